Background: an optimization exercise with open tools, aiming at a short achievable clock period. Do not read the settings as production practice. The RTL was checked by simulation tests, not by an equivalence proof against the original design. Runs are listed by start time; runs that overlapped did not see each other's results, and the first one shown may already differ from the original design. Not every run is shown, and edits may drop behaviour that the tests do not exercise. No activity file was given, so power comes from the tool's default toggle rates.

===== design/flow/run.sh =====
#!/bin/bash
# synth_recipe.tcl (not shown) runs the flow's synth.tcl, then flattens the netlist and writes it again
# the make line also repeats each setting of config.mk as NAME=value (left out here)
make -C /OpenROAD-flow-scripts/flow DESIGN_CONFIG=/design/flow/config.mk WORK_HOME=/design/flow/orfs CLKGATE_MAP_FILE= SYNTH_SCRIPT=/design/flow/synth_recipe.tcl finish

===== design/flow/config.mk =====
export PLATFORM = sky130hd
export DESIGN_NAME = ck16v
export DESIGN_NICKNAME = ck16v
export VERILOG_FILES = /design/flow/design.v
export SDC_FILE = /design/flow/constraint.sdc
export NUM_CORES = 4
export LEC_CHECK = 0
export CAP_MARGIN = 20
export CORE_MARGIN = 2
export CORE_UTILIZATION = 40
export SLEW_MARGIN = 20

===== design/flow/constraint.sdc =====
create_clock -name core_clock -period 65.0 [get_ports {clk}]
set_input_delay 13.0000 -clock core_clock [delete_from_list [all_inputs] [get_ports {clk}]]
set_output_delay 13.0000 -clock core_clock [all_outputs]
set_load 0.01 [all_outputs]

===== design/flow/design.v =====
module ck16v #(
    parameter integer ENC_W              = 32,
    parameter integer CNT_W              = 32,
    parameter integer ANGLE_MIN          = -160,
    parameter integer ANGLE_MAX          = 25,
    parameter integer CAL_DUTY           = 50,
    parameter integer CAL_TOL            = 2,
    parameter integer CAL_STABLE_N       = 10,
    parameter integer CAL_SETTLE_TICKS   = 100,
    parameter integer CAL_TIMEOUT_TICKS  = 0,
    parameter integer SEEK_TOL           = 3,
    parameter integer SEEK_DUTY_PROP     = 0,     
    parameter integer SEEK_DUTY          = 50,
    parameter integer KP                 = 1,
    parameter integer DRIVE_TICKS        = 5,
    parameter integer STOP_TICKS         = 5,
    parameter integer SEEK_TIMEOUT_TICKS = 0
) (
    input  wire              clk,
    input  wire              rst,
    input  wire              tick,
    input  wire [ENC_W-1:0]  enc_pos,
    input  wire              dec_req,
    input  wire              frame_present,
    input  wire [95:0]       fb,
    output wire              dec_ack,
    output wire              result_valid,
    output wire [7:0]        result_code,
    input  wire              cal_req,
    output wire              cal_ack,
    output wire              speed_set_stb,
    output wire [7:0]        speed_set_id,
    output wire [7:0]        speed_set_pct,
    output wire [7:0]        speed_set_dir,
    output wire              angle_set_stb,
    output wire [15:0]       angle_set_angle,
    output wire [7:0]        angle_set_dir,
    output wire              horn_stb,
    output wire [16:0]       horn_ms,
    output wire              light_stb,
    output wire [1:0]        light_ch,
    output wire              light_on,
    input  wire [31:0]       enc_payload,
    input  wire [7:0]        enc_id,
    output wire [95:0]       enc_frame,
    output wire [15:0]       enc_ck,
    output wire              busy,
    output wire              calibrated,
    output wire [1:0]        ctl_state,
    output wire [2:0]        ctl_status,
    output wire [6:0]        act_duty,
    output wire              act_dir
);
    localparam [1:0] S_UNCAL = 2'd0, S_CALIB = 2'd1, S_READY = 2'd2, S_SEEK = 2'd3;
    localparam [1:0] SUB_SWEEP_MIN = 2'd0, SUB_SETTLE = 2'd1, SUB_SWEEP_MAX = 2'd2;
    localparam [1:0] SUB_SAMPLE    = 2'd0, SUB_DRIVE  = 2'd1, SUB_STOP      = 2'd2;
    localparam [2:0] ST_NONE = 3'd0, ST_CAL_OK = 3'd1, ST_SEEK_OK = 3'd2,
                     ST_NOT_CALIBRATED = 3'd3, ST_RANGE_FAULT = 3'd4,
                     ST_CAL_TIMEOUT = 3'd5, ST_SEEK_TIMEOUT = 3'd6;
    localparam [7:0] RC_OK = 8'd0, RC_NULL = 8'd1, RC_SENTINEL = 8'd2,
                     RC_CHECKSUM = 8'd3, RC_UNKNOWN_CMD = 8'd4,
                     RC_MOTOR_ID = 8'd5, RC_MOTOR_SPEED = 8'd6,
                     RC_MOTOR_DIR = 8'd7, RC_ANGLE = 8'd8,
                     RC_HORN_DURATION = 8'd9, RC_LIGHT_CODE = 8'd10;
    function [15:0] sum16;
        input [7:0] b0, b1, b2, b3, b4, b5;
        begin
            sum16 = {8'd0, b0} + {8'd0, b1} + {8'd0, b2}
                  + {8'd0, b3} + {8'd0, b4} + {8'd0, b5};
        end
    endfunction
    wire [15:0] enc_sum = sum16(enc_payload[7:0], enc_payload[15:8],
                                enc_payload[23:16], enc_payload[31:24],
                                enc_id, 8'd1);
    assign enc_ck    = enc_sum;
    assign enc_frame = {16'h0D0A, enc_sum, 8'd1, enc_payload, enc_id, 16'hAA55};
    reg [1:0]              state;
    reg [1:0]              sub;
    reg [2:0]              status;
    reg signed [ENC_W-1:0] enc_min, enc_max, enc_center;
    reg signed [ENC_W:0]   target;
    reg signed [ENC_W-1:0] db_last;
    reg                    db_valid;
    reg [CNT_W-1:0]        db_cnt;
    reg [CNT_W-1:0]        pace;
    reg [CNT_W-1:0]        tmo;
    reg [6:0]              duty;
    reg                    dir;
    wire idle = ~state[0];
    assign busy       = state[0];
    assign calibrated = state[1];
    assign ctl_state  = state;
    assign ctl_status = status;
    assign act_duty   = duty;
    assign act_dir    = dir;
    wire [15:0] f_start = fb[15:0];
    wire [7:0]  f_id    = fb[23:16];
    wire [7:0]  p0      = fb[31:24];
    wire [7:0]  p1      = fb[39:32];
    wire [7:0]  p2      = fb[47:40];
    wire [7:0]  p3      = fb[55:48];
    wire [7:0]  f_count = fb[63:56];
    wire [15:0] f_cks   = fb[79:64];
    wire [15:0] f_end   = fb[95:80];
    wire [15:0]       dec_sum = sum16(p0, p1, p2, p3, f_id, f_count);
    wire signed [15:0] angle  = {p2, p1};
    wire signed [7:0]  horn_s = p1;
    reg [7:0] rc;
    always @(*) begin
        if (!frame_present)
            rc = RC_NULL;
        else if (f_start != 16'hAA55 || f_end != 16'h0D0A)
            rc = RC_SENTINEL;
        else if (dec_sum != f_cks)
            rc = RC_CHECKSUM;
        else begin
            case (f_id)
                8'd1: begin
                    if (p0 != 8'd1 && p0 != 8'd2)      rc = RC_MOTOR_ID;
                    else if (p1 > 8'd100)              rc = RC_MOTOR_SPEED;
                    else if (p2 != 8'd0 && p2 != 8'd1) rc = RC_MOTOR_DIR;
                    else                               rc = RC_OK;
                end
                8'd2: begin
                    if (angle < ANGLE_MIN || angle > ANGLE_MAX) rc = RC_ANGLE;
                    else                                        rc = RC_OK;
                end
                8'd3: begin
                    if (horn_s < 0) rc = RC_HORN_DURATION;
                    else            rc = RC_OK;
                end
                8'd4: begin
                    if (p1 > 8'd7) rc = RC_LIGHT_CODE;
                    else           rc = RC_OK;
                end
                8'd5:    rc = RC_OK;
                default: rc = RC_UNKNOWN_CMD;
            endcase
        end
    end
    assign cal_ack      = ~rst & idle & cal_req;
    assign dec_ack      = ~rst & idle & ~cal_req & dec_req;
    assign result_valid = dec_ack;
    assign result_code  = dec_ack ? rc : 8'd0;
    wire dec_ok = dec_ack && (rc == RC_OK);
    assign speed_set_stb   = dec_ok && (f_id == 8'd1);
    assign speed_set_id    = p0;
    assign speed_set_pct   = p1;
    assign speed_set_dir   = p2;
    assign angle_set_stb   = dec_ok && (f_id == 8'd2);
    assign angle_set_angle = angle;
    assign angle_set_dir   = p3;
    assign horn_stb        = dec_ok && (f_id == 8'd3);
    assign horn_ms         = {10'd0, p1[6:0]} * 17'd1000;
    assign light_stb       = dec_ok && (f_id == 8'd4);
    assign light_ch        = p1[2:1];
    assign light_on        = ~p1[0];
    wire signed [7:0]        a_clamp = (angle < 0)   ? 8'sd0  :
                                       (angle > 90)  ? 8'sd90 : angle[7:0];
    wire signed [ENC_W:0]    range   = enc_max - enc_min;
    wire signed [ENC_W+8:0]  prod    = a_clamp * range;
    wire signed [ENC_W+8:0]  prod_h  = prod / 2;
    wire signed [ENC_W+8:0]  half    = prod_h / 90;
    wire signed [ENC_W+8:0]  tgt_cw  = enc_center + half;
    wire signed [ENC_W+8:0]  tgt_ccw = enc_center - half;
    wire                     goto_cw = (p3 == 8'd1);
    wire signed [ENC_W-1:0] e = enc_pos;
    wire signed [ENC_W:0]   db_diff  = e - db_last;
    wire [ENC_W:0]          db_abs   = db_diff[ENC_W] ? -db_diff : db_diff;
    wire                    db_match = db_valid && (db_abs <= CAL_TOL);
    wire [CNT_W-1:0]        db_next  = db_match ? db_cnt + 1'b1 : {CNT_W{1'b0}};
    wire                    db_found = (db_next >= CAL_STABLE_N);
    wire signed [ENC_W:0]   ctr_sum  = enc_min + e;
    wire signed [ENC_W:0]   ctr_half = ctr_sum / 2;
    wire signed [ENC_W+1:0] err      = e - target;
    wire [ENC_W+1:0]        err_abs  = err[ENC_W+1] ? -err : err;
    wire                    in_tol   = (err_abs <= SEEK_TOL);
    wire                    out_rng  = (target < enc_min) || (target > enc_max);
    wire [ENC_W+8:0]        kp_prod  = err_abs * KP;
    wire [6:0]              seek_duty = (SEEK_DUTY_PROP == 0) ? SEEK_DUTY[6:0] :
                                        (kp_prod > 100) ? 7'd100 : kp_prod[6:0];
    wire cal_tmo  = (CAL_TIMEOUT_TICKS  != 0) && (tmo + 1'b1 > CAL_TIMEOUT_TICKS);
    wire seek_tmo = (SEEK_TIMEOUT_TICKS != 0) && (tmo + 1'b1 > SEEK_TIMEOUT_TICKS);
    always @(posedge clk) begin
        if (rst) begin
            state      <= S_UNCAL;
            sub        <= 2'd0;
            status     <= ST_NONE;
            enc_min    <= 0;
            enc_max    <= 0;
            enc_center <= 0;
            target     <= 0;
            db_last    <= 0;
            db_valid   <= 1'b0;
            db_cnt     <= 0;
            pace       <= 0;
            tmo        <= 0;
            duty       <= 7'd0;
            dir        <= 1'b0;
        end else if (idle) begin
            if (cal_req) begin
                state    <= S_CALIB;
                sub      <= SUB_SWEEP_MIN;
                db_valid <= 1'b0;
                db_cnt   <= 0;
                pace     <= 0;
                tmo      <= 0;
                dir      <= 1'b0;
                duty     <= CAL_DUTY[6:0];
                status   <= ST_NONE;
            end else if (angle_set_stb) begin
                if (state == S_UNCAL) begin
                    status <= ST_NOT_CALIBRATED;
                end else begin
                    target <= goto_cw ? tgt_cw[ENC_W:0] : tgt_ccw[ENC_W:0];
                    state  <= S_SEEK;
                    sub    <= SUB_SAMPLE;
                    pace   <= 0;
                    tmo    <= 0;
                    status <= ST_NONE;
                end
            end
        end else if (tick) begin
            if (state == S_CALIB) begin
                if (sub == SUB_SETTLE) begin
                    if (pace + 1'b1 >= CAL_SETTLE_TICKS) begin
                        sub  <= SUB_SWEEP_MAX;
                        dir  <= 1'b1;
                        duty <= CAL_DUTY[6:0];
                        pace <= 0;
                    end else begin
                        pace <= pace + 1'b1;
                    end
                end else if (cal_tmo) begin
                    duty     <= 7'd0;
                    db_valid <= 1'b0;
                    db_cnt   <= 0;
                    tmo      <= 0;
                    pace     <= 0;
                    state    <= S_UNCAL;
                    sub      <= 2'd0;
                    status   <= ST_CAL_TIMEOUT;
                end else if (db_found) begin
                    duty     <= 7'd0;
                    db_valid <= 1'b0;
                    db_cnt   <= 0;
                    tmo      <= 0;
                    pace     <= 0;
                    if (sub == SUB_SWEEP_MIN) begin
                        enc_min <= e;
                        sub     <= SUB_SETTLE;
                    end else begin
                        enc_max    <= e;
                        enc_center <= ctr_half[ENC_W-1:0];
                        state      <= S_READY;
                        sub        <= 2'd0;
                        status     <= ST_CAL_OK;
                    end
                end else begin
                    db_last  <= e;
                    db_valid <= 1'b1;
                    db_cnt   <= db_next;
                    if (CAL_TIMEOUT_TICKS != 0) tmo <= tmo + 1'b1;
                end
            end else begin
                if (seek_tmo) begin
                    duty   <= 7'd0;
                    state  <= S_READY;
                    sub    <= 2'd0;
                    pace   <= 0;
                    tmo    <= 0;
                    status <= ST_SEEK_TIMEOUT;
                end else if (sub == SUB_SAMPLE) begin
                    if (out_rng || in_tol) begin
                        duty   <= 7'd0;
                        state  <= S_READY;
                        sub    <= 2'd0;
                        pace   <= 0;
                        tmo    <= 0;
                        status <= out_rng ? ST_RANGE_FAULT : ST_SEEK_OK;
                    end else begin
                        dir  <= err[ENC_W+1];
                        duty <= seek_duty;
                        sub  <= SUB_DRIVE;
                        pace <= 0;
                        if (SEEK_TIMEOUT_TICKS != 0) tmo <= tmo + 1'b1;
                    end
                end else if (sub == SUB_DRIVE) begin
                    if (pace + 1'b1 >= DRIVE_TICKS) begin
                        duty <= 7'd0;
                        sub  <= SUB_STOP;
                        pace <= 0;
                    end else begin
                        pace <= pace + 1'b1;
                    end
                    if (SEEK_TIMEOUT_TICKS != 0) tmo <= tmo + 1'b1;
                end else begin
                    if (pace + 1'b1 >= STOP_TICKS) begin
                        sub  <= SUB_SAMPLE;
                        pace <= 0;
                    end else begin
                        pace <= pace + 1'b1;
                    end
                    if (SEEK_TIMEOUT_TICKS != 0) tmo <= tmo + 1'b1;
                end
            end
        end
    end
endmodule

==> flow_summary.ini, run 1 <==
[clocking]
path_clk_slew_ps = 60
post_cts_buffers = 0
cts_max_level = 1
clock_path_buffers = 3
cts_tree = built
postCtsHoldBufs = 0
clock_latency_ps = 560
clockRootBuffer = clkbuf_16
cts_made_buffers = 27
cts_sinks = 235

[logic_synthesis]
synth_area_leader_cell = fa_1
yosysWarnings = 1
synth_edf_count = 0
async_flop_share_pct = 0
yosys-top-cells-area = fa_1 12%, ha_1 9.8%, dfxtp_1 9.6%, xnor2_1 6.9%, inv_1 5.1%
synth.top_cell.area_share_pct = 11.6
synth.avg_cell_area_um2 = 7.61
synthFlopType = dfxtp_1
synth_cell_type_count = 157
ys_seq_elements = 235
synth.cell_area_mm2 = 0.0489
seq_area_frac_synth_pct = 9.63
netlist_instances = 6421

[critical_path]
crit_family = compound AO/OA/AOI/OAI gates
cp-start-kind = input port
required_ps = 65470
path_buf_inv = 11
path_class = in2reg
reg2reg_depth = 199
worst_ep_arrival_time_ps = 61580
r2r_setup_slack_ps = 13010
r2r-start = enc_min[1]
critPathCaptureType = register
crit_fanout = 34
regToRegEndpoint = target[32]
crit_path_frequent_cell = a21oi_1
slowest_stage = clkdlybuf4s50_1
cp_slowest_stage_delay_ps = 990

[sta]
drv_slew = 0
hold_viol = 0
max_slew_margin_pct = 21.1
rsz0062_at_grt = no
tns_ps = 0
tightest_slew_ps = 1180
timing.fmax_ghz = 0.0164
setup_ws_ps = 3880
finalSetupViolCount = 0
period_needed_ps = 61120
period_share_pct = 94.0
skew_ps = 14.6

[cells_and_area]
fin_util_pct = 44.3
syn2layout_area_growth_pct = 10.1
layout_commonest_cell = inv_1
drive_gt1_share_pct = 5.72
fin_nets = 7392
n_fill_cell = 12330
final_cell_mix = 660 x inv_1, 656 x nor2_1, 409 x a21oi_1, 393 x nand2_1, 383 x ha_1

[grt]
grt_overflow = 0
grt_max_degree = 93
grt_usage_pct = 23.3
antenna_found_initial = 3
grt_pass1_vias = 44610
grt_pass1_wl_um = 243000

[placement]
io_buffers = 322
hpwl_um = 123000
pre_cts_ws_ps = 3130
place_congestion = 0.944

[drt]
vias_per_cell = 5.65
drt_wl_total_um = 151000
drc = 0
vias = 46291
drtPass1Iterations = 6
wl_per_cell_um = 18.4
dr.first_iter.drc_count = 3111
final_antenna_net_count = 0

[worst_hold_path]
hold_start = dir
hold_path_end = dir
hold_class = reg2reg
holdPathStages = 2

[floorplan]
ios = 384
core_area_mm2 = 0.122
die_w_um = 353
dieArea_mm2 = 0.125
dieHeight_um = 353
start_util_pct = 40.2
rows = 128

[flow_run]
maxCapViolations = 0

[outcome]
outcome = finished clean
sequential cells by signal (all words and copies together) (netlist names):
signal	count
state	2
db_cnt	32
pace	32
status	3
duty	1
dir	1
enc_center	32
db_valid	1
enc_min	32
db_last	32
enc_max	32
target	33
sub	2
cell usage after synthesis, types with 54 or more instances:
cell and instances:
ha_1 383, o21ai_1 58, nor3_1 177, a31oi_1 73, mux2i_1 143, and3_1 83, buf_4 182, fa_1 283
o21ai_0 201, nand3_1 147, a21oi_1 409, and2_1 113, a21o_1 118, nor2b_1 58, xnor2_1 384, nor4_1 54
nor2_1 657, inv_1 660, clkbuf_1 153, xor2_1 144, nand4_1 69, dfxtp_1 235, o21bai_1 124, a211oi_1 75
nand2_1 395
metal layers:
layer  GRT usage, %  vias to the layer above  routed length, µm
li1               -                    22640                  -
met1           33.1                    22318              71400
met2           39.4                     1198              70000
met3           1.57                      133               6780
met4           3.65                        2               2360
met5              0                        -                 17
cell families after synthesis:
kind of cell	after synthesis	share of synthesized area, %
AOI/OAI and AO/OA	1665	24.3
xor gates and xnor gates	542	9.93
adders and majority gates	677	21.6
buffers and inverters	1058	9.63
DFF	235	9.63
muxes	174	3.77
other	2	0.0154
and+or+nand+nor	2068	21.1
what timing repair did:
action	4_1_cts	5_1_grt
resized for setup	0	6
hold endpoints to repair	0	0
endpoints found under the setup margin	0	6
worst max-delay path by stage:
| stage | startpoint | cells after the start | endpoint | slack (ps) |
|---|---|---|---|---|
| 6_report | fb[34] | 171 | target[32] | 3880 |
| 2_1_floorplan | fb[34] | 172 | target[32] | 14230 |
| 3_3_place_gp | fb[34] | 165 | target[32] | 4180 |
| 3_5_place_dp | fb[34] | 166 | target[32] | 3130 |
| 4_1_cts | fb[34] | 166 | target[32] | 3490 |
| 5_1_grt | fb[34] | 169 | target[32] | 9 |
final cells by class:
| cell class | instances | area (µm²) | area share (%) |
|---|---|---|---|
| diodes | 2 | 5.00 | 0.00930 |
| clock buffers | 35 | 726 | 1.35 |
| clock inverters | 12 | 155 | 0.288 |
| inverters | 669 | 2510 | 4.67 |
| multi-input cells | 5220 | 39900 | 74.1 |
| flip-flops and latches | 235 | 4700 | 8.74 |
| well taps | 1625 | 2030 | 3.78 |
| repair buffers | 399 | 3800 | 7.06 |
metrics by stage:
| stage | std cells | hold slack (ps) | area (µm²) |
|---|---|---|---|
| 2_1_floorplan | 6513 | 437 | 49200 |
| 3_3_place_gp | 8146 | 458 | 52900 |
| 3_5_place_dp | 8146 | 464 | 52900 |
| 4_1_cts | 8193 | 477 | 53700 |
| 5_1_grt | 8196 | 485 | 53800 |
| 6_report | 8197 | 472 | 53800 |
tightest hold or removal path, stage by stage, from the launching register on:
cell and delay [ps]:
dfxtp_1 310, inv_1 50, a221oi_1 60
Power of run 1 is left out: the tool's default activity adds up to more than one toggle a clock period on the data nets, which glitch-free logic cannot reach.
--- run 2: outline of the changes from run 1 ---
design/flow/design.v: 309 -> 8668 lines; modules unchanged: 0
  ck16v: edited, 309 -> 8668 lines, shown in part
==> module ck16v as of run 2, first 41 of 8668 lines <==
module ck16v (
    input  wire              clk,
    input  wire              rst,
    input  wire              tick,
    input  wire [31:0]       enc_pos,
    input  wire              dec_req,
    input  wire              frame_present,
    input  wire [95:0]       fb,
    output wire              dec_ack,
    output wire              result_valid,
    output wire [7:0]        result_code,
    input  wire              cal_req,
    output wire              cal_ack,
    output wire              speed_set_stb,
    output wire [7:0]        speed_set_id,
    output wire [7:0]        speed_set_pct,
    output wire [7:0]        speed_set_dir,
    output wire              angle_set_stb,
    output wire [15:0]       angle_set_angle,
    output wire [7:0]        angle_set_dir,
    output wire              horn_stb,
    output wire [16:0]       horn_ms,
    output wire              light_stb,
    output wire [1:0]        light_ch,
    output wire              light_on,
    input  wire [31:0]       enc_payload,
    input  wire [7:0]        enc_id,
    output wire [95:0]       enc_frame,
    output wire [15:0]       enc_ck,
    output wire              busy,
    output wire              calibrated,
    output wire [1:0]        ctl_state,
    output wire [2:0]        ctl_status,
    output wire [6:0]        act_duty,
    output wire              act_dir
);
    localparam [1:0] S_UNCAL = 2'd0, S_CALIB = 2'd1, S_READY = 2'd2, S_SEEK = 2'd3;
    localparam [1:0] SUB_SWEEP_MIN = 2'd0, SUB_SETTLE = 2'd1, SUB_SWEEP_MAX = 2'd2;
    localparam [1:0] SUB_SAMPLE    = 2'd0, SUB_DRIVE  = 2'd1, SUB_STOP      = 2'd2;
    localparam [2:0] ST_NONE = 3'd0, ST_CAL_OK = 3'd1, ST_SEEK_OK = 3'd2,
                     ST_NOT_CALIBRATED = 3'd3, ST_RANGE_FAULT = 3'd4;
removed: design/flow/run.sh
==> design/flow/flow/run.sh (new file) <==
#!/bin/bash
# The standard layout (standard.sh, unchanged synthesis, floorplan, power
# grid, placement, CTS and routing), with the setup repairs of the floorplan, CTS
# and global-route steps asked to keep a margin above the constrained slack, so
# that they size and buffer the input-to-output paths instead of stopping at the
# first met slack. Constraints (constraint.sdc) are untouched.
set -euo pipefail
bash standard.sh SETUP_SLACK_MARGIN=38 finish > standard.log 2>&1
==> design/flow/standard.sh (new file) <==
#!/bin/bash
# synth_recipe.tcl (not shown) runs the flow's synth.tcl, then flattens the netlist and writes it again
# the make line also repeats each setting of config.mk as NAME=value (left out here)
make -C /OpenROAD-flow-scripts/flow DESIGN_CONFIG=/design/flow/config.mk WORK_HOME=/design/flow/orfs CLKGATE_MAP_FILE= SYNTH_SCRIPT=/design/flow/synth_recipe.tcl "${@:-finish}"
==> flow_summary.ini, run 2 <==
[grt]
grt_pass1_vias = 49005
grt_usage_pct = 33.1
grt_overflow = 0
grt_pass1_wl_um = 317000
antenna_found_initial = 11
grt_max_degree = 144

[floorplan]
core_area_mm2 = 0.122
ios = 384
rows = 128
dieArea_mm2 = 0.125
start_util_pct = 40.3
die_w_um = 354
dieHeight_um = 354

[cells_and_area]
final_cell_mix = 689 x inv_1, 655 x ha_1, 651 x nand2_1, 579 x a21oi_1, 456 x nor2_1
design_area_mm2 = 0.0548
fin_nets = 7837
largest_register_ffs = 33
largest-register = target
fin_cells = 8302
syn2layout_area_growth_pct = 12.0
drive_gt1_share_pct = 8.26
layout_commonest_cell = inv_1
fin_util_pct = 45.1

[clocking]
postCtsHoldBufs = 0
clockRootBuffer = clkbuf_16
clock_path_buffers = 3
cts_max_level = 1
clock_latency_ps = 600
cts_tree = built
path_clk_slew_ps = 60
cts_made_buffers = 25
cts_sinks = 215

[critical_path]
r2r-start = mag[18]
path_class = in2out
crit_fanout = 5
required_ps = 52000
worst_ep_arrival_time_ps = 16780
reg2reg_depth = 67
critPathCaptureType = output pin
r2r_setup_slack_ps = 44180
cp-start-kind = input port
regToRegEndpoint = target[31]
crit_path_end = angle_set_stb
startpoint = fb[46]

[sta]
skew_ps = 43.3
finalSetupViolCount = 0
max_slew_margin_pct = 24.8
timing.fmax_ghz = 0.0336
hold_viol = 0
rsz0062_at_grt = yes
period_needed_ps = 29780
tightest_slew_ps = 1130
period_share_pct = 45.8
drv_slew = 0
tns_ps = 0

[logic_synthesis]
yosysMostFrequentCell = inv_1
synth.top_cell.area_share_pct = 17.1
async_flop_share_pct = 0
synth.avg_cell_area_um2 = 7.48
synthFlopType = dfxtp_1
ys_seq_elements = 215
yosysWarnings = 1
synth_edf_count = 0
synth_area_leader_cell = ha_1
netlist_instances = 6546
synth_common_cells = 726 x inv_1, 670 x ha_1, 654 x nand2_1
synth.cell_area_mm2 = 0.0490
synth_cell_type_count = 110
yosys-top-cells-area = ha_1 17%, fa_1 14%, dfxtp_1 8.8%, a21oi_1 6.0%, inv_1 5.6%
seq_area_frac_synth_pct = 8.79

[outcome]
outcome = finished clean

[drt]
vias = 50161
dr.first_iter.drc_count = 5322
drc = 0
wl_per_cell_um = 25.9
vias_per_cell = 6.04
drt_wl_total_um = 215000
final_antenna_net_count = 0
drtPass1Iterations = 10

[pwr]
vdd_drop_max_v = 0.0000182
power_uw = 507
power.density_mw_per_mm2 = 9.25
leakage_uw = 0.0239

[placement]
hpwl_um = 166000
postPlaceCellArea_mm2 = 0.0533
placed_cells = 8194
io_buffers = 322
place_congestion = 1.08

[worst_hold_path]
hold_class = reg2reg

[flow_run]
maxCapViolations = 0
## run 2: how the worst min path moves through the flow
| stage | startpoint | to | cells past startpoint |
|---|---|---|---|
| after CTS | enc_max[10] | enc_max[10] | 2 |
| final | enc_max[14] | enc_max[14] | 2 |
| after global routing | enc_max[16] | enc_max[16] | 2 |
| after detailed placement | enc_max[6] | enc_max[6] | 2 |
| after global placement | enc_max[4] | enc_max[4] | 2 |
| after floorplan | db_valid | db_valid | 2 |
## run 2: layout make-up
class	count	area (µm²)
Inverter	735	2830
Clock buffer	34	709
Multi-Input combinational cell	5164	40300
Tap cell	1625	2030
Sequential cell	215	4300
Antenna cell	5	12.5
Clock inverter	11	110
Fill cell	12450	66700
Timing Repair Buffer	513	4590
## run 2: metal layers
| layer | share of wire, % | track usage, % |
|---|---|---|
| met1 | 39 | 40.4 |
| met2 | 45 | 53.9 |
| met3 | 9.2 | 8.09 |
| met4 | 6.6 | 17.3 |
| met5 | 0.055 | 0 |
## run 2: power by group
group	switching (µW)	internal, µW
Combinational	120	107
Clock	63.9	81.0
Sequential	2.45	133
## run 2: timing repair
item / CTS / global route
gates resized for setup: 529 / 69
setup buffers: 39 / 16
pin swaps: 99 / 59
hold endpoints to repair: 0 / 0
gates cloned: 2 / 0
endpoints found under the setup margin: 138 / 44
## run 2: cells by family (layout without fill, tap and decap cells)
kind of cell,count (synthesis),in the layout,share of synthesized area [%]
and+or+nand+nor,1962,1962,19.0
AOI/OAI and AO/OA,1721,1721,22.7
buffers and inverters,1226,1293,10.9
adders and majority gates,1014,1014,31.1
xor gates and xnor gates,346,346,6.20
DFF,215,215,8.79
muxes,60,60,1.30
other,2,66,0.0153
## run 2: worst max-delay path: stages
cell and delay, ps:
buf_12 90, inv_4 30, fa_2 560, inv_2 50
fa_2 430, fa_1 540, inv_2 50, fa_1 570
xor2_1 150, nand4_1 120, nor3_2 270, and2_4 190
nand4_1 150, nor3b_4 280, buf_12 170, buf_6 110
## run 2: per-stage QoR
step	hold WS [ps]	setup WS, ps
after floorplan	433	35730
after global placement	443	33150
after detailed placement	447	33100
after CTS	454	35270
after global routing	468	35100
final	454	35220
==> run 3: changes to the inputs <==
==> design/flow/flow/run.sh (replaced) <==
#!/bin/bash
# The standard layout (standard.sh: unchanged synthesis, floorplan, power
# grid, placement, CTS and routing) with two sizing settings changed:
#  * the setup repairs of the floorplan, CTS and global-route steps keep a margin
#    above the constrained slack, so they size and buffer the input-to-output
#    paths instead of stopping at the first met slack;
#  * cells may be resized across footprints (e.g. a port's delay buffer to a
#    strong buffer).
# Constraints (constraint.sdc) are untouched.
set -euo pipefail
bash standard.sh SETUP_SLACK_MARGIN=38 MATCH_CELL_FOOTPRINT=0 finish > standard.log 2>&1
--- a/design/flow/config.mk
+++ b/design/flow/config.mk
@@ -6,6 +6,7 @@
 export NUM_CORES = 4
 export LEC_CHECK = 0
-export CAP_MARGIN = 20
+export CAP_MARGIN = 30
 export CORE_MARGIN = 2
-export CORE_UTILIZATION = 40
+export CORE_UTILIZATION = 55
+export GPL_TIMING_DRIVEN = 1
 export SLEW_MARGIN = 20
==> flow_summary.ini, run 3 <==
[cells_and_area]
drive_gt1_share_pct = 7.26
syn2layout_area_growth_pct = 11.0
fin_nets = 7819
n_fill_cell = 7944
final_cell_mix = 700 x inv_1, 656 x ha_1, 651 x nand2_1, 581 x a21oi_1, 458 x nor2_1
fin_util_pct = 61.6
largest-register = target
layout_commonest_cell = inv_1
largest_register_ffs = 33
regArea_mm2 = 0.00430
multi_input_area_mm2 = 0.0402
design_area_mm2 = 0.0543

[logic_synthesis]
synth-xor-area-share_pct = 6.20
synth_common_cells = 726 x inv_1, 670 x ha_1, 654 x nand2_1
synth_cell_type_count = 110
yosysWarnings = 1
synth.cell_area_mm2 = 0.0490
synth_area_leader_cell = ha_1
seq_area_frac_synth_pct = 8.79
synthFlopType = dfxtp_1
netlist_instances = 6546
synth_comb_area_leader = adder cells
synth.avg_cell_area_um2 = 7.48
synth_compound_area_share_pct = 22.7
ys_seq_elements = 215
yosys-top-cells-area = ha_1 17%, fa_1 14%, dfxtp_1 8.8%, a21oi_1 6.0%, inv_1 5.6%
synth.top_cell.area_share_pct = 17.1
synth_edf_count = 0
yosysMostFrequentCell = inv_1
async_flop_share_pct = 0
muxShareOfSynthArea_pct = 1.30
synthAdderAreaFrac_pct = 31.1
synth_simple_gate_area_share_pct = 19.0

[worst_hold_path]
hold_class = reg2reg
hold_path_end = enc_max[2]
holdPathStages = 2
hold_start = enc_max[2]

[critical_path]
required_ps = 52000
r2r_setup_slack_ps = 44590
r2r-start = mag[6]
crit_family = adder cells
regToRegEndpoint = target[32]
path_class = in2out
cp-start-kind = input port
crit_fanout = 12
crit_path_frequent_cell = fa_1
path_cells = buf_8 -> inv_4 -> fa_1 -> inv_1 -> fa_2 -> fa_1 -> inv_2 -> fa_1 -> xnor2_2 -> nand4_1 -> nor3_2 -> and2_4 -> nand4_1 -> nor3b_4 -> buf_2
reg2reg_depth = 67
path_buf_inv = 5
cp_slowest_stage_delay_ps = 520
critPathCaptureType = output pin
slowest_stage = fa_1
startpoint = fb[34]
worst_ep_arrival_time_ps = 16730

[pwr]
vdd_drop_max_v = 0.0000265
leakage_uw = 0.0243
power.density_mw_per_mm2 = 9.31

[floorplan]
dieArea_mm2 = 0.0914
rows = 109
core_area_mm2 = 0.0882
die_w_um = 302
start_util_pct = 55.5
dieHeight_um = 302
ios = 384

[sta]
period_share_pct = 45.7
skew_ps = 28.5
timing.fmax_ghz = 0.0336
max_slew_margin_pct = 9.93
tightest_slew_ps = 1350
period_needed_ps = 29730
hold_viol = 0
tns_ps = 0
rsz0062_at_grt = yes
finalSetupViolCount = 0
drv_slew = 0

[clocking]
clock_path_buffers = 3
cts_made_buffers = 23
path_clk_slew_ps = 70
postCtsHoldBufs = 0
clockRootBuffer = clkbuf_16
cts_sinks = 215
cts_tree = built
cts_max_level = 1
clock_latency_ps = 570

[drt]
drc = 0
drt_wl_total_um = 209000
drtPass1Iterations = 9
vias_per_cell = 6.53
dr.first_iter.drc_count = 5635
wl_per_cell_um = 26.7
vias = 51078
final_antenna_net_count = 0

[flow_run]
maxCapViolations = 0

[grt]
grt_pass1_wl_um = 308000
antenna_found_initial = 7
grt_pass1_vias = 49651
grt_max_degree = 123
grt_overflow = 0
grt_usage_pct = 44.4

[placement]
hpwl_um = 160000
postPlaceCellArea_mm2 = 0.0526
io_buffers = 322
place_congestion = 1.08

[outcome]
outcome = finished clean
[run 3: through the flow]
| step | total power (µW) | cells | setup slack [ps] | hold slack, ps |
|---|---|---|---|---|
| floorplan | 274 | 6605 | 35730 | 433 |
| global placement | 340 | 7718 | 33470 | 442 |
| detailed placement | 345 | 7725 | 33390 | 447 |
| CTS | 490 | 7801 | 35260 | 456 |
| global route | 531 | 7818 | 35150 | 478 |
| finish | 506 | 7823 | 35270 | 458 |
[run 3: how the worst max path moves through the flow]
stage	endpoint	slack, ps	cells after the start
after detailed placement	angle_set_stb	33390	15
after CTS	angle_set_stb	35260	16
final	angle_set_stb	35270	15
after global placement	angle_set_stb	33470	15
after floorplan	angle_set_stb	35730	13
after global routing	angle_set_stb	35150	15
[run 3: area by class of cell]
cell class	instances	area share, %
antenna	5	0.0230
clock inverter	11	0.251
clock buffer	31	1.19
tap	1165	2.68
sequential	215	7.92
multi-input combinational	5164	74.0
timing repair buffer	497	8.78
inverter	735	5.16
[run 3: power breakdown]
part / internal [µW] / switching (µW)
clock: 78.6 / 61.6
combinational: 107 / 123
sequential: 133 / 2.54
[run 3: worst min-delay path, delay by kind of cell, from the launching register on]
family,cells,cell delay [ps]
compound gates,1,50
simple gates,1,50
flops,1,310
[run 3: kinds of logic (layout without fill, tap and decap cells)]
group / count (synthesis) / after routing
XOR/XNOR: 346 / 346
AND/OR/NAND/NOR: 1962 / 1962
adder cells (fa/ha/maj): 1014 / 1014
AO/OA/AOI/OAI: 1721 / 1721
flip-flops: 215 / 215
buffers and inverters: 1226 / 1274
other: 2 / 66
multiplexers: 60 / 60
[run 3: layer usage]
metal | GRT usage, % | wire length, µm | vias to the layer above
met1 | 52.6 | 76200 | 24264
met3 | 11.6 | 22300 | 903
met2 | 70.3 | 91400 | 3085
met4 | 30.9 | 18500 | 14
met5 | 0.259 | 139 | -
li1 | - | - | 22812
[run 3: repair_timing]
item / 4_1_cts / 5_1_grt
gates resized for setup: 376 / 49
cloned: 3 / 0
hold endpoints to repair: 0 / 0
setup buffers: 31 / 13
pin swaps: 80 / 34
endpoints found under the setup margin: 138 / 45
==> run 4: changes to the inputs <==
==> design/flow/flow/run.sh (replaced) <==
#!/bin/bash
# The standard layout (standard.sh: the standard synthesis script,
# floorplan, power grid, placement, CTS and routing) with these settings changed:
#  * synthesis leaves full/half adders to ABC (ADDER_MAP_FILE empty) instead of
#    mapping them to the library's adder cells before ABC, so ABC maps the
#    checksum test's carry-save tree together with the logic that follows it;
#    registers are untouched by this;
#  * the setup repairs of the floorplan, CTS and global-route steps keep a margin
#    above the constrained slack, so they size and buffer the input-to-output
#    paths instead of stopping at the first met slack;
#  * cells may be resized across footprints (e.g. a port's delay buffer to a
#    strong buffer).
# Constraints (constraint.sdc) are untouched.
set -euo pipefail
bash standard.sh ADDER_MAP_FILE= SETUP_SLACK_MARGIN=38 MATCH_CELL_FOOTPRINT=0 finish > standard.log 2>&1
==> flow_summary.ini, run 4 <==
[outcome]
outcome = finished clean

[logic_synthesis]
yosys-top-cells-area = xnor2_1 11%, dfxtp_1 7.7%, nand2_1 7.1%, maj3_1 6.5%, a21oi_1 6.5%
yosysMostFrequentCell = nand2_1
synth_compound_area_share_pct = 27.8
synth.avg_cell_area_um2 = 6.69
synthAdderAreaFrac_pct = 7.57
synth_edf_count = 0
netlist_instances = 8351
synth.top_cell.area_share_pct = 11.2
synth_area_leader_cell = xnor2_1
async_flop_share_pct = 0
muxShareOfSynthArea_pct = 3.43
seq_area_frac_synth_pct = 7.71
synth-xor-area-share_pct = 19.9
synth_simple_gate_area_share_pct = 24.7
synth_cell_type_count = 142
yosysWarnings = 1
synth_common_cells = 1054 x nand2_1, 956 x nor2_1, 724 x a21oi_1
synth.cell_area_mm2 = 0.0558
synthFlopType = dfxtp_1
ys_seq_elements = 215
synth_comb_area_leader = compound AO/OA/AOI/OAI gates

[sta]
period_share_pct = 45.4
tns_ps = 0
hold_viol = 0
timing.fmax_ghz = 0.0339
skew_ps = 25.4
period_needed_ps = 29510
drv_slew = 0
finalSetupViolCount = 0
rsz0062_at_grt = yes
max_slew_margin_pct = 22.6
tightest_slew_ps = 1150
setup_ws_ps = 35490

[critical_path]
cp-start-kind = input port
crit_path_end = enc_ck[8]
crit_fanout = 4
r2r-start = mag[7]
regToRegEndpoint = target[31]
required_ps = 52000
worst_ep_arrival_time_ps = 16510
startpoint = enc_payload[1]
r2r_setup_slack_ps = 45080
critPathCaptureType = output pin
reg2reg_depth = 61
path_class = in2out

[placement]
pre_cts_ws_ps = 33660
io_buffers = 322
placed_cells = 9520
place_congestion = 1.12
hpwl_um = 171000

[floorplan]
core_area_mm2 = 0.100
ios = 384
dieHeight_um = 323
start_util_pct = 55.6
die_w_um = 323
dieArea_mm2 = 0.104
rows = 116

[pwr]
switching_share_pct = 36.8
p_comb_share_pct = 47.6
leakage_uw = 0.0228
p_sw_uw = 188
p_clk_share_pct = 25.9
p_int_uw = 323
power.density_mw_per_mm2 = 8.24
vdd_drop_max_v = 0.0000200
seq_power_share_pct = 26.5

[grt]
grt_pass1_vias = 58899
grt_pass1_wl_um = 347000
grt_overflow = 0
grt_usage_pct = 42.3
grt_max_degree = 107
antenna_found_initial = 4

[clocking]
path_clk_slew_ps = 70
cts_tree = built
cts_max_level = 1
cts_sinks = 215
clockRootBuffer = clkbuf_16
clock_path_buffers = 3
cts_made_buffers = 23
clock_latency_ps = 550

[cells_and_area]
largest-register = target
fin_nets = 8517
syn2layout_area_growth_pct = 11.1
layout_commonest_cell = nand2_1
largest_register_ffs = 33
fin_cells = 9721
final_cell_mix = 1044 x nand2_1, 945 x nor2_1, 711 x a21oi_1, 649 x xnor2_1, 530 x o21ai_0
n_fill_cell = 9308
drive_gt1_share_pct = 11.3

[drt]
drc = 0
vias = 64365
drtPass1Iterations = 12
dr.first_iter.drc_count = 8356
vias_per_cell = 6.62
final_antenna_net_count = 0
wl_per_cell_um = 24.0
drt_wl_total_um = 234000

[worst_hold_path]
hold_class = reg2reg

[flow_run]
maxCapViolations = 0
[run 4: cell families after synthesis]
group / count (synthesis)
xor+xnor: 1084
compound gates: 2422
flops: 215
buf+inv: 1011
mux: 167
other cells: 2
fa+ha+maj: 416
simple gates: 3034
[run 4: worst min-delay path by stage]
stage | from | to | slack, ps | depth (start not counted)
after detailed placement | mag[22] | mag[22] | 440 | 2
after floorplan | center[24] | center[24] | 430 | 2
after CTS | mag[22] | mag[22] | 450 | 2
final | mag[22] | mag[22] | 450 | 2
after global routing | mag[10] | mag[10] | 470 | 2
after global placement | center[24] | center[24] | 440 | 2
[run 4: final cells by class]
cell class | count | area [µm²] | area share (%)
clock inverter | 7 | 66.3 | 0.107
timing repair buffer | 657 | 6160 | 9.93
inverter | 262 | 992 | 1.60
antenna | 6 | 15.0 | 0.0242
sequential | 215 | 4310 | 6.95
tap | 1357 | 1700 | 2.74
multi-input combinational | 7184 | 48100 | 77.6
clock buffer | 33 | 663 | 1.07
[run 4: worst max-delay path: stages]
cell and delay [ps]:
buf_6 110, xor2_2 180, xnor2_2 150, nand2_1 120
nand2_2 120, xnor2_4 170, xnor2_2 180, inv_1 70
a21oi_2 180, a21oi_4 50, maj3_2 340, inv_2 60
maj3_2 230, nand2_2 60, a21oi_2 160, maj3_2 290
or2_4 170, inv_4 40, a222oi_1 330, o21ai_1 150
xnor2_1 200, buf_2 170
[run 4: through the flow]
stage | total power [µW] | hold WS [ps] | area [µm²] | util [%]
after detailed placement | 331 | 445 | 58800 | 58.5
after floorplan | 273 | 432 | 56400 | -
after global routing | 535 | 466 | 62000 | 61.8
after global placement | 327 | 439 | 58700 | 58.4
final | 511 | 450 | 62100 | 61.8
after CTS | 488 | 453 | 61000 | 60.7
[run 4: per-layer routing]
layer	part of all wire, %	up-vias	global-route usage [%]
met5	0.018	-	0
met4	7.5	4	26.4
met3	12	905	12.5
met2	43	3807	66.1
met1	38	30133	51.0
li1	-	29516	-
[run 4: what timing repair did]
action,in CTS,in global routing
gates resized for setup,456,132
pin swaps,96,91
hold buffers,0,0
gates cloned,6,0
setup buffers,79,61
endpoints found under the setup margin,148,57
[run 4: power by group through the flow]
stage	sequential (µW)	clock (µW)	combinational, µW
2_1_floorplan	137	0	137
3_3_place_gp	138	0	189
3_5_place_dp	138	0	193
4_1_cts	135	134	219
5_1_grt	135	139	261
6_report	135	132	244
==> run 5: changes to the inputs <==
--- a/design/flow/design.v
+++ b/design/flow/design.v
@@ -40,9 +40,5 @@
     localparam [2:0] ST_NONE = 3'd0, ST_CAL_OK = 3'd1, ST_SEEK_OK = 3'd2,
                      ST_NOT_CALIBRATED = 3'd3, ST_RANGE_FAULT = 3'd4;
-    wire [10:0] enc_sum = {3'd0, enc_payload[7:0]} + {3'd0, enc_payload[15:8]}
-                        + {3'd0, enc_payload[23:16]} + {3'd0, enc_payload[31:24]}
-                        + {3'd0, enc_id} + 11'd1;
-    assign enc_ck    = {5'd0, enc_sum};
-    assign enc_frame = {16'h0D0A, 5'd0, enc_sum, 8'd1, enc_payload, enc_id, 16'hAA55};
+    ck16v_enc u_enc (.enc_payload(enc_payload), .enc_id(enc_id), .enc_frame(enc_frame), .enc_ck(enc_ck));
     reg [1:0]         state;
     reg [1:0]         sub;
@@ -65,72 +61,28 @@
     assign act_duty   = duty_on ? 7'd50 : 7'd0;
     assign act_dir    = dir;
-    wire [7:0]  f_id    = fb[23:16];
-    wire [7:0]  p0      = fb[31:24];
     wire [7:0]  p1      = fb[39:32];
     wire [7:0]  p2      = fb[47:40];
     wire [7:0]  p3      = fb[55:48];
-    wire [7:0]  f_count = fb[63:56];
-    wire [15:0] f_cks   = fb[79:64];
-    wire mk_ok = (fb[15:0] == 16'hAA55) && (fb[95:80] == 16'h0D0A);
-    wire [11:0] b0 = {4'd0, p0}, b1 = {4'd0, p1}, b2 = {4'd0, p2},
-                b3 = {4'd0, p3}, b4 = {4'd0, f_id}, b5 = {4'd0, f_count};
-    wire [11:0] s1 = b0 ^ b1 ^ b2;
-    wire [11:0] c1 = {(b0[10:0] & b1[10:0]) | (b0[10:0] & b2[10:0]) | (b1[10:0] & b2[10:0]), 1'b0};
-    wire [11:0] s2 = b3 ^ b4 ^ b5;
-    wire [11:0] c2 = {(b3[10:0] & b4[10:0]) | (b3[10:0] & b5[10:0]) | (b4[10:0] & b5[10:0]), 1'b0};
-    wire [11:0] s3 = s1 ^ c1 ^ s2;
-    wire [11:0] c3 = {(s1[10:0] & c1[10:0]) | (s1[10:0] & s2[10:0]) | (c1[10:0] & s2[10:0]), 1'b0};
-    wire [11:0] xs = s3 ^ c3 ^ c2;
-    wire [11:0] xc = {(s3[10:0] & c3[10:0]) | (s3[10:0] & c2[10:0]) | (c3[10:0] & c2[10:0]), 1'b0};
-    wire [11:0] kk = f_cks[11:0];
-    wire [11:0] cz = xs ^ xc ^ kk;                        
-    wire [10:0] cn = (xs[10:0] & xc[10:0]) | ((xs[10:0] ^ xc[10:0]) & ~kk[10:0]);
-    wire ck_ok = (f_cks[15:12] == 4'd0) && !cz[0] && (cz[11:1] == cn);
-    wire id1 = (f_id == 8'd1), id2 = (f_id == 8'd2), id3 = (f_id == 8'd3),
-         id4 = (f_id == 8'd4), id5 = (f_id == 8'd5);
-    wire m_id_bad  = !(p0 == 8'd1 || p0 == 8'd2);
-    wire m_spd_bad = (p1 > 8'd100);
-    wire m_dir_bad = !(p2 == 8'd0 || p2 == 8'd1);
-    wire ang_ok    = ((p2 == 8'h00) && (p1 <= 8'd25)) || ((p2 == 8'hFF) && (p1 >= 8'h60));
-    wire horn_bad  = p1[7];
-    wire light_bad = (p1 > 8'd7);
-    reg [3:0] rc;
-    always @(*) begin
-        if (!frame_present)
-            rc = 4'd1;
-        else if (!mk_ok)
-            rc = 4'd2;
-        else if (!ck_ok)
-            rc = 4'd3;
-        else if (id1)
-            rc = m_id_bad ? 4'd5 : m_spd_bad ? 4'd6 : m_dir_bad ? 4'd7 : 4'd0;
-        else if (id2)
-            rc = ang_ok ? 4'd0 : 4'd8;
-        else if (id3)
-            rc = horn_bad ? 4'd9 : 4'd0;
-        else if (id4)
-            rc = light_bad ? 4'd10 : 4'd0;
-        else if (id5)
-            rc = 4'd0;
-        else
-            rc = 4'd4;
-    end
-    wire frame_ok = frame_present & mk_ok & ck_ok;
     assign cal_ack      = ~rst & idle & cal_req;
     assign dec_ack      = ~rst & idle & ~cal_req & dec_req;
     assign result_valid = dec_ack;
-    assign result_code  = dec_ack ? {4'd0, rc} : 8'd0;
-    assign speed_set_stb   = dec_ack & frame_ok & id1 & ~m_id_bad & ~m_spd_bad & ~m_dir_bad;
-    assign speed_set_id    = p0;
-    assign speed_set_pct   = p1;
-    assign speed_set_dir   = p2;
-    assign angle_set_stb   = dec_ack & frame_ok & id2 & ang_ok;
-    assign angle_set_angle = {p2, p1};
-    assign angle_set_dir   = p3;
-    assign horn_stb        = dec_ack & frame_ok & id3 & ~horn_bad;
-    assign horn_ms         = ({3'd0, p1[6:0], 7'd0} << 3) - ({3'd0, p1[6:0], 7'd0} >> 3) - ({3'd0, p1[6:0], 7'd0} >> 4);
-    assign light_stb       = dec_ack & frame_ok & id4 & ~light_bad;
-    assign light_ch        = p1[2:1];
-    assign light_on        = ~p1[0];
+    wire angle_go;
+    ck16v_dec u_dec_ctl (
+        .dec_ack(dec_ack), .frame_present(frame_present), .fb(fb),
+        .result_code(), .speed_set_stb(), .speed_set_id(), .speed_set_pct(),
+        .speed_set_dir(), .angle_set_stb(angle_go), .angle_set_angle(),
+        .angle_set_dir(), .horn_stb(), .horn_ms(), .light_stb(), .light_ch(),
+        .light_on()
+    );
+    ck16v_dec u_dec (
+        .dec_ack(dec_ack), .frame_present(frame_present), .fb(fb),
+        .result_code(result_code),
+        .speed_set_stb(speed_set_stb), .speed_set_id(speed_set_id),
+        .speed_set_pct(speed_set_pct), .speed_set_dir(speed_set_dir),
+        .angle_set_stb(angle_set_stb), .angle_set_angle(angle_set_angle),
+        .angle_set_dir(angle_set_dir),
+        .horn_stb(horn_stb), .horn_ms(horn_ms),
+        .light_stb(light_stb), .light_ch(light_ch), .light_on(light_on)
+    );
     wire [29:0] qx = mag[31:2];
     wire [59:0] qprod = ({30'd0, qx} << 29) - ({30'd0, qx} << 27) - ({30'd0, qx} << 24)
@@ -8589,5 +8541,5 @@
                 duty_on  <= 1'b1;
                 status   <= ST_NONE;
-            end else if (angle_set_stb) begin
+            end else if (angle_go) begin
                 if (!state[1]) begin
                     status <= ST_NOT_CALIBRATED;
@@ -8667,2 +8619,107 @@
     end
 endmodule
+module ck16v_enc (
+    input  wire [31:0] enc_payload,
+    input  wire [7:0]  enc_id,
+    output wire [95:0] enc_frame,
+    output wire [15:0] enc_ck
+);
+    wire [10:0] sum_ck, sum_fr;
+    ck16v_encsum u_ck (.enc_payload(enc_payload), .enc_id(enc_id), .enc_sum(sum_ck));
+    ck16v_encsum u_fr (.enc_payload(enc_payload), .enc_id(enc_id), .enc_sum(sum_fr));
+    assign enc_ck    = {5'd0, sum_ck};
+    assign enc_frame = {16'h0D0A, 5'd0, sum_fr, 8'd1, enc_payload, enc_id, 16'hAA55};
+endmodule
+module ck16v_encsum (
+    input  wire [31:0] enc_payload,
+    input  wire [7:0]  enc_id,
+    output wire [10:0] enc_sum
+);
+    assign enc_sum = {3'd0, enc_payload[7:0]} + {3'd0, enc_payload[15:8]}
+                   + {3'd0, enc_payload[23:16]} + {3'd0, enc_payload[31:24]}
+                   + {3'd0, enc_id} + 11'd1;
+endmodule
+module ck16v_dec (
+    input  wire        dec_ack,
+    input  wire        frame_present,
+    input  wire [95:0] fb,
+    output wire [7:0]  result_code,
+    output wire        speed_set_stb,
+    output wire [7:0]  speed_set_id,
+    output wire [7:0]  speed_set_pct,
+    output wire [7:0]  speed_set_dir,
+    output wire        angle_set_stb,
+    output wire [15:0] angle_set_angle,
+    output wire [7:0]  angle_set_dir,
+    output wire        horn_stb,
+    output wire [16:0] horn_ms,
+    output wire        light_stb,
+    output wire [1:0]  light_ch,
+    output wire        light_on
+);
+    wire [7:0]  f_id    = fb[23:16];
+    wire [7:0]  p0      = fb[31:24];
+    wire [7:0]  p1      = fb[39:32];
+    wire [7:0]  p2      = fb[47:40];
+    wire [7:0]  p3      = fb[55:48];
+    wire [7:0]  f_count = fb[63:56];
+    wire [15:0] f_cks   = fb[79:64];
+    wire mk_ok = (fb[15:0] == 16'hAA55) && (fb[95:80] == 16'h0D0A);
+    wire [11:0] b0 = {4'd0, p0}, b1 = {4'd0, p1}, b2 = {4'd0, p2},
+                b3 = {4'd0, p3}, b4 = {4'd0, f_id}, b5 = {4'd0, f_count};
+    wire [11:0] s1 = b0 ^ b1 ^ b2;
+    wire [11:0] c1 = {(b0[10:0] & b1[10:0]) | (b0[10:0] & b2[10:0]) | (b1[10:0] & b2[10:0]), 1'b0};
+    wire [11:0] s2 = b3 ^ b4 ^ b5;
+    wire [11:0] c2 = {(b3[10:0] & b4[10:0]) | (b3[10:0] & b5[10:0]) | (b4[10:0] & b5[10:0]), 1'b0};
+    wire [11:0] s3 = s1 ^ c1 ^ s2;
+    wire [11:0] c3 = {(s1[10:0] & c1[10:0]) | (s1[10:0] & s2[10:0]) | (c1[10:0] & s2[10:0]), 1'b0};
+    wire [11:0] xs = s3 ^ c3 ^ c2;
+    wire [11:0] xc = {(s3[10:0] & c3[10:0]) | (s3[10:0] & c2[10:0]) | (c3[10:0] & c2[10:0]), 1'b0};
+    wire [11:0] kk = f_cks[11:0];
+    wire [11:0] cz = xs ^ xc ^ kk;                        
+    wire [10:0] cn = (xs[10:0] & xc[10:0]) | ((xs[10:0] ^ xc[10:0]) & ~kk[10:0]);
+    wire ck_ok = (f_cks[15:12] == 4'd0) && !cz[0] && (cz[11:1] == cn);
+    wire id1 = (f_id == 8'd1), id2 = (f_id == 8'd2), id3 = (f_id == 8'd3),
+         id4 = (f_id == 8'd4), id5 = (f_id == 8'd5);
+    wire m_id_bad  = !(p0 == 8'd1 || p0 == 8'd2);
+    wire m_spd_bad = (p1 > 8'd100);
+    wire m_dir_bad = !(p2 == 8'd0 || p2 == 8'd1);
+    wire ang_ok    = ((p2 == 8'h00) && (p1 <= 8'd25)) || ((p2 == 8'hFF) && (p1 >= 8'h60));
+    wire horn_bad  = p1[7];
+    wire light_bad = (p1 > 8'd7);
+    reg [3:0] rc;
+    always @(*) begin
+        if (!frame_present)
+            rc = 4'd1;
+        else if (!mk_ok)
+            rc = 4'd2;
+        else if (!ck_ok)
+            rc = 4'd3;
+        else if (id1)
+            rc = m_id_bad ? 4'd5 : m_spd_bad ? 4'd6 : m_dir_bad ? 4'd7 : 4'd0;
+        else if (id2)
+            rc = ang_ok ? 4'd0 : 4'd8;
+        else if (id3)
+            rc = horn_bad ? 4'd9 : 4'd0;
+        else if (id4)
+            rc = light_bad ? 4'd10 : 4'd0;
+        else if (id5)
+            rc = 4'd0;
+        else
+            rc = 4'd4;
+    end
+    wire frame_ok = frame_present & mk_ok & ck_ok;
+    assign result_code  = dec_ack ? {4'd0, rc} : 8'd0;
+    assign speed_set_stb   = dec_ack & frame_ok & id1 & ~m_id_bad & ~m_spd_bad & ~m_dir_bad;
+    assign speed_set_id    = p0;
+    assign speed_set_pct   = p1;
+    assign speed_set_dir   = p2;
+    assign angle_set_stb   = dec_ack & frame_ok & id2 & ang_ok;
+    assign angle_set_angle = {p2, p1};
+    assign angle_set_dir   = p3;
+    assign horn_stb        = dec_ack & frame_ok & id3 & ~horn_bad;
+    assign horn_ms         = ({3'd0, p1[6:0], 7'd0} << 3) - ({3'd0, p1[6:0], 7'd0} >> 3) - ({3'd0, p1[6:0], 7'd0} >> 4);
+    assign light_stb       = dec_ack & frame_ok & id4 & ~light_bad;
+    assign light_ch        = p1[2:1];
+    assign light_on        = ~p1[0];
+endmodule
==> design/flow/flow/run.sh (replaced) <==
#!/bin/bash
# The standard layout (standard.sh: ORFS synthesis, floorplan, power grid,
# placement, CTS and routing) with these changes:
#  * synthesis (hierarchical, as config.mk asks; flattened afterwards exactly as
#    synth_recipe.tcl does) maps full/half adders to the library's adder cells in
#    the top module only. The small combinational modules ck16v_dec* and
#    ck16v_enc* (checksum test and checksum) are left to ABC as plain gates, so
#    ABC maps their carry-save trees together with the logic that follows.
#    The synthesis script is synth_recipe.tcl with ORFS's synth.tcl replaced by a
#    copy whose extract_fa call selects the top module; registers are untouched.
#  * the setup repairs of the floorplan, CTS and global-route steps keep a margin
#    above the constrained slack, so they size and buffer the input-to-output
#    paths instead of stopping at the first met slack;
#  * cells may be resized across footprints (e.g. a port's delay buffer to a
#    strong buffer).
# Constraints (constraint.sdc) are untouched. Each tool's log stays under
# orfs/logs; make's own output goes to standard.log.
set -euo pipefail
W=$PWD
grep -q 'extract_fa {\*}\[dont_use_extract_fa_args\]$' "$FLOW_HOME/scripts/synth.tcl"
sed 's#^\(  *extract_fa {\*}\[dont_use_extract_fa_args\]\)$#\1 $::env(DESIGN_NAME)#' \
    "$FLOW_HOME/scripts/synth.tcl" > "$W/synth_topfa.tcl"
grep -q 'extract_fa {\*}\[dont_use_extract_fa_args\] \$::env(DESIGN_NAME)' "$W/synth_topfa.tcl"
grep -q 'source \$::env(SCRIPTS_DIR)/synth.tcl' synth_recipe.tcl
sed "s#source \$::env(SCRIPTS_DIR)/synth.tcl#source $W/synth_topfa.tcl#" synth_recipe.tcl > "$W/synth_recipe_topfa.tcl"
bash standard.sh SYNTH_SCRIPT="$W/synth_recipe_topfa.tcl" SETUP_SLACK_MARGIN=38 MATCH_CELL_FOOTPRINT=0 finish > standard.log 2>&1
--- a/design/flow/config.mk
+++ b/design/flow/config.mk
@@ -8,5 +8,6 @@
 export CAP_MARGIN = 30
 export CORE_MARGIN = 2
-export CORE_UTILIZATION = 55
+export CORE_UTILIZATION = 40
 export GPL_TIMING_DRIVEN = 1
 export SLEW_MARGIN = 20
+export SYNTH_HIERARCHICAL = 1
==> flow_summary.ini, run 5 <==
[grt]
grt_usage_pct = 29.8
grt_pass1_vias = 51922
grt_pass1_wl_um = 319000
grt_overflow = 0
antenna_found_initial = 7
grt_max_degree = 130

[critical_path]
startpoint = enc_payload[19]
worst_ep_arrival_time_ps = 16150
cp-start-kind = input port
reg2reg_depth = 67
cp_slowest_stage_delay_ps = 470
crit_family = XOR/XNOR gates
critPathCaptureType = output pin
path_depth = 17
path_buf_inv = 6
path_class = in2out
crit_path_frequent_cell = a21oi_2
regToRegEndpoint = target[31]
path_cells = buf_8 -> xor3_2 -> xor3_2 -> xor2_2 -> xnor2_2 -> buf_4 -> buf_6 -> a21oi_2 -> a221oi_2 -> a21oi_2 -> a21oi_2 -> buf_4 -> o31ai_4 -> buf_6 -> and2_4 -> xnor2_4 -> buf_2
slowest_stage = xor3_2
crit_path_end = enc_frame[72]
r2r-start = mag[6]
required_ps = 52000
crit_fanout = 4
r2r_setup_slack_ps = 44680

[drt]
dr.first_iter.drc_count = 5202
final_antenna_net_count = 0
drc = 0
drt_wl_total_um = 211000
drtPass1Iterations = 9
vias = 53994
wl_per_cell_um = 23.5
vias_per_cell = 6.02

[floorplan]
rows = 133
ios = 384
core_area_mm2 = 0.132
die_w_um = 369
dieArea_mm2 = 0.136
start_util_pct = 40.4
dieHeight_um = 369

[clocking]
clockRootBuffer = clkbuf_16
cts_tree = built
cts_made_buffers = 27
clock_path_buffers = 3
clock_latency_ps = 570
cts_max_level = 1
cts_sinks = 215
path_clk_slew_ps = 60
postCtsHoldBufs = 0

[outcome]
outcome = finished clean

[placement]
postPlaceCellArea_mm2 = 0.0577
place_congestion = 1.06
hpwl_um = 162000
io_buffers = 322

[sta]
holdWs_ps = 449
tightest_slew_ps = 1200
period_needed_ps = 29150
timing.fmax_ghz = 0.0343
hold_viol = 0
skew_ps = 17.7
rsz0062_at_grt = yes
finalSetupViolCount = 0
max_slew_margin_pct = 19.2
tns_ps = 0
drv_slew = 0
period_share_pct = 44.8

[cells_and_area]
syn2layout_area_growth_pct = 12.7
layout_commonest_cell = inv_1
final_cell_mix = 681 x inv_1, 628 x ha_1, 592 x nand2_1, 587 x nor2_1, 541 x a21oi_1
largest-register = target
fin_nets = 8266
drive_gt1_share_pct = 9.09
design_area_mm2 = 0.0600
largest_register_ffs = 33

[pwr]
power_uw = 626
power.density_mw_per_mm2 = 10.4
vdd_drop_max_v = 0.0000175
leakage_uw = 0.0258

[flow_run]
maxCapViolations = 0

[logic_synthesis]
yosysWarnings = 8
synth.avg_cell_area_um2 = 7.53
netlist_instances = 7069
synth.cell_area_mm2 = 0.0532

[worst_hold_path]
hold_class = reg2reg
holdPathStages = 2
-- run 5: tightest hold or removal path: stages, from the launching register on --
cell and delay, ps:
dfxtp_1 310, nand2_1 50, a21oi_1 50
-- run 5: metal layers --
metal,vias to the layer above,share of wire [%],track usage (%)
met1,25893,41,38.1
met2,2509,46,48.8
met5,-,0.032,0
met4,6,5.9,14.7
li1,24951,-,-
met3,635,7.8,4.65
-- run 5: how the worst min path moves through the flow --
stage                startpoint     endpoint  slack, ps
floorplan           enc_max[10]  enc_max[10]        430
global placement    enc_max[31]  enc_max[31]        440
detailed placement  enc_max[26]  enc_max[26]        450
CTS                 enc_max[30]  enc_max[30]        450
global route        enc_max[14]  enc_max[14]        470
finish              enc_max[11]  enc_max[11]        450
-- run 5: power by group --
| group | total [µW] | internal [µW] | switching, µW |
|---|---|---|---|
| Sequential | 135 | 133 | 2.42 |
| Combinational | 336 | 169 | 167 |
| Clock | 155 | 90.1 | 64.7 |
-- run 5: per-stage QoR --
| step | utilization [%] | std cells | setup slack (ps) |
|---|---|---|---|
| 3_5_place_dp | 43.8 | 8819 | 34690 |
| 2_1_floorplan | - | 7126 | 36350 |
| 6_report | 45.5 | 8965 | 35850 |
| 4_1_cts | 45.3 | 8940 | 35860 |
| 5_1_grt | 45.5 | 8960 | 35730 |
| 3_3_place_gp | 43.8 | 8813 | 34730 |
-- run 5: final cells by class --
| class | instances | area (µm²) |
|---|---|---|
| Fill cell | 13337 | 71800 |
| Multi-Input combinational cell | 5690 | 44800 |
| Timing Repair Buffer | 557 | 5160 |
| Sequential cell | 215 | 4300 |
| Inverter | 694 | 2610 |
| Tap cell | 1755 | 2200 |
| Clock buffer | 31 | 711 |
| Clock inverter | 16 | 174 |
| Antenna cell | 7 | 17.5 |
-- run 5: what timing repair did --
item | 4_1_cts | 5_1_grt
gates cloned | 6 | 0
pin swaps | 100 | 47
setup buffers | 68 | 14
resized for setup | 459 | 76
endpoints found under the setup margin | 138 | 48
==> run 6: changes to the inputs <==
--- a/design/flow/design.v
+++ b/design/flow/design.v
@@ -8636,7 +8636,16 @@
     output wire [10:0] enc_sum
 );
-    assign enc_sum = {3'd0, enc_payload[7:0]} + {3'd0, enc_payload[15:8]}
-                   + {3'd0, enc_payload[23:16]} + {3'd0, enc_payload[31:24]}
-                   + {3'd0, enc_id} + 11'd1;
+    wire [10:0] e0 = {3'd0, enc_payload[7:0]},   e1 = {3'd0, enc_payload[15:8]},
+                e2 = {3'd0, enc_payload[23:16]}, e3 = {3'd0, enc_payload[31:24]},
+                e4 = {3'd0, enc_id};
+    wire [10:0] s1 = e0 ^ e1 ^ e2;
+    wire [10:0] c1 = {(e0[9:0] & e1[9:0]) | (e0[9:0] & e2[9:0]) | (e1[9:0] & e2[9:0]), 1'b1};
+    wire [10:0] s2 = e3 ^ e4;
+    wire [10:0] c2 = {e3[9:0] & e4[9:0], 1'b0};
+    wire [10:0] s3 = s1 ^ c1 ^ s2;
+    wire [10:0] c3 = {(s1[9:0] & c1[9:0]) | (s1[9:0] & s2[9:0]) | (c1[9:0] & s2[9:0]), 1'b0};
+    wire [10:0] ex = s3 ^ c3 ^ c2;
+    wire [10:0] ey = {(s3[9:0] & c3[9:0]) | (s3[9:0] & c2[9:0]) | (c3[9:0] & c2[9:0]), 1'b0};
+    assign enc_sum = ex + ey;
 endmodule
 module ck16v_dec (
==> flow_summary.ini, run 6 <==
[worst_hold_path]
hold_class = reg2reg

[drt]
dr.first_iter.drc_count = 5230
drtPass1Iterations = 8
drt_wl_total_um = 217000
wl_per_cell_um = 24.0
vias = 54444
vias_per_cell = 6.00
final_antenna_net_count = 0
drc = 0

[grt]
top_usage_layer = met2
antenna_found_initial = 7
met1_usage_pct = 37.5
grt_pass1_vias = 52910
grt_util_met3_pct = 4.64
grt_usage_pct = 30.4
grt_max_degree = 117
met2_usage_pct = 51.5
grt_overflow = 0
grt_pass1_wl_um = 325000

[cells_and_area]
multi_input_area_mm2 = 0.0454
regArea_mm2 = 0.00430
syn2layout_area_growth_pct = 13.7
fin_cells = 9072
layout_commonest_cell = inv_1
drive_gt1_share_pct = 10.2
final_cell_mix = 677 x inv_1, 628 x ha_1, 605 x nand2_1, 576 x nor2_1, 539 x a21oi_1
fin_nets = 8361
design_area_mm2 = 0.0610
n_fill_cell = 13434
largest_register_ffs = 33
largest-register = target

[critical_path]
slowest_stage = xor3_1
crit_path_frequent_cell = buf_4
crit_family = XOR/XNOR gates
cp_slowest_stage_delay_ps = 390
cp-start-kind = input port
path_class = in2out
path_cells = buf_4 -> xor3_1 -> buf_4 -> maj3_2 -> xnor3_1 -> xnor3_1 -> and2_1 -> mux2i_1 -> o32ai_2 -> buf_4 -> nand4_4 -> buf_6 -> nor3b_2 -> buf_2
required_ps = 52000
worst_ep_arrival_time_ps = 15920
crit_fanout = 6
path_buf_inv = 5
critPathCaptureType = output pin

[clocking]
cts_sinks = 215
path_clk_slew_ps = 70
cts_max_level = 1
cts_made_buffers = 26
clockRootBuffer = clkbuf_16
cts_tree = built
clock_latency_ps = 570
postCtsHoldBufs = 0
clock_path_buffers = 3

[pwr]
vdd_drop_max_v = 0.0000187
p_clk_share_pct = 24.3
power.density_mw_per_mm2 = 10.8
p_int_uw = 409
p_comb_share_pct = 55.0
seq_power_share_pct = 20.6
switching_share_pct = 37.7
leakage_uw = 0.0264
p_sw_uw = 248

[sta]
period_share_pct = 44.5
max_slew_margin_pct = 22.9
finalSetupViolCount = 0
hold_viol = 0
tightest_slew_ps = 1150
drv_slew = 0
rsz0062_at_grt = yes
tns_ps = 0
period_needed_ps = 28920
skew_ps = 18.5
timing.fmax_ghz = 0.0346

[floorplan]
die_w_um = 370
start_util_pct = 40.3
ios = 384
core_area_mm2 = 0.133
dieHeight_um = 370
dieArea_mm2 = 0.137
rows = 134

[placement]
place_congestion = 1.04
placed_cells = 8878
postPlaceCellArea_mm2 = 0.0582
io_buffers = 322
hpwl_um = 166000

[logic_synthesis]
netlist_instances = 7119
yosysWarnings = 8
synth.cell_area_mm2 = 0.0537
synth.avg_cell_area_um2 = 7.54

[flow_run]
maxCapViolations = 0

[outcome]
outcome = finished clean
run 6: through the flow:
step                power [µW]  worst slack [ps]  utilization [%]  hold slack, ps
floorplan                  358             36530                -             432
global placement           446             34550             43.6             438
detailed placement         451             34500             43.7             444
CTS                        640             36110             45.3             452
global route               693             35970             45.8             469
finish                     657             36080             45.8             450
run 6: worst paths after layout:
| check | from | end | slack, ps | cells after the start |
|---|---|---|---|---|
| worst max register to register | mag[16] | target[31] | 45140 | 66 |
| worst min register to register | enc_max[23] | enc_max[23] | 450 | 2 |
| worst max-delay path | fb[53] | horn_stb | 36080 | 14 |
| worst min-delay path | enc_max[23] | enc_max[23] | 450 | 2 |
run 6: worst register-to-register path: cells and delay by family, from the launching register on:
family | cells | cell delay [ps]
AND/OR/NAND/NOR | 15 | 3350
adder cells (fa/ha/maj) | 15 | 6370
buffers and inverters | 12 | 2390
XOR/XNOR | 3 | 750
AO/OA/AOI/OAI | 21 | 6270
flip-flops | 1 | 610
run 6: timing repair:
action                                 in CTS  in global routing
setup buffers                              97                 32
cloned                                      5                  1
pin swaps                                 103                 74
endpoints found under the hold margin       0                  0
resized for setup                         511                121
setup endpoints to repair                 138                 50
run 6: area by class of cell:
cell class	count	area share, %
Multi-Input combinational cell	5738	74.4
Timing Repair Buffer	609	9.17
Sequential cell	215	7.05
Inverter	690	4.27
Tap cell	1768	3.62
Clock buffer	36	1.21
Clock inverter	11	0.279
Antenna cell	5	0.0205
run 6: routing by layer:
metal	share of wire, %	up-vias
met5	0.019	-
met4	6.3	6
met3	7.2	665
met2	47	2279
met1	40	26171
li1	-	25323
run 6: power groups by stage:
stage	logic, µW	registers, µW	clock network [µW]
floorplan	221	137	0
global placement	307	138	0
detailed placement	312	138	0
CTS	340	135	164
global route	390	136	168
finish	362	136	160
==> run 7: changes to the inputs <==
--- a/design/flow/design.v
+++ b/design/flow/design.v
@@ -75,11 +75,23 @@
         .light_on()
     );
-    ck16v_dec u_dec (
+    ck16v_dec u_dec_rc (
         .dec_ack(dec_ack), .frame_present(frame_present), .fb(fb),
-        .result_code(result_code),
-        .speed_set_stb(speed_set_stb), .speed_set_id(speed_set_id),
+        .result_code(result_code), .speed_set_stb(), .speed_set_id(),
+        .speed_set_pct(), .speed_set_dir(), .angle_set_stb(),
+        .angle_set_angle(), .angle_set_dir(), .horn_stb(), .horn_ms(),
+        .light_stb(), .light_ch(), .light_on()
+    );
+    ck16v_dec u_dec_ma (
+        .dec_ack(dec_ack), .frame_present(frame_present), .fb(fb),
+        .result_code(), .speed_set_stb(speed_set_stb), .speed_set_id(speed_set_id),
         .speed_set_pct(speed_set_pct), .speed_set_dir(speed_set_dir),
         .angle_set_stb(angle_set_stb), .angle_set_angle(angle_set_angle),
-        .angle_set_dir(angle_set_dir),
+        .angle_set_dir(angle_set_dir), .horn_stb(), .horn_ms(),
+        .light_stb(), .light_ch(), .light_on()
+    );
+    ck16v_dec u_dec_hl (
+        .dec_ack(dec_ack), .frame_present(frame_present), .fb(fb),
+        .result_code(), .speed_set_stb(), .speed_set_id(), .speed_set_pct(),
+        .speed_set_dir(), .angle_set_stb(), .angle_set_angle(), .angle_set_dir(),
         .horn_stb(horn_stb), .horn_ms(horn_ms),
         .light_stb(light_stb), .light_ch(light_ch), .light_on(light_on)
==> flow_summary.ini, run 7 <==
[drt]
vias = 57544
drtPass1Iterations = 9
vias_per_cell = 5.99
final_antenna_net_count = 0
route.met2.wl_um = 107000
highest_layer = met5
wl_met1_um = 93800
dr.first_iter.drc_count = 4956
routed-wl-met3_um = 15600
drt_wl_total_um = 229000
wl_per_cell_um = 23.8
drc = 0

[clocking]
cts_max_level = 1
clock_latency_ps = 570
cts_tree = built
cts_made_buffers = 25
clock_path_buffers = 3
clockRootBuffer = clkbuf_16
path_clk_slew_ps = 60
cts_sinks = 215

[sta]
tns_ps = 0
skew_ps = 33.8
max_slew_margin_pct = 14.5
finalSetupViolCount = 0
period_needed_ps = 29080
drv_slew = 0
hold_viol = 0
rsz0062_at_grt = yes
period_share_pct = 44.7
timing.fmax_ghz = 0.0344
tightest_slew_ps = 1250

[grt]
grt_pass1_wl_um = 342000
grt_usage_pct = 29.8
grt_pass1_vias = 55366
grt_overflow = 0
grt_max_degree = 128
antenna_found_initial = 6

[floorplan]
die_w_um = 383
ios = 384
rows = 139
start_util_pct = 40.2
dieHeight_um = 383
dieArea_mm2 = 0.147
core_area_mm2 = 0.143

[pwr]
vdd_drop_max_v = 0.0000234
power_uw = 759
power.density_mw_per_mm2 = 11.6
leakage_uw = 0.0282

[critical_path]
r2r_setup_slack_ps = 44450
regToRegEndpoint = target[31]
critPathCaptureType = output pin
cp-start-kind = input port
reg2reg_depth = 66
required_ps = 52000
worst_ep_arrival_time_ps = 16080
path_class = in2out
r2r-start = mag[6]
crit_fanout = 4

[worst_hold_path]
hold_class = reg2reg
hold_start = enc_max[13]
hold_path_end = enc_max[13]
holdPathStages = 2

[cells_and_area]
multi_input_area_mm2 = 0.0492
regArea_mm2 = 0.00430
largest-register = target
layout_commonest_cell = inv_1
fin_nets = 8756
n_fill_cell = 14261
largest_register_ffs = 33
final_cell_mix = 693 x inv_1, 628 x ha_1, 620 x nand2_1, 590 x nor2_1, 547 x a21oi_1
drive_gt1_share_pct = 11.3
syn2layout_area_growth_pct = 14.2

[placement]
hpwl_um = 173000
io_buffers = 322
place_congestion = 1.04

[logic_synthesis]
synth.avg_cell_area_um2 = 7.65
yosysWarnings = 8
netlist_instances = 7507
synth.cell_area_mm2 = 0.0574

[outcome]
outcome = finished clean

[flow_run]
maxCapViolations = 0
==> run 7: changes by cell type in the layout (fill, tap and decap cells not counted), sizes merged, moves of 13 or more <==
cell / previous run / this run
maj3: 92 / 152
dlymetal6s2s: 35 / 22
nor3: 174 / 192
nand2: 614 / 631
xnor3: 40 / 66
buf: 344 / 383
xor3: 46 / 78
nor2: 597 / 612
xnor2: 347 / 391
inv: 685 / 702
xor2: 130 / 147
==> run 7: final cells by class <==
type	instances	area share, %
tap	1903	3.63
antenna	3	0.0115
timing repair buffer	644	9.26
sequential	215	6.57
inverter	706	4.06
clock buffer	32	1.04
clock inverter	14	0.279
multi-input combinational	6083	75.1
==> run 7: what timing repair did <==
action | in CTS | in global routing
pin swaps | 132 | 119
gates cloned | 11 | 1
endpoints found under the setup margin | 138 | 47
hold buffers | 0 | 0
setup buffers | 125 | 36
resized for setup | 559 | 169
==> run 7: how the worst max path moves through the flow <==
stage                         startpoint             end  slack, ps  cells past startpoint
final                             fb[34]  result_code[0]      35920                     15
after global routing              fb[34]  result_code[0]      35820                     15
after CTS                         fb[62]  result_code[1]      35970                     13
after detailed placement          fb[42]   angle_set_stb      34760                     11
after global placement            fb[42]   angle_set_stb      34850                     11
after floorplan           enc_payload[9]       enc_ck[8]      36590                      9
==> run 7: layer usage <==
layer	vias up	GRT usage [%]
met5	-	0
met4	6	13.5
met3	608	3.98
met2	2353	50.4
met1	27796	37.7
li1	26781	-
==> run 7: per-stage QoR <==
step | hold slack (ps) | utilization, % | worst slack, ps | area, µm² | std cells
floorplan | 432 | - | 36590 | 58000 | 7563
global placement | 438 | 43.4 | 34850 | 62000 | 9369
detailed placement | 445 | 43.4 | 34760 | 62100 | 9377
CTS | 452 | 45.2 | 35970 | 64700 | 9559
global route | 467 | 45.8 | 35820 | 65500 | 9597
finish | 448 | 45.8 | 35920 | 65500 | 9600
==> run 7: critical path, cell delays in order <==
cell            delay (ps)
buf_8                   80
buf_12                 110
xor3_2                 460
buf_6                  130
maj3_2                 300
xor3_1                 410
maj3_2                 330
xnor3_1                200
nand2_1                 80
buf_4                  150
buf_4                  120
nor4_1                 210
and3_1                 240
o22ai_2                 70
dlymetal6s2s_1         190
==> run 7: where the power goes <==
part           total, µW  internal [µW]  leakage (µW)  switching [µW]
Combinational        471            244        0.0261             228
Sequential           136            133       0.00174            2.50
Clock                152           90.1      0.000424            61.8
Total                759            467        0.0282             292

what the ideal ports hide:
The results above use ideal ports. As a check the final layouts listed here were re-extracted and re-timed, cells and wires unchanged.
Step 1: set_driving_cell puts a clkbuf_16 on clk and a buf_2 on each other input, an assumption about the parent block.
Step 2 also shifts input and output timing later by t, the mid clock arrival at the registers, as if the neighbouring blocks saw the same clock.
Three values: no drivers, after step 1, after step 2; two values: the first two.
| run | t, ns | setup slack, ns | worst setup path after step 2 | clock arrival spread, ns | worst register clock-pin slew, ns |
|---|---|---|---|---|---|
| run 1 | 0.609 | 3.882 / 3.916 / 3.307 | input to register | 0.015 / 0.015 | 0.07 / 0.07 |
| run 2 | 0.634 | 35.215 / 35.145 / 35.145 | input to output | 0.044 / 0.044 | 0.07 / 0.07 |
| run 3 | 0.611 | 35.273 / 35.211 / 35.211 | input to output | 0.029 / 0.028 | 0.07 / 0.07 |
| run 4 | 0.603 | 35.487 / 35.443 / 35.443 | input to output | 0.026 / 0.025 | 0.07 / 0.07 |
| run 5 | 0.611 | 35.850 / 35.790 / 35.790 | input to output | 0.018 / 0.018 | 0.07 / 0.07 |
| run 6 | 0.611 | 36.078 / 36.036 / 36.036 | input to output | 0.020 / 0.020 | 0.07 / 0.07 |
| run 7 | 0.607 | 35.917 / 35.868 / 35.868 | input to output | 0.034 / 0.034 | 0.07 / 0.07 |
After both steps every run listed still meets setup and hold. The setup slack of run 1, which loses most, moves by +0.034 ns with the drivers and by -0.575 ns with both steps.
